Context: an optimization exercise on an open-source flow, tuned for small area and few clock cycles per item. The choices shown serve that exercise and are no tape-out recipe. RTL that was checked went through simulation tests only; none was proved equivalent to the original. Order is by start time. A run may have started before the one above it ended, and the first run may already hold edits. The series may have gaps, and a smaller design here may also do less where the tests do not look. For runs 1 and 2, only the layout was checked, not whether the RTL still works. Power and IR drop assume default switching activity.

$ cat design/flow/config.mk
export PLATFORM = sky130hd
export DESIGN_NAME = bfc
export DESIGN_NICKNAME = bfc
export VERILOG_FILES = /design/flow/design.v
export SDC_FILE = /design/flow/constraint.sdc
export NUM_CORES = 4
export LEC_CHECK = 0
export CAP_MARGIN = 20
export CORE_MARGIN = 2
export CORE_UTILIZATION = 25
export SLEW_MARGIN = 20
$ cat design/flow/constraint.sdc
create_clock -name core_clock -period 7.0 [get_ports {clk}]
set_input_delay 1.4000 -clock core_clock [delete_from_list [all_inputs] [get_ports {clk}]]
set_output_delay 1.4000 -clock core_clock [all_outputs]
set_load 0.01 [all_outputs]
$ cat design/flow/design.v
module bfc (
    input  wire        clk,
    input  wire        rst,         
    input  wire        cmd_valid,
    output wire        cmd_ready,
    input  wire [31:0] cmd_data,
    output wire        rsp_valid,
    input  wire        rsp_ready,
    output wire [31:0] rsp_data
);
    localparam CURVE_LEFT_HIGH = 1'b1;
    localparam [7:0] OP_NOP        = 8'h00,
                     OP_STRD       = 8'h01,
                     OP_STCLR      = 8'h02,
                     OP_CTRLRD     = 8'h03,
                     OP_CTRLWR     = 8'h04,
                     OP_BFX        = 8'h08,
                     OP_BFI        = 8'h09,
                     OP_UNPK_CURVE = 8'h10,
                     OP_UNPK_DTRS  = 8'h11,
                     OP_UNPK_SENS  = 8'h12,
                     OP_UNPK_OSC   = 8'h13,
                     OP_UNPK_LFO   = 8'h14,
                     OP_UNPK_FBKS  = 8'h15,
                     OP_UNPK_ALG   = 8'h16,
                     OP_UNPK_TRN   = 8'h17,
                     OP_UNPK_U99   = 8'h18,
                     OP_UNPK_SIZE  = 8'h19,
                     OP_PACK_CURVE = 8'h20,
                     OP_PACK_DTRS  = 8'h21,
                     OP_PACK_SENS  = 8'h22,
                     OP_PACK_OSC   = 8'h23,
                     OP_PACK_LFO   = 8'h24,
                     OP_PACK_FBKS  = 8'h25,
                     OP_PACK_ALG   = 8'h26,
                     OP_PACK_TRN   = 8'h27,
                     OP_PACK_U99   = 8'h28,
                     OP_PACK_SIZE  = 8'h29,
                     OP_CKCLR      = 8'h30,
                     OP_CKADD      = 8'h31,
                     OP_CKRD       = 8'h32,
                     OP_CKCMP      = 8'h33;
    reg  [7:0] csum;
    reg  [2:0] status;      
    reg        ctrl_ckenf;
    reg        rsp_full;
    reg [31:0] rsp_q;
    assign cmd_ready = !rst && (!rsp_full || rsp_ready);
    assign rsp_valid = !rst && rsp_full;
    assign rsp_data  = rsp_q;
    wire accept = cmd_valid && cmd_ready;
    wire [7:0] op = cmd_data[31:24];
    wire [7:0] f2 = cmd_data[23:16];
    wire [7:0] f1 = cmd_data[15:8];
    wire [7:0] f0 = cmd_data[7:0];
    wire [3:0] bf_w  = cmd_data[15:12];
    wire [3:0] bf_lo = cmd_data[11:8];
    wire       bf_geom_ok = (bf_w >= 4'd1) && (bf_w <= 4'd8) &&
                            ({1'b0, bf_lo} + {1'b0, bf_w} <= 5'd8);
    wire [8:0] bf_mask9   = (9'd1 << bf_w) - 9'd1;
    wire [7:0] bf_mask    = bf_mask9[7:0];
    wire [7:0] bfx_val    = (f0 >> bf_lo) & bf_mask;
    wire [7:0] bfi_val    = (f0 & ~(bf_mask << bf_lo)) | ((f2 & bf_mask) << bf_lo);
    wire [3:0] dtrs_raw   = f0[6:3];
    wire       dtrs_err   = (dtrs_raw == 4'd15);
    wire [7:0] dtrs_det   = dtrs_err ? 8'd7 : ({4'd0, dtrs_raw} - 8'd7);
    wire [5:0] sens_vs    = f0[7:2];
    wire       sens_err   = (sens_vs > 6'd7);
    wire [7:0] sens_vs_c  = sens_err ? 8'd7 : {2'd0, sens_vs};
    wire [6:0] osc_coarse = f0[7:1];
    wire       osc_err    = (osc_coarse > 7'd31);
    wire [7:0] osc_c      = osc_err ? 8'd31 : {1'b0, osc_coarse};
    wire [2:0] lfo_wave   = f0[3:1];
    wire       lfo_err    = (lfo_wave > 3'd5);
    wire [7:0] lfo_wave_c = lfo_err ? 8'd5 : {5'd0, lfo_wave};
    wire       trn_err    = (f0 > 8'd48);
    wire [7:0] trn_val    = trn_err ? 8'd24 : (f0 - 8'd24);
    wire       u99_err    = (f0 > 8'd99);
    wire [7:0] u99_val    = u99_err ? 8'd99 : f0;
    wire [14:0] size_val  = {f1, 7'd0} | {7'd0, f0};
    wire [7:0] csum_sub   = csum - f0;
    wire [7:0] ck_expect  = {1'b0, csum[6:0]};
    wire       ck_miss    = (f0 != ck_expect);
    reg        legal;
    reg  [7:0] r0, r1, r2;
    reg        e0, e1, ckm;
    reg        set_err, set_ckbad;
    reg  [2:0] clr_mask;
    reg        wr_ctrl;
    reg        wr_csum;
    reg  [7:0] csum_next;
    always @(*) begin
        legal     = 1'b1;
        r0        = 8'd0;
        r1        = 8'd0;
        r2        = 8'd0;
        e0        = 1'b0;
        e1        = 1'b0;
        ckm       = 1'b0;
        set_err   = 1'b0;
        set_ckbad = 1'b0;
        clr_mask  = 3'd0;
        wr_ctrl   = 1'b0;
        wr_csum   = 1'b0;
        csum_next = csum;
        case (op)
            OP_NOP: begin
                legal = (cmd_data[23:0] == 24'd0);
            end
            OP_STRD: begin
                legal = (cmd_data[23:0] == 24'd0);
                r0    = {5'd0, status};
            end
            OP_STCLR: begin
                legal    = (cmd_data[23:3] == 21'd0);
                clr_mask = f0[2:0];
                r0       = {5'd0, status & ~f0[2:0]};
            end
            OP_CTRLRD: begin
                legal = (cmd_data[23:0] == 24'd0);
                r0    = {7'd0, ctrl_ckenf};
            end
            OP_CTRLWR: begin
                legal   = (cmd_data[23:1] == 23'd0);
                wr_ctrl = 1'b1;
                r0      = {7'd0, f0[0]};
            end
            OP_BFX: begin
                legal = (f2 == 8'd0) && bf_geom_ok;
                r0    = bfx_val;
            end
            OP_BFI: begin
                legal = bf_geom_ok;
                r0    = bfi_val;
            end
            OP_UNPK_CURVE: begin
                legal = (cmd_data[23:8] == 16'd0);
                if (CURVE_LEFT_HIGH) begin
                    r0 = {6'd0, f0[1:0]};
                    r1 = {6'd0, f0[3:2]};
                end else begin
                    r0 = {6'd0, f0[3:2]};
                    r1 = {6'd0, f0[1:0]};
                end
            end
            OP_UNPK_DTRS: begin
                legal   = (cmd_data[23:8] == 16'd0);
                r0      = {5'd0, f0[2:0]};
                r1      = dtrs_det;
                e1      = dtrs_err;
                set_err = dtrs_err;
            end
            OP_UNPK_SENS: begin
                legal   = (cmd_data[23:8] == 16'd0);
                r0      = {6'd0, f0[1:0]};
                r1      = sens_vs_c;
                e1      = sens_err;
                set_err = sens_err;
            end
            OP_UNPK_OSC: begin
                legal   = (cmd_data[23:8] == 16'd0);
                r0      = {7'd0, f0[0]};
                r1      = osc_c;
                e1      = osc_err;
                set_err = osc_err;
            end
            OP_UNPK_LFO: begin
                legal   = (cmd_data[23:8] == 16'd0);
                r0      = {7'd0, f0[0]};
                r1      = lfo_wave_c;
                r2      = {5'd0, f0[6:4]};
                e1      = lfo_err;
                set_err = lfo_err;
            end
            OP_UNPK_FBKS: begin
                legal = (cmd_data[23:8] == 16'd0);
                r0    = {5'd0, f0[2:0]};
                r1    = {7'd0, f0[3]};
            end
            OP_UNPK_ALG: begin
                legal = (cmd_data[23:8] == 16'd0);
                r0    = {3'd0, f0[4:0]} + 8'd1;
            end
            OP_UNPK_TRN: begin
                legal   = (cmd_data[23:8] == 16'd0);
                r0      = trn_val;
                e0      = trn_err;
                set_err = trn_err;
            end
            OP_UNPK_U99: begin
                legal   = (cmd_data[23:8] == 16'd0);
                r0      = u99_val;
                e0      = u99_err;
                set_err = u99_err;
            end
            OP_UNPK_SIZE: begin
                legal = (f2 == 8'd0);
                r0    = size_val[7:0];
                r1    = {1'b0, size_val[14:8]};
                r2    = size_val[14:7];
            end
            OP_PACK_CURVE: begin
                legal = (f2 == 8'd0);
                if (CURVE_LEFT_HIGH)
                    r0 = {4'd0, f1[1:0], f0[1:0]};
                else
                    r0 = {4'd0, f0[1:0], f1[1:0]};
            end
            OP_PACK_DTRS: begin
                legal = (f2 == 8'd0);
                r0    = {1'b0, f1[3:0] + 4'd7, f0[2:0]};
            end
            OP_PACK_SENS: begin
                legal = (f2 == 8'd0);
                r0    = {f1[5:0], f0[1:0]};
            end
            OP_PACK_OSC: begin
                legal = (f2 == 8'd0);
                r0    = {f1[6:0], f0[0]};
            end
            OP_PACK_LFO: begin
                r0 = {1'b0, f2[2:0], f1[2:0], f0[0]};
            end
            OP_PACK_FBKS: begin
                legal = (f2 == 8'd0);
                r0    = {4'd0, f1[0], f0[2:0]};
            end
            OP_PACK_ALG: begin
                legal = (cmd_data[23:8] == 16'd0);
                r0    = {3'd0, f0[4:0] - 5'd1};
            end
            OP_PACK_TRN: begin
                legal = (cmd_data[23:8] == 16'd0);
                r0    = f0 + 8'd24;
            end
            OP_PACK_U99: begin
                legal = (cmd_data[23:8] == 16'd0);
                r0    = f0;
            end
            OP_PACK_SIZE: begin
                legal = (cmd_data[23:14] == 10'd0);
                r0    = {1'b0, cmd_data[6:0]};
                r1    = {1'b0, cmd_data[13:7]};
            end
            OP_CKCLR: begin
                legal     = (cmd_data[23:0] == 24'd0);
                wr_csum   = 1'b1;
                csum_next = 8'd0;
                r0        = 8'd0;
            end
            OP_CKADD: begin
                legal     = (cmd_data[23:8] == 16'd0);
                wr_csum   = 1'b1;
                csum_next = csum_sub;
                r0        = csum_sub;
            end
            OP_CKRD: begin
                legal = (cmd_data[23:0] == 24'd0);
                r0    = ck_expect;
                r1    = csum;
            end
            OP_CKCMP: begin
                legal     = (cmd_data[23:8] == 16'd0);
                r0        = ck_expect;
                r1        = f0;
                ckm       = ck_miss;
                set_ckbad = ck_miss;
                set_err   = ck_miss && ctrl_ckenf;
            end
            default: begin
                legal = 1'b0;
            end
        endcase
    end
    wire [31:0] rsp_next = legal ? {4'd0, ckm, 1'b0, e1, e0, r2, r1, r0}
                                 : 32'h8000_0000;
    always @(posedge clk) begin
        if (rst) begin
            csum       <= 8'd0;
            status     <= 3'd0;
            ctrl_ckenf <= 1'b0;
        end else if (accept) begin
            if (legal) begin
                if (wr_csum)
                    csum <= csum_next;
                if (wr_ctrl)
                    ctrl_ckenf <= f0[0];
                status <= (status & ~clr_mask) | {1'b0, set_ckbad, set_err};
            end else begin
                status[2] <= 1'b1;
            end
        end
    end
    always @(posedge clk) begin
        if (rst) begin
            rsp_full <= 1'b0;
        end else if (accept) begin
            rsp_full <= 1'b1;
        end else if (rsp_ready) begin
            rsp_full <= 1'b0;
        end
    end
    always @(posedge clk) begin
        if (accept)
            rsp_q <= rsp_next;
    end
endmodule
$ cat design/flow/run.sh
#!/bin/bash
# synth_recipe.tcl (not shown) runs the flow's synth.tcl, then flattens the netlist and writes it again
# the make line also repeats each setting of config.mk as NAME=value (left out here)
make -C /OpenROAD-flow-scripts/flow DESIGN_CONFIG=/design/flow/config.mk WORK_HOME=/design/flow/orfs CLKGATE_MAP_FILE= SYNTH_SCRIPT=/design/flow/synth_recipe.tcl finish
==> results of run 1 <==
[cell families (layout without fill, tap and decap cells)]
| logic type | count (synthesis) | after routing | share of synthesized area |
|---|---|---|---|
| xor gates and xnor gates | 15 | 15 | 0.0259 |
| muxes | 19 | 19 | 0.0469 |
| DFF | 41 | 41 | 0.217 |
| and+or+nand+nor | 265 | 265 | 0.277 |
| AOI/OAI and AO/OA | 228 | 228 | 0.307 |
| other | 1 | 4 | 0.000740 |
| adders and majority gates | 21 | 21 | 0.0548 |
| buffers and inverters | 84 | 111 | 0.0709 |
[worst register-to-register path: stages (launching register included)]
cell     delay (ns)
dfxtp_1        0.34
inv_1          0.08
ha_1           0.17
inv_1          0.06
fa_1           0.40
a21o_1         0.19
a21oi_1        0.25
xnor2_1        0.09
nand2_1        0.14
nand2_1        0.07
nor3_1         0.36
a31oi_1        0.17
[Yosys cell counts (all sizes together), types with 6 or more instances]
master	instances	share of area
a2111oi	7	0.012
a211oi	7	0.010
a21oi	57	0.056
a221oi	10	0.017
a22oi	8	0.012
a31oi	16	0.020
and2	7	0.0086
and3	6	0.0074
buf	19	0.022
clkbuf	42	0.031
dfxtp	13	0.051
edfxtp	28	0.17
ha	19	0.047
inv	22	0.016
mux2i	11	0.022
nand2	71	0.053
nand3	26	0.026
nor2	61	0.045
nor2b	11	0.014
nor3	28	0.029
nor3b	7	0.010
nor4	9	0.017
nor4b	6	0.016
o211ai	6	0.0089
o21a	6	0.0089
o21ai	43	0.042
o31ai	7	0.010
or3	9	0.011
xnor2	8	0.014
xor2	7	0.012
[through the flow]
step	hold slack, ns	util
5_1_grt	0.539	0.303
4_1_cts	0.510	0.303
3_5_place_dp	0.502	0.295
2_1_floorplan	0.461	-
6_report	0.508	0.303
3_3_place_gp	0.498	0.295
[power by group through the flow]
stage,combinational (W),clock [W],sequential [W]
floorplan,0.000133,0,0.000278
global placement,0.000224,0,0.000273
detailed placement,0.000223,0,0.000274
CTS,0.000224,0.000259,0.000268
global route,0.000245,0.000267,0.000269
finish,0.000229,0.000255,0.000268
[per-layer routing]
layer  wire [um]  track usage  vias to the layer above
li1            -            -                     2625
met1        9100        0.268                     2822
met2        9760        0.307                      361
met3        2020       0.0409                       56
met4         976       0.0840                        0
met5           0            0                        -
[sequential cells by signal, indices dropped and copies added, names as in the netlist]
| signal | cells |
|---|---|
| csum | 8 |
| ctrl_ckenf | 1 |
| rsp_full | 1 |
| rsp_q | 28 |
| status | 3 |
[cell type report]
cell class | instances | area share
timing repair buffer | 80 | 0.126
inverter | 23 | 0.0142
clock buffer | 6 | 0.0247
sequential | 41 | 0.181
multi-input combinational | 552 | 0.596
clock inverter | 2 | 0.00186
tap | 270 | 0.0557
[how the worst max path moves through the flow]
stage	startpoint	endpoint	slack (ns)	depth (start not counted)
2_1_floorplan	cmd_data[14]	rsp_q[5]	3.02	10
3_3_place_gp	cmd_data[15]	rsp_q[2]	1.73	10
3_5_place_dp	cmd_data[15]	rsp_q[6]	1.65	11
4_1_cts	cmd_data[15]	rsp_q[6]	1.93	11
5_1_grt	cmd_data[15]	rsp_q[6]	1.50	11
6_report	cmd_data[15]	rsp_q[2]	1.84	10
==> impl_results.md, run 1 <==
* Yosys warnings at 1
* # setup viols final at 0
* Synth-to-Final Area Change at 19.8%
* Comb power frac at 0.304
* RePlAce Congestion at 1.02
* Largest net degree at the start of global routing at 43
* Vias/cell at around 6
* Reg area at between 1000 and 1500 sq um
* Post-synthesis cell area at 5070 sq um
* Total core area at between 20000 and 25000 sq um
* Initial DRC Count at between 900 and 1000
* Vias in the first global route at ~5400
* Largest stage delay on the critical path at about 0.76 ns
* Post-CTS Setup Bufs at 0
* All-Layer GR Usage at 0.198
* Final ANT Viol Nets at 0
* Initial Util at 0.253
* Max Clk Rate at ~190 MHz
* PostCTS Resize Cnt at 0
* Worst-margin pin slew at just under 0.9 ns
* Multi-input logic area at around 3600 sq um
* Final period utilization at 0.737
* Status: finished clean
* Minimum clock period at 5.16 ns
* RSZ-0062 raised after global routing: false
* Clock skew at approximately 0.0096 ns
* Synth cell types at 80
* CTS tree: built
* Row count at 52
* Sequential power share at 0.356
* DP Area at about 5900 sq um
* CP bufs+invs at 2
* Total CTS buffers at 5
* Sum of negative setup slack at 0 ns
* Pre-CTS setup slack at around 1.6 ns
* Routed vias at 5864
* Non-Filler Instances at 974
* Routed Wire Length at between 20000 and 25000 um
* Critical Path Source Type: input pin
* First-pass GRT wire length at 33200 um
* Drt pass-1 iters at 5
* Clock network fraction of total power at 0.339
* Htree depth at 2
* IO Pins at 70
* Die Area at around 21000 sq um
* # nets final at between 700 and 800
* Final-report hold violation count at 0
* Ys async rst share at 0
* DP Wirelength at ~16000 um
* Sequential area share after synthesis at 0.217
* Root Buffer: clkbuf_16
* Hold Path Class: reg -> reg
* R2r startpoint: csum[0]
* Design internal power at 0.000505 W
* Worst Hold Launch: csum[7]
* Slew margin rel. at 0.403
* Avg Cell Area, Syn at 7.52 sq um
* Die X at 146 um
* Fin. max-slew vios at 0
* Placed Instances at between 900 and 1000
* Hold path depth at 2
* Ys flop type: edfxtp_1
* Clock Sinks at 41
* Mapped Cells at roughly 670
* Most common cell after layout, fill and taps aside: nand2_1
* Final WS setup at between 1.5 and 2 ns
* Max stage delay cell, worst path: clkdlybuf4s50_1
* Hold EP: csum[7]
* Fill cell total of the finished layout at around 2200
* Clk slew on worst S/H paths at around 0.070 ns
* LEAKAGE at between 1.5 and 2 nW
* Worst r2r dst: rsp_q[4]
* Sw Ratio at 0.329
* WP data arrival at 5.17 ns
* CTS max path bufs at 2
* Share of cells above drive strength 1 at 0.0668
* Critical path type: in -> reg
* R2r worst-path depth at 11
* Most frequent cells in the layout: nand2_1, clkdlybuf4s50_1, nor2_1
* Port Buffer Count at 65
* Drt wl/cell at ~22 um
* Ant. Diodes at 0
* Switching power total at ~0.00025 W
* Register bit total from synthesis at 41
* Initial antenna violation count at 0
* Worst path required time at ~7.0 ns
* CP Capture Type: flip-flop
* Worst Path Max Fanout at 19
* Number of enable flip-flop cells after synthesis at 28
* Die height at around 150 um
* Cell area after layout at 6070 sq um
* Worst path cell trace: clkdlybuf4s50_1 -> nor4_2 -> inv_1 -> ha_1 -> xor2_1 -> o211ai_1 -> a21oi_1 -> o22ai_1 -> a2111oi_0 -> nor2_1
* Peak VDD IR at roughly 0.07 mV
* Cts hold-fix bufs at 0
* Max-cap violations at 0
* GRT overflow at 0
* Total Power at approximately 0.00075 W
* Skew-Pair Late Insertion Delay at about 0.3 ns
* Cell family with most CP delay: buffers and inverters
* Power per standard cell area at about 120 nW/um^2
* Post-route DRC at 0
* FF-to-FF setup slack at ~4.4 ns
==> inputs of run 2 (changes only) <==
==> design/flow/design.v (replaced) <==
module bfc (
    input  wire        clk,
    input  wire        rst,         
    input  wire        cmd_valid,
    output wire        cmd_ready,
    input  wire [31:0] cmd_data,
    output wire        rsp_valid,
    input  wire        rsp_ready,
    output wire [31:0] rsp_data
);
    reg  [7:0] csum;
    reg  [2:0] status;      
    reg        ctrl_ckenf;
    assign cmd_ready = rsp_ready;
    assign rsp_valid = cmd_valid;
    wire accept = cmd_valid && rsp_ready;
    wire [7:0] op = cmd_data[31:24];
    wire [7:0] f2 = cmd_data[23:16];
    wire [7:0] f1 = cmd_data[15:8];
    wire [7:0] f0 = cmd_data[7:0];
    wire [3:0] bf_w  = cmd_data[15:12];
    wire [3:0] bf_lo = cmd_data[11:8];
    wire       hi0 = (op[7:6] == 2'b00);
    wire [3:0] n   = op[3:0];
    wire       g0  = hi0 && (op[5:4] == 2'd0);
    wire       g1  = hi0 && (op[5:4] == 2'd1);
    wire       g2  = hi0 && (op[5:4] == 2'd2);
    wire       g3  = hi0 && (op[5:4] == 2'd3);
    wire [15:0] nd;
    genvar gi;
    generate
        for (gi = 0; gi < 16; gi = gi + 1) begin : g_nd
            assign nd[gi] = (n == gi);
        end
    endgenerate
    wire s_strd  = g0 & nd[1];
    wire s_stclr = g0 & nd[2];
    wire s_ctrd  = g0 & nd[3];
    wire s_ctwr  = g0 & nd[4];
    wire s_bfx   = g0 & nd[8];
    wire s_bfi   = g0 & nd[9];
    wire s_ucur  = g1 & nd[0];
    wire s_udtr  = g1 & nd[1];
    wire s_usen  = g1 & nd[2];
    wire s_uosc  = g1 & nd[3];
    wire s_ulfo  = g1 & nd[4];
    wire s_ufbk  = g1 & nd[5];
    wire s_ualg  = g1 & nd[6];
    wire s_utrn  = g1 & nd[7];
    wire s_uu99  = g1 & nd[8];
    wire s_usiz  = g1 & nd[9];
    wire s_pcur  = g2 & nd[0];
    wire s_pdtr  = g2 & nd[1];
    wire s_psen  = g2 & nd[2];
    wire s_posc  = g2 & nd[3];
    wire s_plfo  = g2 & nd[4];
    wire s_pfbk  = g2 & nd[5];
    wire s_palg  = g2 & nd[6];
    wire s_ptrn  = g2 & nd[7];
    wire s_pu99  = g2 & nd[8];
    wire s_psiz  = g2 & nd[9];
    wire s_ckclr = g3 & nd[0];
    wire s_ckadd = g3 & nd[1];
    wire s_ckrd  = g3 & nd[2];
    wire s_ckcmp = g3 & nd[3];
    wire z16 = (cmd_data[23:16] == 8'd0);
    wire z14 = z16 && (cmd_data[15:14] == 2'd0);
    wire z8  = z14 && (cmd_data[13:8] == 6'd0);
    wire z3  = z8  && (cmd_data[7:3] == 5'd0);
    wire z1  = z3  && (cmd_data[2:1] == 2'd0);
    wire z0  = z1  && !cmd_data[0];
    wire [4:0] bf_end     = {1'b0, bf_lo} + {1'b0, bf_w};
    wire       bf_geom_ok = (bf_w != 4'd0) && !bf_end[4] &&
                            (!bf_end[3] || (bf_end[2:0] == 3'd0));
    wire legal =
        (g0 & (nd[0] | nd[1] | nd[3]) & z0) |
        (s_stclr & z3) |
        (s_ctwr & z1) |
        (s_bfx & z16 & bf_geom_ok) |
        (s_bfi & bf_geom_ok) |
        (g1 & (n <= 4'd8) & z8) |
        (s_usiz & z16) |
        (g2 & (nd[0] | nd[1] | nd[2] | nd[3] | nd[5]) & z16) |
        s_plfo |
        (g2 & (nd[6] | nd[7] | nd[8]) & z8) |
        (s_psiz & z14) |
        (g3 & (nd[0] | nd[2]) & z0) |
        (g3 & (nd[1] | nd[3]) & z8);
    wire [8:0] bf_mask9 = (9'd1 << bf_w) - 9'd1;
    wire [7:0] bf_mask  = bf_mask9[7:0];
    wire [7:0] bfx_val  = (f0 >> bf_lo) & bf_mask;
    wire [7:0] bf_imask = bf_mask << bf_lo;
    wire [7:0] bfi_val  = (f0 & ~bf_imask) | ((f2 << bf_lo) & bf_imask);
    wire       dtrs_err = (f0[6:3] == 4'd15);
    wire [3:0] dtrs_d   = f0[6:3] + 4'd9;                  
    wire [7:0] dtrs_det = dtrs_err ? 8'd7 : {{4{f0[6:3] < 4'd7}}, dtrs_d};
    wire       sens_err = |f0[7:5];
    wire [2:0] sens_val = sens_err ? 3'd7 : f0[4:2];
    wire       osc_err  = |f0[7:6];
    wire [4:0] osc_val  = osc_err ? 5'd31 : f0[5:1];
    wire       lfo_err  = f0[3] & f0[2];
    wire [2:0] lfo_val  = {f0[3], f0[2] & ~f0[3], f0[1] | lfo_err};
    wire       trn_err  = (f0 > 8'd48);
    wire [7:0] trn_val  = trn_err ? 8'd24 : (f0 - 8'd24);
    wire       u99_err  = (f0 > 8'd99);
    wire [7:0] u99_val  = u99_err ? 8'd99 : f0;
    wire [5:0] alg_u    = {1'b0, f0[4:0]} + 6'd1;
    wire [4:0] alg_p    = f0[4:0] - 5'd1;
    wire [3:0] dtrs_p   = f1[3:0] + 4'd7;
    wire [7:0] trn_p    = f0 + 8'd24;
    wire [7:0] csum_sub = csum - f0;
    wire       ck_miss  = (f0 != {1'b0, csum[6:0]});
    wire e0 = (s_utrn & trn_err) | (s_uu99 & u99_err);
    wire e1 = (s_udtr & dtrs_err) | (s_usen & sens_err) |
              (s_uosc & osc_err) | (s_ulfo & lfo_err);
    wire ckm = s_ckcmp & ck_miss;
    wire [7:0] r0 =
        ({8{s_strd}}  & {5'd0, status}) |
        ({8{s_stclr}} & {5'd0, status & ~f0[2:0]}) |
        ({8{s_ctrd}}  & {7'd0, ctrl_ckenf}) |
        ({8{s_ctwr}}  & {7'd0, f0[0]}) |
        ({8{s_bfx}}   & bfx_val) |
        ({8{s_bfi}}   & bfi_val) |
        ({8{s_ucur | s_usen}} & {6'd0, f0[1:0]}) |
        ({8{s_udtr | s_ufbk}} & {5'd0, f0[2:0]}) |
        ({8{s_uosc | s_ulfo}} & {7'd0, f0[0]}) |
        ({8{s_ualg}}  & {2'd0, alg_u}) |
        ({8{s_utrn}}  & trn_val) |
        ({8{s_uu99}}  & u99_val) |
        ({8{s_usiz}}  & {f1[0] | f0[7], f0[6:0]}) |
        ({8{s_pcur}}  & {4'd0, f1[1:0], f0[1:0]}) |
        ({8{s_pdtr}}  & {1'b0, dtrs_p, f0[2:0]}) |
        ({8{s_psen}}  & {f1[5:0], f0[1:0]}) |
        ({8{s_posc}}  & {f1[6:0], f0[0]}) |
        ({8{s_plfo}}  & {1'b0, f2[2:0], f1[2:0], f0[0]}) |
        ({8{s_pfbk}}  & {4'd0, f1[0], f0[2:0]}) |
        ({8{s_palg}}  & {3'd0, alg_p}) |
        ({8{s_ptrn}}  & trn_p) |
        ({8{s_pu99}}  & f0) |
        ({8{s_psiz}}  & {1'b0, f0[6:0]}) |
        ({8{s_ckadd}} & csum_sub) |
        ({8{s_ckrd | s_ckcmp}} & {1'b0, csum[6:0]});
    wire [7:0] r1 =
        ({8{s_ucur}}  & {6'd0, f0[3:2]}) |
        ({8{s_udtr}}  & dtrs_det) |
        ({8{s_usen}}  & {5'd0, sens_val}) |
        ({8{s_uosc}}  & {3'd0, osc_val}) |
        ({8{s_ulfo}}  & {5'd0, lfo_val}) |
        ({8{s_ufbk}}  & {7'd0, f0[3]}) |
        ({8{s_usiz}}  & {1'b0, f1[7:1]}) |
        ({8{s_psiz}}  & {1'b0, f1[5:0], f0[7]}) |
        ({8{s_ckrd}}  & csum) |
        ({8{s_ckcmp}} & f0);
    wire [7:0] r2 =
        ({8{s_ulfo}}  & {5'd0, f0[6:4]}) |
        ({8{s_usiz}}  & {f1[7:1], f1[0] | f0[7]});
    wire [31:0] rsp_next = legal ? {4'd0, ckm, 1'b0, e1, e0, r2, r1, r0}
                                 : 32'h8000_0000;
    assign rsp_data = rsp_next;
    wire do_cmd = accept && legal;
    always @(posedge clk) begin
        if (rst) begin
            csum       <= 8'd0;
            status     <= 3'd0;
            ctrl_ckenf <= 1'b0;
        end else if (accept) begin
            if (legal) begin
                if (s_ckclr)
                    csum <= 8'd0;
                else if (s_ckadd)
                    csum <= csum_sub;
                if (s_ctwr)
                    ctrl_ckenf <= f0[0];
                status <= (status & ~({3{s_stclr}} & f0[2:0])) |
                          {1'b0, ckm, e0 | e1 | (ckm & ctrl_ckenf)};
            end else begin
                status[2] <= 1'b1;
            end
        end
    end
endmodule
--- a/design/flow/config.mk
+++ b/design/flow/config.mk
@@ -5,7 +5,9 @@
 export SDC_FILE = /design/flow/constraint.sdc
 export NUM_CORES = 4
 export LEC_CHECK = 0
+export ABC_AREA = 1
 export CAP_MARGIN = 20
 export CORE_MARGIN = 2
-export CORE_UTILIZATION = 25
+export CORE_UTILIZATION = 60
+export PLACE_DENSITY = 0.75
 export SLEW_MARGIN = 20
==> impl_results.md, run 2 <==
* Status: finished clean
* Final core utilization at 0.716
* Top reg by flops: csum
* Clk slew on worst S/H paths at ~0.050 ns
* Cts hold-fix bufs at 0
* Avg Cell Area, Syn at 5.11 sq um
* Largest stage delay on the critical path at 0.76 ns
* DP Area at approximately 4700 sq um
* Ant. Diodes at 0
* Initial Util at 0.609
* Clock skew at about 0.0046 ns
* Total core area at roughly 6700 sq um
* Max-cap violations at 0
* Drt wl/cell at 18.5 um
* Power per standard cell area at roughly 63 nW/um^2
* Port Buffer Count at between 60 and 70
* Initial antenna violation count at 0
* CP Capture Type: primary output
* CTS tree: built
* CP dominant cell by count: clkdlybuf4s50_1
* Most frequent cells in the layout: nand2_1, nor2_1, inv_1
* Post-route DRC at 0
* Fin. max-slew vios at 0
* Max stage delay cell, worst path: clkdlybuf4s50_1
* Critical path type: in -> out
* Peak VDD IR at 0.129 mV
* Final-report hold violation count at 0
* WP data arrival at between 4 and 5 ns
* Max Clk Rate at roughly 160 MHz
* Vias/cell at 6.36
* Initial DRC Count at 844
* Worst path required time at between 5 and 6 ns
* CP bufs+invs at 3
* Placed Instances at ~900
* Hold path depth at 2
* Routed Wire Length at ~17000 um
* Row count at 30
* Cell family with most CP delay: buffers and inverters
* Worst-margin pin slew at around 0.7 ns
* Sequential area share after synthesis at 0.0590
* IO Pins at 70
* Sum of negative setup slack at 0 ns
* Number of enable flip-flop cells after synthesis at 0
* Post-CTS Setup Bufs at 0
* Cell area after layout at approximately 4800 sq um
* Die height at about 86 um
* Most common cell in the netlist: nand2_1
* PostCTS Resize Cnt at 0
* Drt pass-1 iters at 8
* Register bit total from synthesis at 12
* Minimum clock period at between 6 and 7 ns
* Worst path cell trace: clkdlybuf4s50_1 -> inv_1 -> fa_1 -> or2_2 -> nand4_1 -> nand2_1 -> nand3_1 -> nand2_4 -> nor2_4 -> clkdlybuf4s50_1
* Total CTS buffers at 3
* Clock Sinks at 12
* # setup viols final at 0
* Die Area at 7460 sq um
* Largest net degree at the start of global routing at 32
* Synth area leaders: nand2_1, nor2_1, nand3_1, inv_1, o21ai_0
* GRT overflow at 0
* DP Wirelength at roughly 13000 um
* Vias in the first global route at approximately 5400
* Routed vias at around 6000
* All-Layer GR Usage at 0.455
* Synth cell types at 46
* Largest registers: csum: 8 flops, status: 3 flops, ctrl_ckenf: 1 flops
* Crit. path cell count at 10
* Skew-Pair Late Insertion Delay at about 0.24 ns
* Final period utilization at 0.873
* RePlAce Congestion at 1.14
* LEAKAGE at 2.20 nW
* Fill cell total of the finished layout at roughly 650
* Hold Path Class: reg -> reg
* Mapped Cells at around 800
* Yosys warnings at 1
* Top cell type's share of synthesized area at 0.201
* Slew margin rel. at 0.531
* Critical Path Source Type: input pin
* CTS max path bufs at 2
* Final ANT Viol Nets at 0
* Post-synthesis cell area at just over 4000 sq um
* Worst Path Max Fanout at 26
* Htree depth at 1
* Most common cell after layout, fill and taps aside: nand2_1
* Max reg flops at 8
* Share of cells above drive strength 1 at 0.0554
* Total Power at 0.000301 W
* Root Buffer: clkbuf_8
* Area leader, netlist: nand2_1
* # nets final at just over 900
* Ys async rst share at 0
* Synth-to-Final Area Change at 17.6%
* Ys flop type: dfxtp_1
* Die X at 86.4 um
* Most instantiated cells after synthesis: nand2_1, nor2_1, inv_1
* RSZ-0062 raised after global routing: false
* R2r worst-path depth at 17
* First-pass GRT wire length at about 27000 um
* Non-Filler Instances at a little over 900
-- run 2: layout make-up --
type	count	area [sq um]	area share
Inverter	99	372	0.0776
Clock buffer	3	41.3	0.00863
Tap cell	80	100	0.0209
Timing Repair Buffer	74	718	0.150
Multi-Input combinational cell	661	3320	0.693
Sequential cell	12	240	0.0502
-- run 2: cell families after synthesis --
logic type      after synthesis  synth area share
fa+ha+maj                    20            0.0652
compound gates              145             0.200
simple gates                480             0.520
xor+xnor                     12            0.0258
buf+inv                     127             0.129
flops                        12            0.0590
other cells                   1          0.000921
-- run 2: routing by layer --
| metal | vias up | global-route usage | share of wire |
|---|---|---|---|
| met5 | - | 0 | 0 |
| met4 | 0 | 0.280 | 0.070 |
| met3 | 136 | 0.0905 | 0.12 |
| met2 | 495 | 0.734 | 0.44 |
| met1 | 2557 | 0.554 | 0.37 |
| li1 | 2724 | - | - |
-- run 2: worst register-to-register path, cell delays in order, from the launching register on --
cell	delay [ns]
dfxtp_1	0.34
inv_1	0.07
ha_1	0.20
inv_1	0.07
fa_1	0.39
nand2_1	0.07
inv_1	0.05
nand2_1	0.05
nand2_1	0.07
nand2_1	0.07
nand2_1	0.05
nand2_1	0.06
nand2_1	0.05
nand2_1	0.06
nand2_1	0.06
nor2_1	0.09
nand3_1	0.09
a21oi_1	0.16
-- run 2: power breakdown --
part / switching (W) / internal, W / total [W]
Combinational: 0.000114 / 0.0000578 / 0.000172
Sequential: 0.000000237 / 0.0000689 / 0.0000691
Clock: 0.0000226 / 0.0000377 / 0.0000603
-- run 2: final timing paths --
kind,start,to,slack (ns)
worst max-delay path,cmd_data[13],rsp_data[31],0.89
worst min-delay path,status[0],status[0],0.49
worst max register to register,csum[0],csum[6],4.92
worst min register to register,status[0],status[0],0.49
-- run 2: stage by stage --
step | worst slack, ns | hold WS, ns
finish | 0.892 | 0.487
global route | 0.736 | 0.514
CTS | 0.938 | 0.483
detailed placement | 0.938 | 0.475
global placement | 1.02 | 0.468
floorplan | 2.42 | 0.442
==> inputs of run 3 (changes only) <==
==> design/flow/design.v (replaced) <==
module bfc (
    input  wire        clk,
    input  wire        rst,         
    input  wire        cmd_valid,
    output wire        cmd_ready,
    input  wire [31:0] cmd_data,
    output wire        rsp_valid,
    input  wire        rsp_ready,
    output wire [31:0] rsp_data
);
    reg  [7:0] csum;
    reg  [2:0] status;      
    reg        ctrl_ckenf;
    assign cmd_ready = rsp_ready;
    assign rsp_valid = cmd_valid;
    wire accept = cmd_valid && rsp_ready;
    wire [7:0] op = cmd_data[31:24];
    wire [7:0] f2 = cmd_data[23:16];
    wire [7:0] f1 = cmd_data[15:8];
    wire [7:0] f0 = cmd_data[7:0];
    wire [3:0] bf_w  = cmd_data[15:12];
    wire [2:0] bf_lo = cmd_data[10:8];
    wire [3:0] n  = op[3:0];
    wire       gs = (op[7:4] == 4'h0);      
    wire       gu = (op[7:4] == 4'h1);      
    wire       gp = (op[7:4] == 4'h2);      
    wire       gk = (op[7:4] == 4'h3);      
    wire z16 = (cmd_data[23:16] == 8'd0);
    wire z14 = z16 && (cmd_data[15:14] == 2'd0);
    wire z8  = z14 && (cmd_data[13:8] == 6'd0);
    wire z3  = z8  && (cmd_data[7:3] == 5'd0);
    wire z1  = z3  && (cmd_data[2:1] == 2'd0);
    wire z0  = z1  && !cmd_data[0];
    wire [4:0] bf_end  = {2'b0, bf_lo} + {1'b0, bf_w};
    wire       bf_geom = (bf_w != 4'd0) && !cmd_data[11] && !bf_end[4] &&
                         (!bf_end[3] || (bf_end[2:0] == 3'd0));
    wire legal =
        (gs & (n == 4'd0 || n == 4'd1 || n == 4'd3) & z0) |
        (gs & (n == 4'd2) & z3) |
        (gs & (n == 4'd4) & z1) |
        (gs & (n == 4'd8) & z16 & bf_geom) |
        (gs & (n == 4'd9) & bf_geom) |
        (gu & (n <= 4'd8) & z8) |
        (gu & (n == 4'd9) & z16) |
        (gp & (n <= 4'd3 || n == 4'd5) & z16) |
        (gp & (n == 4'd4)) |
        (gp & (n >= 4'd6 && n <= 4'd8) & z8) |
        (gp & (n == 4'd9) & z14) |
        (gk & (n == 4'd0 || n == 4'd2) & z0) |
        (gk & (n == 4'd1 || n == 4'd3) & z8);
    wire q_s = (op[5:4] == 2'd0);
    wire q_u = (op[5:4] == 2'd1);
    wire q_p = (op[5:4] == 2'd2);
    wire q_k = (op[5:4] == 2'd3);
    wire n3 = n[3], n2 = n[2], n1 = n[1], n0 = n[0];
    wire s_strd  = q_s & ~n3 & ~n1 & n0;
    wire s_stclr = q_s & n1 & ~n0;
    wire s_ctrd  = q_s & ~n3 & n1 & n0;
    wire s_ctwr  = q_s & n2;
    wire s_bfx   = q_s & n3 & ~n0;
    wire s_bfi   = q_s & n3 & n0;
    wire i0 = ~n3 & ~n2 & ~n1 & ~n0;
    wire i1 = ~n3 & ~n2 & ~n1 &  n0;
    wire i2 = ~n3 & ~n2 &  n1 & ~n0;
    wire i3 = ~n3 & ~n2 &  n1 &  n0;
    wire i4 =  n2 & ~n1 & ~n0;
    wire i5 =  n2 & ~n1 &  n0;
    wire i6 =  n2 &  n1 & ~n0;
    wire i7 =  n2 &  n1 &  n0;
    wire i8 =  n3 & ~n0;
    wire i9 =  n3 &  n0;
    wire s_ucur = q_u & i0, s_udtr = q_u & i1, s_usen = q_u & i2;
    wire s_uosc = q_u & i3, s_ulfo = q_u & i4, s_ufbk = q_u & i5;
    wire s_ualg = q_u & i6, s_utrn = q_u & i7, s_uu99 = q_u & i8;
    wire s_usiz = q_u & i9;
    wire s_pcur = q_p & i0, s_pdtr = q_p & i1, s_psen = q_p & i2;
    wire s_posc = q_p & i3, s_plfo = q_p & i4, s_pfbk = q_p & i5;
    wire s_palg = q_p & i6, s_ptrn = q_p & i7, s_pu99 = q_p & i8;
    wire s_psiz = q_p & i9;
    wire s_ckclr = q_k & ~n1 & ~n0;
    wire s_ckadd = q_k & ~n1 &  n0;
    wire s_ckrd  = q_k &  n1 & ~n0;
    wire s_ckcmp = q_k &  n1 &  n0;
    wire [7:0] xa1 = {f0[7],  bf_lo[0] ? f0[7:1]  : f0[6:0]};
    wire [7:0] xa2 = {xa1[7:6], bf_lo[1] ? xa1[7:2] : xa1[5:0]};
    wire [7:0] xa4 = {xa2[7:4], bf_lo[2] ? xa2[7:4] : xa2[3:0]};
    wire [7:0] lt_w;
    wire [7:0] ge_lo;
    wire [7:0] lt_end;
    genvar gi;
    generate
        for (gi = 0; gi < 8; gi = gi + 1) begin : g_therm
            assign lt_w[gi]   = (bf_w > gi);
            assign ge_lo[gi]  = (bf_lo <= gi);
            assign lt_end[gi] = (bf_end[3:0] > gi);
        end
    endgenerate
    wire [7:0] bfx_val = {lt_w[7:1], 1'b1} & xa4;
    wire [7:0] ia1 = {bf_lo[0] ? f2[6:0]  : f2[7:1],  f2[0]};
    wire [7:0] ia2 = {bf_lo[1] ? ia1[5:0] : ia1[7:2], ia1[1:0]};
    wire [7:0] ia4 = {bf_lo[2] ? ia2[3:0] : ia2[7:4], ia2[3:0]};
    wire [7:0] bf_m    = ge_lo & lt_end;
    wire [7:0] bfi_val = (f0 & ~bf_m) | (ia4 & bf_m);
    wire       dtrs_err = (f0[6:3] == 4'd15);
    wire [3:0] dtrs_d   = f0[6:3] + 4'd9;                  
    wire [7:0] dtrs_det = dtrs_err ? 8'd7 : {{4{f0[6:3] < 4'd7}}, dtrs_d};
    wire       sens_err = |f0[7:5];
    wire [2:0] sens_val = f0[4:2] | {3{sens_err}};
    wire       osc_err  = |f0[7:6];
    wire [4:0] osc_val  = f0[5:1] | {5{osc_err}};
    wire       lfo_err  = f0[3] & f0[2];
    wire [2:0] lfo_val  = {f0[3], f0[2] & ~f0[3], f0[1] | lfo_err};
    wire       trn_err  = f0[7] | f0[6] | (f0[5] & f0[4] & (f0[3:0] != 4'd0));
    wire [4:0] trn_hi   = {2'b0, f0[5:3]} - 5'd3;
    wire [7:0] trn_val  = trn_err ? 8'd24 : {trn_hi, f0[2:0]};
    wire       u99_err  = f0[7] | (f0[6] & f0[5] & (f0[4] | f0[3] | f0[2]));
    wire [7:0] u99_val  = u99_err ? 8'd99 : f0;
    wire [5:0] alg_u    = {1'b0, f0[4:0]} + 6'd1;
    wire [4:0] alg_p    = f0[4:0] - 5'd1;
    wire [3:0] dtrs_p   = f1[3:0] + 4'd7;
    wire [4:0] trn_p    = f0[7:3] + 5'd3;                   
    wire [7:0] csum_sub = csum - f0;
    wire       ck_miss  = (f0 != {1'b0, csum[6:0]});
    wire e0 = (s_utrn & trn_err) | (s_uu99 & u99_err);
    wire e1 = (s_udtr & dtrs_err) | (s_usen & sens_err) |
              (s_uosc & osc_err) | (s_ulfo & lfo_err);
    wire ckm = s_ckcmp & ck_miss;
    wire [7:0] r0 =
        ({8{s_strd}}  & {5'd0, status}) |
        ({8{s_stclr}} & {5'd0, status & ~f0[2:0]}) |
        ({8{s_ctrd}}  & {7'd0, ctrl_ckenf}) |
        ({8{s_ctwr}}  & {7'd0, f0[0]}) |
        ({8{s_bfx}}   & bfx_val) |
        ({8{s_bfi}}   & bfi_val) |
        ({8{s_ucur | s_usen}} & {6'd0, f0[1:0]}) |
        ({8{s_udtr | s_ufbk}} & {5'd0, f0[2:0]}) |
        ({8{s_uosc | s_ulfo}} & {7'd0, f0[0]}) |
        ({8{s_ualg}}  & {2'd0, alg_u}) |
        ({8{s_utrn}}  & trn_val) |
        ({8{s_uu99}}  & u99_val) |
        ({8{s_usiz}}  & {f1[0] | f0[7], f0[6:0]}) |
        ({8{s_pcur}}  & {4'd0, f1[1:0], f0[1:0]}) |
        ({8{s_pdtr}}  & {1'b0, dtrs_p, f0[2:0]}) |
        ({8{s_psen}}  & {f1[5:0], f0[1:0]}) |
        ({8{s_posc}}  & {f1[6:0], f0[0]}) |
        ({8{s_plfo}}  & {1'b0, f2[2:0], f1[2:0], f0[0]}) |
        ({8{s_pfbk}}  & {4'd0, f1[0], f0[2:0]}) |
        ({8{s_palg}}  & {3'd0, alg_p}) |
        ({8{s_ptrn}}  & {trn_p, f0[2:0]}) |
        ({8{s_pu99}}  & f0) |
        ({8{s_psiz}}  & {1'b0, f0[6:0]}) |
        ({8{s_ckadd}} & csum_sub) |
        ({8{s_ckrd | s_ckcmp}} & {1'b0, csum[6:0]});
    wire [7:0] r1 =
        ({8{s_ucur}}  & {6'd0, f0[3:2]}) |
        ({8{s_udtr}}  & dtrs_det) |
        ({8{s_usen}}  & {5'd0, sens_val}) |
        ({8{s_uosc}}  & {3'd0, osc_val}) |
        ({8{s_ulfo}}  & {5'd0, lfo_val}) |
        ({8{s_ufbk}}  & {7'd0, f0[3]}) |
        ({8{s_usiz}}  & {1'b0, f1[7:1]}) |
        ({8{s_psiz}}  & {1'b0, f1[5:0], f0[7]}) |
        ({8{s_ckrd}}  & csum) |
        ({8{s_ckcmp}} & f0);
    wire [7:0] r2 =
        ({8{s_ulfo}}  & {5'd0, f0[6:4]}) |
        ({8{s_usiz}}  & {f1[7:1], f1[0] | f0[7]});
    assign rsp_data = legal ? {4'd0, ckm, 1'b0, e1, e0, r2, r1, r0}
                            : 32'h8000_0000;
    always @(posedge clk) begin
        if (rst) begin
            csum       <= 8'd0;
            status     <= 3'd0;
            ctrl_ckenf <= 1'b0;
        end else if (accept) begin
            if (legal) begin
                if (s_ckclr)
                    csum <= 8'd0;
                else if (s_ckadd)
                    csum <= csum_sub;
                if (s_ctwr)
                    ctrl_ckenf <= f0[0];
                status <= (status & ~({3{s_stclr}} & f0[2:0])) |
                          {1'b0, ckm, e0 | e1 | (ckm & ctrl_ckenf)};
            end else begin
                status[2] <= 1'b1;
            end
        end
    end
endmodule
--- a/design/flow/config.mk
+++ b/design/flow/config.mk
@@ -8,6 +8,6 @@
 export ABC_AREA = 1
 export CAP_MARGIN = 20
 export CORE_MARGIN = 2
-export CORE_UTILIZATION = 60
-export PLACE_DENSITY = 0.75
+export CORE_UTILIZATION = 50
+export PLACE_DENSITY = 0.65
 export SLEW_MARGIN = 20
==> impl_results.md, run 3 <==
* Status: finished clean
* CTS tree: built
* Worst path required time at 5.60 ns
* Compound-Gate Fraction of Synth Area at 0.237
* Most common cell after layout, fill and taps aside: nand2_1
* Ant. Diodes at 0
* Port Buffer Count at 65
* Worst path cell trace: clkdlybuf4s50_1 -> buf_4 -> clkinv_1 -> ha_1 -> a21oi_1 -> o21a_1 -> nand3_1 -> a21oi_1 -> nand3b_1 -> nand2_1 -> inv_1 -> clkdlybuf4s50_1
* Initial antenna violation count at 0
* Max-cap violations at 0
* Yosys warnings at 1
* Clock Sinks at 12
* Ys flop type: dfxtp_1
* Max Clk Rate at 166 MHz
* GRT overflow at 0
* Cell area after layout at roughly 4400 sq um
* Avg Cell Area, Syn at roughly 5 sq um
* Met1 Use GR at 0.531
* RSZ-0062 raised after global routing: false
* Routed Wire Length at roughly 17000 um
* Clock skew at just over 0.008 ns
* Largest stage delay on the critical path at around 0.53 ns
* Post-route DRC at 0
* LEAKAGE at 2.07 nW
* RePlAce Congestion at about 1.1
* Synth-to-Final Area Change at 20.6%
* Synth cell types at about 40
* Minimum clock period at between 6 and 7 ns
* Most frequent cells in the layout: nand2_1, inv_1, nor2_1
* Top reg by flops: csum
* Worst-margin pin slew at 0.656 ns
* CP bufs+invs at 5
* Cts hold-fix bufs at 0
* Row count at 31
* Number of enable flip-flop cells after synthesis at 0
* Die Area at 8070 sq um
* Final-report hold violation count at 0
* Met3 GRT Util at 0.0712
* Die height at 89.9 um
* Multiplexer area fraction after synthesis at 0
* Die X at 89.9 um
* WP data arrival at 4.62 ns
* Sequential area share after synthesis at 0.0652
* CP Capture Type: primary output
* Slew margin rel. at 0.561
* Initial DRC Count at about 920
* Sum of negative setup slack at 0 ns
* Final ANT Viol Nets at 0
* Register bit total from synthesis at 12
* Routed vias at 5498
* All-Layer GR Usage at 0.407
* DP Wirelength at roughly 13000 um
* Met2 Use GR at 0.634
* Most common cell in the netlist: nand2_1
* Top cell type's share of synthesized area at 0.210
* Reg area at ~240 sq um
* Total core area at 7210 sq um
* CTS max path bufs at 2
* Vias in the first global route at approximately 5000
* PostCTS Resize Cnt at 0
* Largest registers: csum: 8 flops, status: 3 flops, ctrl_ckenf: 1 flops
* Fill cell total of the finished layout at about 740
* First-pass GRT wire length at about 26000 um
* Initial Util at 0.511
* Total CTS buffers at 3
* Max stage delay cell, worst path: clkdlybuf4s50_1
* Largest family of logic cells by synthesized area: simple AND/OR/NAND/NOR gates
* Final core utilization at 0.616
* Drt wl/cell at 19.4 um
* Hold Path Class: reg -> reg
* Post-synthesis adder-cell area fraction at 0.0788
* Skew-Pair Late Insertion Delay at 0.25 ns
* Final period utilization at 0.861
* Simple logic cell fraction of the synthesized area at 0.470
* XOR/XNOR share of the synthesized area at 0.00713
* Ys async rst share at 0
* Mapped Cells at approximately 720
* Area leader, netlist: nand2_1
* Worst Path Max Fanout at 12
* Critical Path Source Type: input pin
* DP Area at 4400 sq um
* Power per standard cell area at 73.7 nW/um^2
* Most instantiated cells after synthesis: nand2_1, inv_1, nor2_1
* Post-CTS Setup Bufs at 0
* Critical path type: in -> out
* Drt pass-1 iters at 7
* Share of cells above drive strength 1 at 0.0386
* Htree depth at 1
* Largest net degree at the start of global routing at 34
* Root Buffer: clkbuf_8
* Multi-input logic area at 2940 sq um
* Cell family with most CP delay: buffers and inverters
* Peak VDD IR at roughly 0.12 mV
* Post-synthesis cell area at about 3700 sq um
* # nets final at 838
* # setup viols final at 0
* IO Pins at 70
* GR peak layer: met2
* Total Power at approximately 0.00033 W
* Max reg flops at 8
* Clk slew on worst S/H paths at approximately 0.05 ns
* Fin. max-slew vios at 0
* Synth area leaders: nand2_1, inv_1, nor2_1, nand3_1, o21ai_0
* Vias/cell at between 6 and 7
-- run 3: cell type report --
class | instances | share of cell area
timing repair buffer | 76 | 0.165
tap | 99 | 0.0279
multi-input combinational | 589 | 0.661
inverter | 98 | 0.0827
sequential | 12 | 0.0540
clock buffer | 3 | 0.00929
-- run 3: through the flow --
| step | setup WS, ns | std cells | hold slack (ns) |
|---|---|---|---|
| after global routing | 0.779 | 877 | 0.503 |
| after floorplan | 2.51 | 725 | 0.439 |
| final | 0.976 | 877 | 0.467 |
| after detailed placement | 1.06 | 874 | 0.461 |
| after global placement | 1.02 | 874 | 0.449 |
| after CTS | 1.05 | 877 | 0.469 |
-- run 3: path summary, 6_finish.rpt --
check / start / end / slack (ns) / cells after the start
worst min-delay path: csum[0] / csum[0] / 0.47 / 2
worst max register to register: csum[0] / csum[6] / 4.98 / 10
worst max-delay path: cmd_data[4] / rsp_data[7] / 0.98 / 12
worst min register to register: csum[0] / csum[0] / 0.47 / 2
-- run 3: cells by family (layout without fill, tap and decap cells) --
logic type,after synthesis,in the layout
other,1,4
adder cells (fa/ha/maj),22,22
flip-flops,12,12
XOR/XNOR,3,3
AO/OA/AOI/OAI,155,155
AND/OR/NAND/NOR,405,405
buffers and inverters,124,177
-- run 3: routing by layer --
metal / vias to the layer above / wire [um]
met3: 98 / 2240
met2: 468 / 7330
met4: 0 / 996
met1: 2429 / 6430
li1: 2503 / -
met5: - / 0
-- run 3: power breakdown --
| part | total [W] | switching (W) | leakage [nW] | internal (W) |
|---|---|---|---|---|
| clock network | 0.0000665 | 0.0000284 | 0.0216 | 0.0000381 |
| logic | 0.000192 | 0.000130 | 1.95 | 0.0000622 |
| registers | 0.0000690 | 0.000000200 | 0.0968 | 0.0000688 |
| total | 0.000328 | 0.000159 | 2.07 | 0.000169 |
-- run 3: worst register-to-register path, cell delays in order (launching register included) --
cell      delay, ns
dfxtp_1        0.30
inv_1          0.11
ha_1           0.15
inv_1          0.08
fa_1           0.44
nand2_1        0.11
nand3_1        0.09
a21oi_1        0.13
o21ai_0        0.18
nand3b_1       0.22
a21oi_1        0.15
Testbench counts for the RTL of run 3, summed over its fixed seeds: cycles 17,559, items 17,559.
==> inputs of run 4 (changes only) <==
==> design/flow/flow/run.sh (new file) <==
#!/bin/bash
# Own layout flow: the standard synthesis, then the combinational logic
# re-mapped for area (registers untouched), then the standard layout with
# plain buf_1 port buffers.
set -euo pipefail
work=$(pwd)
plat=${FLOW_PLATFORM:-sky130hd}
res=$work/orfs/results/$plat/bfc/base
lib=$FLOW_HOME/platforms/$plat/lib/sky130_fd_sc_hd__tt_025C_1v80.lib
yosys_bin=$FLOW_HOME/../tools/install/yosys/bin/yosys
[[ -x $yosys_bin ]] || yosys_bin=yosys

# 1. standard synthesis
bash standard.sh synth > log_1_standard_synth.log 2>&1

# 2. re-map the logic between the registers
cp "$res/1_2_yosys.v" "$work/std_1_2_yosys.v"
du=$(sed 's/^/-dont_use /' "$work/flow/dont_use.txt" | tr '\n' ' ')
sed -e "s#{LIB}#$lib#g" -e "s#{IN}#$work/std_1_2_yosys.v#" \
    -e "s#{ABC}#$work/flow/area.abc#" -e "s#{DONT_USE}#$du#" \
    -e "s#{STAT}#$work/remap_stat.txt#" -e "s#{OUT}#$work/remap_1_2_yosys.v#" \
    "$work/flow/remap.ys" > "$work/remap.ys"
(cd "$work" && "$yosys_bin" -l "$work/log_2_remap.log" -q remap.ys) > /dev/null 2>&1
sleep 1
cp "$work/remap_1_2_yosys.v" "$res/1_2_yosys.v"
touch "$res/1_2_yosys.v"

# 3. standard layout from the re-mapped netlist
bash standard.sh "BUFFER_PORTS_ARGS=-buffer_cell sky130_fd_sc_hd__buf_1" finish > log_3_standard_finish.log 2>&1
==> design/flow/flow/area.abc (new file) <==
strash; dch -f; amap; topo
==> design/flow/flow/dont_use.txt (new file) <==
sky130_fd_sc_hd__lpflow_bleeder_1
sky130_fd_sc_hd__lpflow_clkbufkapwr_1
sky130_fd_sc_hd__lpflow_clkbufkapwr_16
sky130_fd_sc_hd__lpflow_clkbufkapwr_2
sky130_fd_sc_hd__lpflow_clkbufkapwr_4
sky130_fd_sc_hd__lpflow_clkbufkapwr_8
sky130_fd_sc_hd__lpflow_clkinvkapwr_1
sky130_fd_sc_hd__lpflow_clkinvkapwr_16
sky130_fd_sc_hd__lpflow_clkinvkapwr_2
sky130_fd_sc_hd__lpflow_clkinvkapwr_4
sky130_fd_sc_hd__lpflow_clkinvkapwr_8
sky130_fd_sc_hd__lpflow_decapkapwr_12
sky130_fd_sc_hd__lpflow_decapkapwr_3
sky130_fd_sc_hd__lpflow_decapkapwr_4
sky130_fd_sc_hd__lpflow_decapkapwr_6
sky130_fd_sc_hd__lpflow_decapkapwr_8
sky130_fd_sc_hd__lpflow_inputiso0n_1
sky130_fd_sc_hd__lpflow_inputiso0p_1
sky130_fd_sc_hd__lpflow_inputiso1n_1
sky130_fd_sc_hd__lpflow_inputiso1p_1
sky130_fd_sc_hd__lpflow_inputisolatch_1
sky130_fd_sc_hd__lpflow_isobufsrc_1
sky130_fd_sc_hd__lpflow_isobufsrc_16
sky130_fd_sc_hd__lpflow_isobufsrc_2
sky130_fd_sc_hd__lpflow_isobufsrc_4
sky130_fd_sc_hd__lpflow_isobufsrc_8
sky130_fd_sc_hd__lpflow_isobufsrckapwr_16
sky130_fd_sc_hd__lpflow_lsbuf_lh_hl_isowell_tap_1
sky130_fd_sc_hd__lpflow_lsbuf_lh_hl_isowell_tap_2
sky130_fd_sc_hd__lpflow_lsbuf_lh_hl_isowell_tap_4
sky130_fd_sc_hd__lpflow_lsbuf_lh_isowell_4
sky130_fd_sc_hd__lpflow_lsbuf_lh_isowell_tap_1
sky130_fd_sc_hd__lpflow_lsbuf_lh_isowell_tap_2
sky130_fd_sc_hd__lpflow_lsbuf_lh_isowell_tap_4
sky130_fd_sc_hd__probe_p_8
sky130_fd_sc_hd__probec_p_8
==> design/flow/flow/remap.ys (new file) <==
# Re-map the combinational logic of the standard synthesis for area.
# The registers stay as the standard synthesis made them (same instances,
# names and cell types); only the logic between them is re-mapped.
read_liberty -ignore_miss_func {LIB}
read_verilog {IN}
hierarchy -top bfc
setattr -mod -set keep_hierarchy 1 sky130_fd_sc_hd__*df* sky130_fd_sc_hd__*dl*
flatten
opt_clean
abc -script {ABC} -liberty {LIB} {DONT_USE}
opt_clean -purge
hilomap -singleton -hicell sky130_fd_sc_hd__conb_1 HI -locell sky130_fd_sc_hd__conb_1 LO
insbuf -buf sky130_fd_sc_hd__buf_1 A X
splitnets
opt_clean -purge
select -module bfc
tee -o {STAT} stat -liberty {LIB}
write_verilog -noattr -noexpr -nohex -nodec -selected {OUT}
==> design/flow/standard.sh (new file) <==
#!/bin/bash
# synth_recipe.tcl (not shown) runs the flow's synth.tcl, then flattens the netlist and writes it again
# the make line also repeats each setting of config.mk as NAME=value (left out here)
make -C /OpenROAD-flow-scripts/flow DESIGN_CONFIG=/design/flow/config.mk WORK_HOME=/design/flow/orfs CLKGATE_MAP_FILE= SYNTH_SCRIPT=/design/flow/synth_recipe.tcl "${@:-finish}"
removed: design/flow/run.sh
==> impl_results.md, run 4 <==
* Status: finished clean
* Final period utilization at 0.881
* CTS tree: built
* Fin. max-slew vios at 0
* Hold EP: status[1]
* Hold path depth at 2
* Synth-to-Final Area Change at 15.9%
* Worst Path Max Fanout at 17
* All-Layer GR Usage at 0.452
* Root Buffer: clkbuf_8
* Die height at between 80 and 90 um
* Vias in the first global route at 4303
* Minimum clock period at 6.17 ns
* Avg Cell Area, Syn at about 5.3 sq um
* Drt wl/cell at approximately 21 um
* IO Pins at 70
* Port Buffer Count at 65
* Initial antenna violation count at 0
* Most frequent cells in the layout: nor2_1, clkinv_1, buf_1
* Die X at ~80 um
* Hold Slack at 0.499 ns
* PostCTS Resize Cnt at 0
* Sum of negative setup slack at 0 ns
* Total core area at about 5500 sq um
* Worst Hold Launch: status[1]
* Post-route DRC at 0
* Htree depth at 1
* Clock Sinks at 12
* Largest net degree at the start of global routing at 20
* Worst path required time at between 5 and 6 ns
* Initial Util at 0.523
* Slew margin rel. at 0.443
* Fill cell total of the finished layout at 573
* DP Wirelength at 11500 um
* R2r worst-path depth at 13
* LEAKAGE at slightly above 1 nW
* CTS max path bufs at 2
* Pre-CTS setup slack at 1.06 ns
* Power per standard cell area at around 85 nW/um^2
* Initial DRC Count at 654
* Comb power frac at 0.535
* Die Area at around 6400 sq um
* Most common cell after layout, fill and taps aside: nor2_1
* CP Capture Type: primary output
* Clock network fraction of total power at 0.224
* Critical Path Source Type: input pin
* Final WS setup at between 0.8 and 0.9 ns
* GRT overflow at 0
* Share of cells above drive strength 1 at 0.0258
* Mapped Cells at about 540
* Ant. Diodes at 0
* Worst-margin pin slew at approximately 0.82 ns
* Skew-Pair Late Insertion Delay at 0.25 ns
* Final-report hold violation count at 0
* Hold Path Class: reg -> reg
* Cell area after layout at 3360 sq um
* Cts hold-fix bufs at 0
* FF-to-FF setup slack at 4.42 ns
* Top reg by flops: csum
* Drt pass-1 iters at 6
* WP data arrival at between 4 and 5 ns
* Max Clk Rate at between 150 and 200 MHz
* Sw Ratio at 0.482
* Routed vias at 4785
* Routed Wire Length at roughly 15000 um
* Design internal power at approximately 0.00015 W
* Total CTS buffers at 3
* # setup viols final at 0
* Final ANT Viol Nets at 0
* Vias/cell at a little under 7
* Post-synthesis cell area at between 2000 and 3000 sq um
* Clock skew at 0.00460 ns
* Row count at 27
* R2r startpoint: csum[0]
* Worst r2r dst: csum[7]
* Peak VDD IR at approximately 0.13 mV
* Largest registers: csum: 8 flops, status: 3 flops, ctrl_ckenf: 1 flops
* Max reg flops at 8
* Total Power at 0.000287 W
* Critical path type: in -> out
* Sequential power share at 0.241
* Max-cap violations at 0
* Clk slew on worst S/H paths at about 0.05 ns
* Switching power total at around 0.00014 W
* RSZ-0062 raised after global routing: false
* Yosys warnings at 1
* RePlAce Congestion at about 1.1
* DP Area at approximately 3300 sq um
* First-pass GRT wire length at approximately 22000 um
* Critical Path Start: cmd_data[10]
* Post-CTS Setup Bufs at 0
* # nets final at roughly 660
==> run 4: cell types whose count changed in the layout (fill, tap and decap cells not counted), moves of 65 or more <==
| cell | delta |
|---|---|
| nor2_1 | +82 |
| buf_1 | +65 |
| clkdlybuf4s50_1 | -65 |
| clkinv_1 | +68 |
| inv_1 | -88 |
| nand2_1 | -172 |
==> run 4: critical path: stages <==
cell and delay (ns):
buf_1 0.40, clkinv_1 0.58, o22ai_1 0.38, nor2_1 0.11, a21oi_1 0.39, nor2_1 0.09
o21ai_0 0.19, o311a_1 0.60, buf_4 0.36, a41oi_1 0.09, buf_1 0.16
==> run 4: power groups by stage <==
stage	logic (W)	clock network [W]	registers (W)
after CTS	0.000143	0.0000643	0.0000690
after detailed placement	0.000143	0	0.0000703
after global routing	0.000161	0.0000662	0.0000690
after floorplan	0.0000841	0	0.0000703
after global placement	0.000143	0	0.0000703
final	0.000153	0.0000643	0.0000690
==> run 4: worst max-delay path by stage <==
stage                        end  slack (ns)  depth (start not counted)
finish               rsp_data[3]        0.83                         11
global route         rsp_data[3]        0.68                         11
CTS                  rsp_data[3]        1.05                         11
floorplan           rsp_data[10]        2.15                          8
global placement     rsp_data[3]        1.27                         11
detailed placement   rsp_data[3]        1.06                         11
==> run 4: cell type report <==
class | count | area [sq um] | share of cell area
multi-input combinational | 455 | 2370 | 0.706
sequential | 12 | 240 | 0.0715
clock buffer | 3 | 41.3 | 0.0123
timing repair buffer | 78 | 342 | 0.102
tap | 72 | 90.1 | 0.0268
inverter | 73 | 274 | 0.0816
==> run 4: metal layers <==
metal / up-vias / global-route usage / part of all wire
met4: 0 / 0.273 / 0.066
met2: 422 / 0.712 / 0.43
met1: 2127 / 0.570 / 0.38
met3: 99 / 0.0809 / 0.13
met5: - / 0 / 0
li1: 2137 / - / -
==> run 4: metrics by stage <==
stage | util | cells
after floorplan | - | 546
after global placement | 0.599 | 690
after detailed placement | 0.599 | 690
after CTS | 0.606 | 693
after global routing | 0.606 | 693
final | 0.606 | 693
==> inputs of run 5 (changes only) <==
--- a/design/flow/design.v
+++ b/design/flow/design.v
@@ -81,26 +81,32 @@
     wire s_ckadd = q_k & ~n1 &  n0;
     wire s_ckrd  = q_k &  n1 & ~n0;
     wire s_ckcmp = q_k &  n1 &  n0;
-    wire [7:0] xa1 = {f0[7],  bf_lo[0] ? f0[7:1]  : f0[6:0]};
-    wire [7:0] xa2 = {xa1[7:6], bf_lo[1] ? xa1[7:2] : xa1[5:0]};
-    wire [7:0] xa4 = {xa2[7:4], bf_lo[2] ? xa2[7:4] : xa2[3:0]};
+    wire [7:0] f0_rev;
+    genvar gi;
+    generate
+        for (gi = 0; gi < 8; gi = gi + 1) begin : g_rev
+            assign f0_rev[gi] = f0[7 - gi];
+        end
+    endgenerate
+    wire [7:0] sh0 = f2 | (f0_rev & {8{~op[0]}});
+    wire [7:0] sh1 = {bf_lo[0] ? sh0[6:0] : sh0[7:1], sh0[0]};
+    wire [7:0] sh2 = {bf_lo[1] ? sh1[5:0] : sh1[7:2], sh1[1:0]};
+    wire [7:0] sh4 = {bf_lo[2] ? sh2[3:0] : sh2[7:4], sh2[3:0]};
+    wire [7:0] sh4_rev;
     wire [7:0] lt_w;
     wire [7:0] ge_lo;
     wire [7:0] lt_end;
-    genvar gi;
     generate
         for (gi = 0; gi < 8; gi = gi + 1) begin : g_therm
-            assign lt_w[gi]   = (bf_w > gi);
-            assign ge_lo[gi]  = (bf_lo <= gi);
-            assign lt_end[gi] = (bf_end[3:0] > gi);
+            assign sh4_rev[gi] = sh4[7 - gi];
+            assign lt_w[gi]    = (bf_w > gi);
+            assign ge_lo[gi]   = (bf_lo <= gi);
+            assign lt_end[gi]  = (bf_end[3:0] > gi);
         end
     endgenerate
-    wire [7:0] bfx_val = {lt_w[7:1], 1'b1} & xa4;
-    wire [7:0] ia1 = {bf_lo[0] ? f2[6:0]  : f2[7:1],  f2[0]};
-    wire [7:0] ia2 = {bf_lo[1] ? ia1[5:0] : ia1[7:2], ia1[1:0]};
-    wire [7:0] ia4 = {bf_lo[2] ? ia2[3:0] : ia2[7:4], ia2[3:0]};
+    wire [7:0] bfx_val = {lt_w[7:1], 1'b1} & sh4_rev;
     wire [7:0] bf_m    = ge_lo & lt_end;
-    wire [7:0] bfi_val = (f0 & ~bf_m) | (ia4 & bf_m);
+    wire [7:0] bfi_val = (f0 & ~bf_m) | (sh4 & bf_m);
     wire       dtrs_err = (f0[6:3] == 4'd15);
     wire [3:0] dtrs_d   = f0[6:3] + 4'd9;                  
     wire [7:0] dtrs_det = dtrs_err ? 8'd7 : {{4{f0[6:3] < 4'd7}}, dtrs_d};
==> design/flow/flow/area.abc (replaced) <==
strash; dc2; balance -l; resub -K 6 -l; rewrite -l; resub -K 6 -N 2 -l; refactor -l; resub -K 8 -l; balance -l; resub -K 8 -N 2 -l; rewrite -l; resub -K 10 -l; rewrite -z -l; resub -K 10 -N 2 -l; balance -l; resub -K 12 -l; refactor -z -l; resub -K 12 -N 2 -l; rewrite -z -l; balance -l; &get -n; &deepsyn -T 30; &put
dch -f; amap; topo
==> impl_results.md, run 5 <==
* Status: finished clean
* Clk slew on worst S/H paths at roughly 0.060 ns
* Largest net degree at the start of global routing at 27
* Minimum clock period at between 6 and 7 ns
* Comb power frac at 0.526
* Share of cells above drive strength 1 at 0.0206
* Max-cap violations at 0
* Initial DRC Count at roughly 860
* # nets final at between 500 and 600
* LEAKAGE at ~0.9 nW
* Hold Slack at between 0.4 and 0.5 ns
* Vias/cell at just over 7
* Max reg flops at 8
* RePlAce Congestion at ~1.1
* Routed Wire Length at about 13000 um
* Drt pass-1 iters at 9
* Clock Sinks at 12
* Yosys warnings at 1
* Vias in the first global route at between 3000 and 4000
* Drt wl/cell at 21.8 um
* Post-route DRC at 0
* Post-CTS Setup Bufs at 0
* Worst r2r dst: csum[7]
* Skew-Pair Late Insertion Delay at ~0.25 ns
* Slew margin rel. at 0.241
* Largest registers: csum: 8 flops, status: 3 flops, ctrl_ckenf: 1 flops
* Multi-input logic area at approximately 2100 sq um
* CP Capture Type: primary output
* Total CTS buffers at 3
* Die Area at about 5700 sq um
* Die height at approximately 76 um
* Port Buffer Count at 65
* CTS tree: built
* Critical Path Source Type: input pin
* All-Layer GR Usage at 0.454
* Root Buffer: clkbuf_8
* Total Power at approximately 0.00031 W
* Design internal power at approximately 0.00016 W
* Fin. max-slew vios at 0
* Final-report hold violation count at 0
* CTS max path bufs at 2
* Die X at ~76 um
* WP data arrival at between 5 and 6 ns
* RSZ-0062 raised after global routing: false
* Final core utilization at 0.594
* Synth-to-Final Area Change at 16.6%
* Mapped Cells at around 460
* Worst path required time at about 5.6 ns
* Hold Path Class: reg -> reg
* Total core area at between 5000 and 6000 sq um
* Crit path capture: rsp_data[11]
* R2r startpoint: csum[2]
* Initial Util at 0.509
* Final WS setup at around 0.31 ns
* IO Pins at 70
* Critical path type: in -> out
* Sum of negative setup slack at 0 ns
* PostCTS Resize Cnt at 0
* Final period utilization at 0.955
* Peak VDD IR at 0.109 mV
* Reg area at around 240 sq um
* Ant. Diodes at 0
* Clock network fraction of total power at 0.252
* Post-synthesis cell area at 2570 sq um
* Critical Path Start: cmd_data[10]
* Power per standard cell area at approximately 100 nW/um^2
* Htree depth at 1
* Most frequent cells in the layout: nor2_1, clkinv_1, buf_1
* Worst-margin pin slew at 1.11 ns
* Initial antenna violation count at 0
* Top reg by flops: csum
* Worst Path Max Fanout at 24
* Cts hold-fix bufs at 0
* Sw Ratio at 0.469
* Most common cell after layout, fill and taps aside: nor2_1
* Final ANT Viol Nets at 0
* Clock skew at approximately 0.0078 ns
* Row count at 26
* Avg Cell Area, Syn at between 5 and 6 sq um
* Routed vias at about 4300
* # setup viols final at 0
* Pre-CTS setup slack at 0.526 ns
* DP Wirelength at between 10000 and 15000 um
* First-pass GRT wire length at 19400 um
* Sequential power share at 0.222
* Switching power total at 0.000146 W
* Fill cell total of the finished layout at 539
* R2r worst-path depth at 13
* FF-to-FF setup slack at approximately 4.6 ns
* GRT overflow at 0
* Max Clk Rate at between 100 and 150 MHz
## run 5: metrics by stage
step	std cells	instance area, sq um
6_report	605	2990
5_1_grt	605	2990
4_1_cts	605	2990
3_5_place_dp	601	2930
3_3_place_gp	601	2930
2_1_floorplan	466	2580
## run 5: worst min path at each step
stage | slack, ns | endpoint | cells past startpoint | from
2_1_floorplan | 0.44 | status[2] | 2 | status[2]
3_3_place_gp | 0.46 | status[1] | 2 | status[1]
3_5_place_dp | 0.46 | status[1] | 2 | status[1]
4_1_cts | 0.47 | status[1] | 2 | status[1]
5_1_grt | 0.50 | status[1] | 2 | status[1]
6_report | 0.47 | status[1] | 2 | status[1]
## run 5: area by class of cell
cell class              count  area share
repair buffers             71      0.0966
multi-input cells         378       0.688
well taps                  70      0.0293
inverters                  70      0.0878
clock buffers               4      0.0184
flip-flops and latches     12      0.0803
## run 5: per-layer routing
layer | vias to the layer above | GRT usage | share of wire
met2 | 460 | 0.679 | 0.40
met4 | 0 | 0.273 | 0.088
met3 | 127 | 0.106 | 0.15
met1 | 1817 | 0.593 | 0.36
li1 | 1877 | - | -
met5 | - | 0 | 0
## run 5: worst max-delay path, stage by stage
cell and delay [ns]:
buf_1 0.29, nor2_1 0.35, clkinv_1 0.17, nor2_1 0.27, clkinv_1 0.20, nor2_1 0.16
nand3_1 0.12, nor3_1 0.15, o2111ai_1 0.12, a31oi_1 0.20, nor3_1 0.06, nor3_1 0.38
clkinv_1 0.75, a31oi_1 0.45, buf_1 0.19
## run 5: power by group through the flow
stage	combinational [W]	clock, W	sequential, W
3_3_place_gp	0.000153	0	0.0000704
6_report	0.000163	0.0000784	0.0000689
3_5_place_dp	0.000151	0	0.0000704
4_1_cts	0.000152	0.0000791	0.0000689
5_1_grt	0.000171	0.0000820	0.0000689
2_1_floorplan	0.0000924	0	0.0000704
Testbench counts for the RTL of run 5, summed over its fixed seeds: cycles 17,559, items 17,559.
==> inputs of run 6 (changes only) <==
--- a/design/flow/design.v
+++ b/design/flow/design.v
@@ -53,34 +53,6 @@
     wire q_p = (op[5:4] == 2'd2);
     wire q_k = (op[5:4] == 2'd3);
     wire n3 = n[3], n2 = n[2], n1 = n[1], n0 = n[0];
-    wire s_strd  = q_s & ~n3 & ~n1 & n0;
-    wire s_stclr = q_s & n1 & ~n0;
-    wire s_ctrd  = q_s & ~n3 & n1 & n0;
-    wire s_ctwr  = q_s & n2;
-    wire s_bfx   = q_s & n3 & ~n0;
-    wire s_bfi   = q_s & n3 & n0;
-    wire i0 = ~n3 & ~n2 & ~n1 & ~n0;
-    wire i1 = ~n3 & ~n2 & ~n1 &  n0;
-    wire i2 = ~n3 & ~n2 &  n1 & ~n0;
-    wire i3 = ~n3 & ~n2 &  n1 &  n0;
-    wire i4 =  n2 & ~n1 & ~n0;
-    wire i5 =  n2 & ~n1 &  n0;
-    wire i6 =  n2 &  n1 & ~n0;
-    wire i7 =  n2 &  n1 &  n0;
-    wire i8 =  n3 & ~n0;
-    wire i9 =  n3 &  n0;
-    wire s_ucur = q_u & i0, s_udtr = q_u & i1, s_usen = q_u & i2;
-    wire s_uosc = q_u & i3, s_ulfo = q_u & i4, s_ufbk = q_u & i5;
-    wire s_ualg = q_u & i6, s_utrn = q_u & i7, s_uu99 = q_u & i8;
-    wire s_usiz = q_u & i9;
-    wire s_pcur = q_p & i0, s_pdtr = q_p & i1, s_psen = q_p & i2;
-    wire s_posc = q_p & i3, s_plfo = q_p & i4, s_pfbk = q_p & i5;
-    wire s_palg = q_p & i6, s_ptrn = q_p & i7, s_pu99 = q_p & i8;
-    wire s_psiz = q_p & i9;
-    wire s_ckclr = q_k & ~n1 & ~n0;
-    wire s_ckadd = q_k & ~n1 &  n0;
-    wire s_ckrd  = q_k &  n1 & ~n0;
-    wire s_ckcmp = q_k &  n1 &  n0;
     wire [7:0] f0_rev;
     genvar gi;
     generate
@@ -117,60 +89,234 @@
     wire       lfo_err  = f0[3] & f0[2];
     wire [2:0] lfo_val  = {f0[3], f0[2] & ~f0[3], f0[1] | lfo_err};
     wire       trn_err  = f0[7] | f0[6] | (f0[5] & f0[4] & (f0[3:0] != 4'd0));
-    wire [4:0] trn_hi   = {2'b0, f0[5:3]} - 5'd3;
-    wire [7:0] trn_val  = trn_err ? 8'd24 : {trn_hi, f0[2:0]};
     wire       u99_err  = f0[7] | (f0[6] & f0[5] & (f0[4] | f0[3] | f0[2]));
     wire [7:0] u99_val  = u99_err ? 8'd99 : f0;
-    wire [5:0] alg_u    = {1'b0, f0[4:0]} + 6'd1;
-    wire [4:0] alg_p    = f0[4:0] - 5'd1;
     wire [3:0] dtrs_p   = f1[3:0] + 4'd7;
-    wire [4:0] trn_p    = f0[7:3] + 5'd3;                   
-    wire [7:0] csum_sub = csum - f0;
-    wire       ck_miss  = (f0 != {1'b0, csum[6:0]});
-    wire e0 = (s_utrn & trn_err) | (s_uu99 & u99_err);
-    wire e1 = (s_udtr & dtrs_err) | (s_usen & sens_err) |
-              (s_uosc & osc_err) | (s_ulfo & lfo_err);
-    wire ckm = s_ckcmp & ck_miss;
-    wire [7:0] r0 =
-        ({8{s_strd}}  & {5'd0, status}) |
-        ({8{s_stclr}} & {5'd0, status & ~f0[2:0]}) |
-        ({8{s_ctrd}}  & {7'd0, ctrl_ckenf}) |
-        ({8{s_ctwr}}  & {7'd0, f0[0]}) |
-        ({8{s_bfx}}   & bfx_val) |
-        ({8{s_bfi}}   & bfi_val) |
-        ({8{s_ucur | s_usen}} & {6'd0, f0[1:0]}) |
-        ({8{s_udtr | s_ufbk}} & {5'd0, f0[2:0]}) |
-        ({8{s_uosc | s_ulfo}} & {7'd0, f0[0]}) |
-        ({8{s_ualg}}  & {2'd0, alg_u}) |
-        ({8{s_utrn}}  & trn_val) |
-        ({8{s_uu99}}  & u99_val) |
-        ({8{s_usiz}}  & {f1[0] | f0[7], f0[6:0]}) |
-        ({8{s_pcur}}  & {4'd0, f1[1:0], f0[1:0]}) |
-        ({8{s_pdtr}}  & {1'b0, dtrs_p, f0[2:0]}) |
-        ({8{s_psen}}  & {f1[5:0], f0[1:0]}) |
-        ({8{s_posc}}  & {f1[6:0], f0[0]}) |
-        ({8{s_plfo}}  & {1'b0, f2[2:0], f1[2:0], f0[0]}) |
-        ({8{s_pfbk}}  & {4'd0, f1[0], f0[2:0]}) |
-        ({8{s_palg}}  & {3'd0, alg_p}) |
-        ({8{s_ptrn}}  & {trn_p, f0[2:0]}) |
-        ({8{s_pu99}}  & f0) |
-        ({8{s_psiz}}  & {1'b0, f0[6:0]}) |
-        ({8{s_ckadd}} & csum_sub) |
-        ({8{s_ckrd | s_ckcmp}} & {1'b0, csum[6:0]});
-    wire [7:0] r1 =
-        ({8{s_ucur}}  & {6'd0, f0[3:2]}) |
-        ({8{s_udtr}}  & dtrs_det) |
-        ({8{s_usen}}  & {5'd0, sens_val}) |
-        ({8{s_uosc}}  & {3'd0, osc_val}) |
-        ({8{s_ulfo}}  & {5'd0, lfo_val}) |
-        ({8{s_ufbk}}  & {7'd0, f0[3]}) |
-        ({8{s_usiz}}  & {1'b0, f1[7:1]}) |
-        ({8{s_psiz}}  & {1'b0, f1[5:0], f0[7]}) |
-        ({8{s_ckrd}}  & csum) |
-        ({8{s_ckcmp}} & f0);
-    wire [7:0] r2 =
-        ({8{s_ulfo}}  & {5'd0, f0[6:4]}) |
-        ({8{s_usiz}}  & {f1[7:1], f1[0] | f0[7]});
+    wire       is_alg   = n2 & n1 & ~n0;                   
+    wire       is_trn   = n2 & n1 & n0;                    
+    wire [7:0] ck_a     = {csum[7] & ~op[1], csum[6:0]};
+    wire [7:0] ad_x     = {f0[7:5] & {3{~is_alg}}, f0[4:0]};
+    wire       k_ualg   = q_u & is_alg;
+    wire       k_palg   = q_p & is_alg;
+    wire       k_utrn   = q_u & is_trn;
+    wire [7:0] ad_k     = {k_utrn, k_utrn, k_utrn,
+                           k_palg | (is_trn & op[5]),
+                           k_palg | is_trn,
+                           k_palg, k_palg,
+                           k_palg | k_ualg};
+    wire [7:0] ad_y     = q_k ? ~ck_a : ad_k;
+    wire [7:0] ad_sum   = ad_x + ad_y;
+    wire [7:0] csum_sub = ~ad_sum;                         
+    wire       ck_miss  = (ad_sum != 8'hFF);
+    wire [7:0] trn_val  = trn_err ? 8'd24 : ad_sum;
+    wire [5:0] alg_u    = ad_sum[5:0];
+    wire [4:0] alg_p    = ad_sum[4:0];
+    wire [7:0] trn_p    = ad_sum;
+    wire [2:0] stclr_val = status & ~f0[2:0];
+    wire sel0 = (~op[5] & ~op[4] & op[3] & op[0]);
+    wire sel1 = (~op[5] & ~op[4] & op[3] & ~op[0]);
+    wire sel2 = (op[5] & op[4] & ~op[1] & op[0]);
+    wire sel3 = (op[5] & op[4] & op[1]);
+    wire sel4 = (~op[5] & ~op[4] & op[1] & op[0]);
+    wire sel5 = (op[2] & ~op[1]) | (~op[5] & op[4] & ~op[2]) | (op[5] & ~op[4] & ~op[2]);
+    wire sel6 = (op[2] & op[1] & ~op[0]) | (~op[4] & op[2] & op[1]);
+    wire sel7 = (~op[5] & ~op[4] & op[1] & ~op[0]);
+    wire sel8 = (~op[5] & ~op[4] & ~op[3] & ~op[1] & op[0]);
+    wire sel9 = (op[4] & op[2] & op[1] & op[0]);
+    wire sel10 = (op[4] & op[3] & ~op[0]);
+    wire sel11 = (~op[5] & op[4] & ~op[2] & ~op[0]) | (~op[5] & op[4] & ~op[1] & op[0]) | (op[5] & ~op[4] & ~op[2] & ~op[0]) | (op[5] & ~op[4] & ~op[1] & op[0]);
+    wire sel12 = (op[5] & ~op[4] & ~op[2] & op[1] & op[0]) | (op[5] & op[2] & ~op[1] & ~op[0]);
+    wire sel13 = (op[5] & ~op[4] & ~op[3] & ~op[2] & ~op[0]);
+    wire sel14 = (~op[5] & op[4] & ~op[1] & op[0]) | (op[5] & ~op[4] & ~op[1] & op[0]) | (op[5] & op[3]);
+    wire sel15 = (op[2] & op[1]);
+    wire sel16 = (op[5] & ~op[4] & ~op[3] & ~op[2] & ~op[1] & op[0]);
+    wire sel17 = (~op[4] & op[2] & ~op[1] & op[0]);
+    wire sel18 = (op[4] & op[3] & op[0]) | (op[5] & op[3]);
+    wire sel19 = (op[5] & op[2] & ~op[1] & ~op[0]);
+    wire sel20 = (op[5] & ~op[4] & ~op[2] & op[1] & op[0]);
+    wire sel21 = (op[5] & ~op[4] & ~op[2] & op[1] & ~op[0]);
+    wire sel22 = (op[4] & op[3]) | (op[5] & op[3]);
+    wire sel23 = (op[4] & op[2] & op[1] & ~op[0]) | (~op[4] & op[2] & op[1] & op[0]);
+    wire sel24 = (~op[4] & op[2] & op[1] & op[0]);
+    wire sel25 = (op[5] & op[3] & ~op[0]);
+    wire sel26 = (op[4] & op[3] & op[0]);
+    wire sel27 = (op[5] & op[4] & op[1] & op[0]);
+    wire sel28 = (op[5] & op[4] & op[1] & ~op[0]);
+    wire sel29 = (op[5] & op[3] & op[0]);
+    wire sel30 = (~op[5] & op[4] & ~op[3] & ~op[2] & ~op[1] & ~op[0]);
+    wire sel31 = (~op[5] & op[4] & ~op[3] & ~op[2] & ~op[1] & op[0]);
+    wire sel32 = (op[4] & op[2] & ~op[1] & op[0]);
+    wire sel33 = (op[4] & op[2] & ~op[1] & ~op[0]);
+    wire sel34 = (~op[5] & op[4] & ~op[2] & op[1] & op[0]);
+    wire sel35 = (~op[5] & op[4] & ~op[2] & op[1] & ~op[0]);
+    wire sel36 = (~op[5] & ~op[4] & op[2]);
+    wire sel37 = (op[5] & op[4] & ~op[1] & ~op[0]);
+    wire [7:0] r0, r1, r2;
+    wire e0, e1, ckm;
+    wire s_stclr, s_ctwr, s_ckclr, s_ckadd, s_ckcmp;
+    assign r0[0] = sel0 & bfi_val[0] |
+        sel1 & bfx_val[0] |
+        sel2 & csum_sub[0] |
+        sel3 & csum[0] |
+        sel4 & ctrl_ckenf |
+        sel5 & f0[0] |
+        sel6 & ad_sum[0] |
+        sel7 & stclr_val[0] |
+        sel8 & status[0] |
+        sel9 & ~trn_err & ad_sum[0] |
+        sel10 & u99_err;
+    assign r0[1] = sel0 & bfi_val[1] |
+        sel1 & bfx_val[1] |
+        sel2 & csum_sub[1] |
+        sel3 & csum[1] |
+        sel6 & ad_sum[1] |
+        sel11 & f0[1] |
+        sel12 & f1[0] |
+        sel7 & stclr_val[1] |
+        sel8 & status[1] |
+        sel9 & ~trn_err & ad_sum[1] |
+        sel10 & u99_err;
+    assign r0[2] = sel0 & bfi_val[2] |
+        sel1 & bfx_val[2] |
+        sel2 & csum_sub[2] |
+        sel3 & csum[2] |
+        sel6 & ad_sum[2] |
+        sel13 & f1[0] |
+        sel14 & f0[2] |
+        sel12 & f1[1] |
+        sel7 & stclr_val[2] |
+        sel8 & status[2] |
+        sel9 & ~trn_err & ad_sum[2] |
+        sel10 & ~u99_err & f0[2];
+    assign r0[3] = sel0 & bfi_val[3] |
+        sel1 & bfx_val[3] |
+        sel2 & csum_sub[3] |
+        sel3 & csum[3] |
+        sel15 & ad_sum[3] |
+        sel13 & f1[1] |
+        sel16 & dtrs_p[0] |
+        sel17 & f1[0] |
+        sel12 & f1[2] |
+        sel18 & f0[3] |
+        sel9 & trn_err |
+        sel10 & ~u99_err & f0[3];
+    assign r0[4] = sel0 & bfi_val[4] |
+        sel1 & bfx_val[4] |
+        sel2 & csum_sub[4] |
+        sel3 & csum[4] |
+        sel15 & ad_sum[4] |
+        sel16 & dtrs_p[1] |
+        sel19 & f2[0] |
+        sel20 & f1[3] |
+        sel21 & f1[2] |
+        sel18 & f0[4] |
+        sel9 & trn_err |
+        sel10 & ~u99_err & f0[4];
+    assign r0[5] = sel0 & bfi_val[5] |
+        sel1 & bfx_val[5] |
+        sel2 & csum_sub[5] |
+        sel3 & csum[5] |
+        sel16 & dtrs_p[2] |
+        sel19 & f2[1] |
+        sel20 & f1[4] |
+        sel21 & f1[3] |
+        sel22 & f0[5] |
+        sel23 & ad_sum[5] |
+        sel9 & ~trn_err & ad_sum[5] |
+        sel10 & u99_err;
+    assign r0[6] = sel0 & bfi_val[6] |
+        sel1 & bfx_val[6] |
+        sel2 & csum_sub[6] |
+        sel3 & csum[6] |
+        sel16 & dtrs_p[3] |
+        sel19 & f2[2] |
+        sel20 & f1[5] |
+        sel21 & f1[4] |
+        sel22 & f0[6] |
+        sel24 & ad_sum[6] |
+        sel9 & ~trn_err & ad_sum[6] |
+        sel10 & u99_err;
+    assign r0[7] = sel0 & bfi_val[7] |
+        sel1 & bfx_val[7] |
+        sel2 & csum_sub[7] |
+        sel20 & f1[6] |
+        sel21 & f1[5] |
+        sel24 & ad_sum[7] |
+        sel25 & f0[7] |
+        sel26 & (f0[7]|f1[0]) |
+        sel9 & ~trn_err & ad_sum[7] |
+        sel10 & ~u99_err & f0[7];
+    assign r1[0] = sel27 & f0[0] |
+        sel28 & csum[0] |
+        sel29 & f0[7] |
+        sel30 & f0[2] |
+        sel31 & dtrs_det[0] |
+        sel32 & f0[3] |
+        sel33 & lfo_val[0] |
+        sel34 & osc_val[0] |
+        sel35 & sens_val[0] |
+        sel26 & f1[1];
+    assign r1[1] = sel27 & f0[1] |
+        sel28 & csum[1] |
+        sel29 & f1[0] |
+        sel30 & f0[3] |
+        sel31 & dtrs_det[1] |
+        sel33 & lfo_val[1] |
+        sel34 & osc_val[1] |
+        sel35 & sens_val[1] |
+        sel26 & f1[2];
+    assign r1[2] = sel27 & f0[2] |
+        sel28 & csum[2] |
+        sel29 & f1[1] |
+        sel31 & dtrs_det[2] |
+        sel33 & lfo_val[2] |
+        sel34 & osc_val[2] |
+        sel35 & sens_val[2] |
+        sel26 & f1[3];
+    assign r1[3] = sel27 & f0[3] |
+        sel28 & csum[3] |
+        sel29 & f1[2] |
+        sel31 & dtrs_det[3] |
+        sel34 & osc_val[3] |
+        sel26 & f1[4];
+    assign r1[4] = sel27 & f0[4] |
+        sel28 & csum[4] |
+        sel29 & f1[3] |
+        sel31 & dtrs_det[4] |
+        sel34 & osc_val[4] |
+        sel26 & f1[5];
+    assign r1[5] = sel27 & f0[5] |
+        sel28 & csum[5] |
+        sel29 & f1[4] |
+        sel31 & dtrs_det[5] |
+        sel26 & f1[6];
+    assign r1[6] = sel27 & f0[6] |
+        sel28 & csum[6] |
+        sel29 & f1[5] |
+        sel31 & dtrs_det[6] |
+        sel26 & f1[7];
+    assign r1[7] = sel27 & f0[7] |
+        sel28 & csum[7] |
+        sel31 & dtrs_det[7];
+    assign r2[0] = sel33 & f0[4] |
+        sel26 & (f0[7]|f1[0]);
+    assign r2[1] = sel33 & f0[5] |
+        sel26 & f1[1];
+    assign r2[2] = sel33 & f0[6] |
+        sel26 & f1[2];
+    assign r2[3] = sel26 & f1[3];
+    assign r2[4] = sel26 & f1[4];
+    assign r2[5] = sel26 & f1[5];
+    assign r2[6] = sel26 & f1[6];
+    assign r2[7] = sel26 & f1[7];
+    assign e0 = sel9 & trn_err | sel10 & u99_err;
+    assign e1 = sel31 & dtrs_err | sel35 & sens_err | sel34 & osc_err | sel33 & lfo_err;
+    assign ckm = sel27 & ck_miss;
+    assign s_stclr = sel7;
+    assign s_ctwr = sel36;
+    assign s_ckclr = sel37;
+    assign s_ckadd = sel2;
+    assign s_ckcmp = sel27;
     assign rsp_data = legal ? {4'd0, ckm, 1'b0, e1, e0, r2, r1, r0}
                             : 32'h8000_0000;
     always @(posedge clk) begin
==> design/flow/flow/area.abc (replaced) <==
strash; dc2; balance -l; resub -K 6 -l; rewrite -l; resub -K 6 -N 2 -l; refactor -l; resub -K 8 -l; balance -l; resub -K 8 -N 2 -l; rewrite -l; resub -K 10 -l; rewrite -z -l; resub -K 10 -N 2 -l; balance -l; resub -K 12 -l; refactor -z -l; resub -K 12 -N 2 -l; rewrite -z -l; balance -l; &get -n; &deepsyn -T 30; &put
dch -f; amap -F 1000 -A 1000 -C 1000; topo
--- a/design/flow/config.mk
+++ b/design/flow/config.mk
@@ -9,5 +9,7 @@
 export CAP_MARGIN = 20
 export CORE_MARGIN = 2
 export CORE_UTILIZATION = 50
+export CTS_BUF_LIST = sky130_fd_sc_hd__clkbuf_4
+export GPL_TIMING_DRIVEN = 0
 export PLACE_DENSITY = 0.65
 export SLEW_MARGIN = 20
==> impl_results.md, run 6 <==
* Worst path required time at ~5.6 ns
* Routed vias at 4162
* Power per standard cell area at around 100 nW/um^2
* CP Capture Type: primary output
* Die X at 74.4 um
* Post-synthesis cell area at around 2500 sq um
* RePlAce Congestion at 1.10
* Initial Util at 0.521
* Mapped Cells at between 400 and 500
* Largest net degree at the start of global routing at 35
* Most frequent cells in the layout: nor2_1, clkinv_1, buf_1
* Initial DRC Count at 1019
* DP Area at roughly 2800 sq um
* # setup viols final at 0
* Critical path type: in -> out
* Crit. path cell count at 18
* CTS max path bufs at 2
* Ant. Diodes at 0
* Sw Ratio at 0.526
* Port Buffer Count at 65
* Cts hold-fix bufs at 0
* Peak VDD IR at around 0.14 mV
* Post-route DRC at 0
* Total CTS buffers at 3
* Largest stage delay on the critical path at ~0.65 ns
* Cell area after layout at between 2000 and 3000 sq um
* Vias/cell at between 7 and 8
* Worst Path Max Fanout at 14
* Routed length on met3 at approximately 2100 um
* Row count at 25
* Total Power at about 0.00029 W
* Sequential power share at 0.235
* # nets final at ~560
* Minimum clock period at ~6.7 ns
* Synth-to-Final Area Change at 15.9%
* IO Pins at 70
* CP dominant cell by count: nor2_1
* Skew-Pair Late Insertion Delay at a little under 0.3 ns
* Drt pass-1 iters at 6
* Final period utilization at 0.957
* Met2 Wirelength at a little over 5000 um
* Clock skew at around 0.015 ns
* Final-report hold violation count at 0
* Clock network fraction of total power at 0.159
* GRT overflow at 0
* Max Clk Rate at 149 MHz
* Drt wl/cell at 21.2 um
* Yosys warnings at 1
* First-pass GRT wire length at around 19000 um
* Design internal power at about 0.00014 W
* Status: finished clean
* Most common cell after layout, fill and taps aside: nor2_1
* Final ANT Viol Nets at 0
* Slew margin rel. at 0.447
* Clk slew on worst S/H paths at approximately 0.09 ns
* Root Buffer: clkbuf_4
* Hold Path Class: reg -> reg
* RSZ-0062 raised after global routing: false
* Vias in the first global route at about 3600
* Worst-margin pin slew at between 0.8 and 0.9 ns
* Cell family with most CP delay: compound AO/OA/AOI/OAI gates
* Met1 wire length at 4580 um
* Clock Sinks at 12
* Largest registers: csum: 8 flops, status: 3 flops, ctrl_ckenf: 1 flops
* R2r worst-path depth at 17
* All-Layer GR Usage at 0.440
* Switching power total at 0.000155 W
* DR top layer: met4
* Htree depth at 1
* Total core area at about 4800 sq um
* Die Area at between 5000 and 6000 sq um
* Initial antenna violation count at 0
* Hold path depth at 2
* LEAKAGE at 0.860 nW
* Sum of negative setup slack at 0 ns
* Share of cells above drive strength 1 at 0.0154
* Fin. max-slew vios at 0
* Comb power frac at 0.606
* Routed Wire Length at roughly 12000 um
* DP Wirelength at roughly 9300 um
* Avg Cell Area, Syn at 5.57 sq um
* CP bufs+invs at 3
* Worst path cell trace: buf_1 -> clkinv_1 -> nor2_1 -> nor2_1 -> a21oi_1 -> o22ai_1 -> o21ai_0 -> nor2_1 -> nor2_1 -> o21a_1 -> o311ai_0 -> o21ai_0 -> o21ai_0 -> nor4_1 -> o21ai_0 -> a21oi_1 -> nor2_1 -> buf_1
* Max-cap violations at 0
* Top reg by flops: csum
* Post-CTS Setup Bufs at 0
* Critical Path Source Type: input pin
* CTS tree: built
* Max reg flops at 8
* Max stage delay cell, worst path: clkinv_1
* WP data arrival at 5.30 ns
* Die height at ~74 um
[run 6: power groups by stage]
stage	Clock [W]	Sequential (W)	Combinational (W)
6_report	0.0000470	0.0000692	0.000179
5_1_grt	0.0000502	0.0000692	0.000189
4_1_cts	0.0000457	0.0000692	0.000167
3_5_place_dp	0	0.0000708	0.000166
3_3_place_gp	0	0.0000707	0.000165
2_1_floorplan	0	0.0000705	0.000104
[run 6: worst paths after layout]
path	startpoint	endpoint	slack, ns
max	cmd_data[8]	rsp_data[6]	0.30
min	csum[7]	csum[7]	0.48
max reg2reg	csum[1]	status[0]	4.01
min reg2reg	csum[7]	csum[7]	0.48
[run 6: cell type report]
cell class	count	area, sq um
Clock buffer	3	22.5
Buffer	6	22.5
Clock inverter	1	3.75
Tap cell	67	83.8
Inverter	69	259
Fill cell	512	1880
Multi-Input combinational cell	361	1980
Timing Repair Buffer	66	262
Sequential cell	12	240
[run 6: stage by stage]
stage | hold slack [ns] | utilization | setup slack [ns] | cells
2_1_floorplan | 0.452 | - | 1.09 | 448
3_3_place_gp | 0.467 | 0.592 | -1.20 | 580
3_5_place_dp | 0.466 | 0.597 | -0.142 | 581
4_1_cts | 0.481 | 0.603 | 0.0427 | 585
5_1_grt | 0.528 | 0.604 | 0.0461 | 585
6_report | 0.482 | 0.604 | 0.299 | 585
[run 6: metal layers]
metal	track usage	vias to the layer above
li1	-	1826
met1	0.600	1796
met2	0.644	451
met3	0.137	89
met4	0.181	0
met5	0	-
[run 6: repair_timing]
item	in CTS	in global routing
resized for setup	1	2
gates cloned	0	0
endpoints found under the setup margin	2	4
[run 6: tightest hold or removal path, stage by stage, from the launching register on]
cell	delay (ns)
dfxtp_1	0.32
clkinv_1	0.05
o21ai_0	0.07
Testbench counts for the RTL of run 6, summed over its fixed seeds: cycles 17,559, items 17,559.
==> inputs of run 7 (changes only) <==
--- a/design/flow/design.v
+++ b/design/flow/design.v
@@ -8,7 +8,7 @@
     input  wire        rsp_ready,
     output wire [31:0] rsp_data
 );
-    reg  [7:0] csum;
+    reg  [7:0] csum_n;      
     reg  [2:0] status;      
     reg        ctrl_ckenf;
     assign cmd_ready = rsp_ready;
@@ -94,7 +94,7 @@
     wire [3:0] dtrs_p   = f1[3:0] + 4'd7;
     wire       is_alg   = n2 & n1 & ~n0;                   
     wire       is_trn   = n2 & n1 & n0;                    
-    wire [7:0] ck_a     = {csum[7] & ~op[1], csum[6:0]};
+    wire [7:0] csum     = ~csum_n;
     wire [7:0] ad_x     = {f0[7:5] & {3{~is_alg}}, f0[4:0]};
     wire       k_ualg   = q_u & is_alg;
     wire       k_palg   = q_p & is_alg;
@@ -104,7 +104,7 @@
                            k_palg | is_trn,
                            k_palg, k_palg,
                            k_palg | k_ualg};
-    wire [7:0] ad_y     = q_k ? ~ck_a : ad_k;
+    wire [7:0] ad_y     = q_k ? {csum_n[7] | op[1], csum_n[6:0]} : ad_k;
     wire [7:0] ad_sum   = ad_x + ad_y;
     wire [7:0] csum_sub = ~ad_sum;                         
     wire       ck_miss  = (ad_sum != 8'hFF);
@@ -321,15 +321,15 @@
                             : 32'h8000_0000;
     always @(posedge clk) begin
         if (rst) begin
-            csum       <= 8'd0;
+            csum_n     <= 8'hFF;
             status     <= 3'd0;
             ctrl_ckenf <= 1'b0;
         end else if (accept) begin
             if (legal) begin
                 if (s_ckclr)
-                    csum <= 8'd0;
+                    csum_n <= 8'hFF;
                 else if (s_ckadd)
-                    csum <= csum_sub;
+                    csum_n <= ad_sum;
                 if (s_ctwr)
                     ctrl_ckenf <= f0[0];
                 status <= (status & ~({3{s_stclr}} & f0[2:0])) |
==> design/flow/flow/run.sh (replaced) <==
#!/bin/bash
# Own layout flow: the standard synthesis, then the combinational logic
# between the registers re-mapped for area with a few ABC scripts (the
# smallest result with enough pre-layout timing slack is kept; registers
# untouched), then the standard layout
# with plain buf_1 port buffers.
set -euo pipefail
work=$(pwd)
plat=${FLOW_PLATFORM:-sky130hd}
res=$work/orfs/results/$plat/bfc/base
lib=$FLOW_HOME/platforms/$plat/lib/sky130_fd_sc_hd__tt_025C_1v80.lib
yosys_bin=$FLOW_HOME/../tools/install/yosys/bin/yosys
[[ -x $yosys_bin ]] || yosys_bin=yosys

# 1. standard synthesis
bash standard.sh synth > log_1_standard_synth.log 2>&1

# 2. re-map the logic between the registers, one run per ABC script
cp "$res/1_2_yosys.v" "$work/std_1_2_yosys.v"
du=$(sed 's/^/-dont_use /' "$work/flow/dont_use.txt" | tr '\n' ' ')
nff_std=$(grep -c 'sky130_fd_sc_hd__[a-z]*df[a-z0-9_]* ' "$work/std_1_2_yosys.v" || true)
best=""
best_area=""
best_ok=0
for abc in "$work"/flow/area*.abc; do
    t=$(basename "$abc" .abc)
    sed -e "s#{LIB}#$lib#g" -e "s#{IN}#$work/std_1_2_yosys.v#" \
        -e "s#{ABC}#$abc#" -e "s#{DONT_USE}#$du#" \
        -e "s#{STAT}#$work/remap_$t.stat#" -e "s#{OUT}#$work/remap_$t.v#" \
        "$work/flow/remap.ys" > "$work/remap_$t.ys"
    ( cd "$work" && "$yosys_bin" -l "$work/log_2_remap_$t.log" -q "remap_$t.ys" > /dev/null 2>&1 || true ) &
done
wait
plat_dir=$FLOW_HOME/platforms/$plat
or_bin=$FLOW_HOME/../tools/install/OpenROAD/bin/openroad
[[ -x $or_bin ]] || or_bin=openroad
min_slack=1.0
best_slack=""
for abc in "$work"/flow/area*.abc; do
    t=$(basename "$abc" .abc)
    [[ -s $work/remap_$t.v && -s $work/remap_$t.stat ]] || continue
    nff=$(grep -c 'sky130_fd_sc_hd__[a-z]*df[a-z0-9_]* ' "$work/remap_$t.v" || true)
    [[ $nff == "$nff_std" ]] || continue
    a=$(sed -n 's/.*Chip area for module .*: \([0-9.]*\).*/\1/p' "$work/remap_$t.stat" | head -1)
    [[ -n $a ]] || continue
    s=$(TECH_LEF=$plat_dir/lef/sky130_fd_sc_hd.tlef SC_LEF=$plat_dir/lef/sky130_fd_sc_hd_merged.lef \
        LIB=$lib NL=$work/remap_$t.v SDC=$work/constraint.sdc \
        "$or_bin" -no_init -exit "$work/flow/sta.tcl" 2> "$work/log_2_sta_$t.err" | tee "$work/log_2_sta_$t.log" |
        sed -n 's/^worst slack max \([-0-9.]*\).*/\1/p' | head -1)
    [[ -n $s ]] || continue
    echo "$t area $a slack $s" >> "$work/remap_areas.txt"
    # smallest area among those with enough slack for the layout; failing
    # that, the largest slack
    ok=$(awk -v s="$s" -v m="$min_slack" 'BEGIN{print (s >= m) ? 1 : 0}')
    if [[ $ok == 1 ]]; then
        if [[ -z $best_area || $best_ok == 0 ]] || awk -v a="$a" -v b="$best_area" 'BEGIN{exit !(a < b)}'; then
            best=$t; best_area=$a; best_slack=$s; best_ok=1
        fi
    elif [[ -z $best_area ]] || { [[ $best_ok == 0 ]] && awk -v s="$s" -v b="$best_slack" 'BEGIN{exit !(s > b)}'; }; then
        best=$t; best_area=$a; best_slack=$s; best_ok=0
    fi
done
echo "chosen: ${best:-standard} ${best_area} ${best_slack}" >> "$work/remap_areas.txt"
if [[ -n $best ]]; then
    sleep 1
    cp "$work/remap_$best.v" "$res/1_2_yosys.v"
    touch "$res/1_2_yosys.v"
fi

# 3. standard layout from the re-mapped netlist
bash standard.sh "BUFFER_PORTS_ARGS=-buffer_cell sky130_fd_sc_hd__buf_1" finish > log_3_standard_finish.log 2>&1
==> design/flow/flow/area1.abc (new file) <==
strash; dc2; balance -l; resub -K 6 -l; rewrite -l; resub -K 6 -N 2 -l; refactor -l; resub -K 8 -l; balance -l; resub -K 8 -N 2 -l; rewrite -l; resub -K 10 -l; rewrite -z -l; resub -K 10 -N 2 -l; balance -l; resub -K 12 -l; refactor -z -l; resub -K 12 -N 2 -l; rewrite -z -l; balance -l; &get -n; &deepsyn -T 30; &put
dch -f; amap -F 1000 -A 1000 -C 1000; topo
==> design/flow/flow/area3.abc (new file) <==
strash; dc2; balance -l; resub -K 6 -l; rewrite -l; resub -K 6 -N 2 -l; refactor -l; resub -K 8 -l; balance -l; resub -K 8 -N 2 -l; rewrite -l; resub -K 10 -l; rewrite -z -l; resub -K 10 -N 2 -l; balance -l; resub -K 12 -l; refactor -z -l; resub -K 12 -N 2 -l; rewrite -z -l; balance -l; &get -n; &deepsyn -T 30; &put
dch -f; amap; topo
==> design/flow/flow/area4.abc (new file) <==
strash; dc2; balance -l; resub -K 6 -l; rewrite -l; resub -K 6 -N 2 -l; refactor -l; resub -K 8 -l; balance -l; resub -K 8 -N 2 -l; rewrite -l; resub -K 10 -l; rewrite -z -l; resub -K 10 -N 2 -l; balance -l; resub -K 12 -l; refactor -z -l; resub -K 12 -N 2 -l; rewrite -z -l; balance -l; &get -n; &deepsyn -T 120; &put
dch -f; amap -F 1000 -A 1000 -C 1000; topo
==> design/flow/flow/area5.abc (new file) <==
strash; dc2; balance -l; resub -K 6 -l; rewrite -l; resub -K 6 -N 2 -l; refactor -l; resub -K 8 -l; balance -l; resub -K 8 -N 2 -l; rewrite -l; resub -K 10 -l; rewrite -z -l; resub -K 10 -N 2 -l; balance -l; resub -K 12 -l; refactor -z -l; resub -K 12 -N 2 -l; rewrite -z -l; balance -l; &get -n; &deepsyn -T 30; &put
dch -f; amap -F 1000 -A 1000 -C 1000; topo; buffer -c; upsize -c -D 2800; dnsize -c -D 2800
==> design/flow/flow/sta.tcl (new file) <==
# Pre-layout worst setup slack of a re-mapped netlist (no parasitics).
read_lef $::env(TECH_LEF)
read_lef $::env(SC_LEF)
read_liberty $::env(LIB)
read_verilog $::env(NL)
link_design bfc
read_sdc $::env(SDC)
report_worst_slack -max
--- a/design/flow/config.mk
+++ b/design/flow/config.mk
@@ -12,4 +12,5 @@
 export CTS_BUF_LIST = sky130_fd_sc_hd__clkbuf_4
 export GPL_TIMING_DRIVEN = 0
 export PLACE_DENSITY = 0.65
+export SETUP_SLACK_MARGIN = 0.3
 export SLEW_MARGIN = 20
removed: design/flow/flow/area.abc
==> impl_results.md, run 7 <==
* Total CTS buffers at 3
* Largest net degree at the start of global routing at 25
* Worst Path Max Fanout at 20
* Slew margin rel. at 0.553
* Ant. Diodes at 0
* Fill cell total of the finished layout at 511
* CP Capture Type: primary output
* Vias/cell at 7.25
* CTS max path bufs at 2
* Hold EP: status[2]
* Routed Wire Length at ~12000 um
* Critical path type: in -> out
* Share of cells above drive strength 1 at 0.0461
* Routed vias at 4103
* Skew-Pair Late Insertion Delay at 0.29 ns
* Hold Path Class: reg -> reg
* Critical Path Source Type: input pin
* DP Wirelength at 9190 um
* Die Area at approximately 5400 sq um
* Final period utilization at 0.962
* Mapped Cells at 427
* Status: finished clean
* R2r worst-path depth at 17
* Drt pass-1 iters at 9
* Cts hold-fix bufs at 0
* Worst r2r dst: status[0]
* First-pass GRT wire length at around 19000 um
* # nets final at 537
* Placed Instances at 562
* Pre-CTS setup slack at -1.54 ns
* Die height at 73.8 um
* Drt wl/cell at 21.9 um
* Non-Filler Instances at 566
* IO Pins at 70
* Vias in the first global route at about 3600
* Hold Slack at slightly above 0.5 ns
* Worst-margin pin slew at 0.665 ns
* Power per standard cell area at 98.6 nW/um^2
* Most common cell after layout, fill and taps aside: nor2_1
* Yosys warnings at 1
* Post-route DRC at 0
* WP data arrival at roughly 5.3 ns
* RSZ-0062 raised after global routing: true
* GRT overflow at 0
* CTS tree: built
* Hold path depth at 2
* # setup viols final at 0
* Fin. max-slew vios at 0
* Total core area at 4720 sq um
* Top reg by flops: csum_n
* Synth-to-Final Area Change at 17.6%
* Initial antenna violation count at 0
* Clock skew at 0.00848 ns
* Peak VDD IR at 0.0661 mV
* Minimum clock period at between 6 and 7 ns
* Avg Cell Area, Syn at ~5.7 sq um
* R2r startpoint: csum_n[1]
* Port Buffer Count at 65
* LEAKAGE at approximately 0.85 nW
* RePlAce Congestion at around 1.1
* Post-synthesis cell area at ~2400 sq um
* Initial DRC Count at ~960
* Worst Hold Launch: status[2]
* Die X at 73.8 um
* FF-to-FF setup slack at ~3.6 ns
* Max reg flops at 8
* Max-cap violations at 0
* Final WS setup at 0.269 ns
* Htree depth at 1
* Largest registers: csum_n: 8 flops, status: 3 flops, ctrl_ckenf: 1 flops
* Clock Sinks at 12
* Max Clk Rate at 149 MHz
* Clk slew on worst S/H paths at about 0.070 ns
* All-Layer GR Usage at 0.462
* Worst path required time at about 5.6 ns
* Final ANT Viol Nets at 0
* Root Buffer: clkbuf_4
* Initial Util at 0.515
* Sum of negative setup slack at 0 ns
* Most frequent cells in the layout: nor2_1, buf_1, clkinv_1
* Final-report hold violation count at 0
* Row count at 25
-- run 7: worst max-delay path by stage --
stage	start	end	slack, ns	cells past startpoint
6_report	cmd_data[25]	rsp_data[14]	0.27	18
5_1_grt	cmd_data[13]	rsp_data[14]	0.23	17
4_1_cts	cmd_data[26]	rsp_data[14]	0.28	18
3_5_place_dp	cmd_data[24]	rsp_data[14]	-1.54	17
3_3_place_gp	cmd_data[24]	rsp_data[14]	-1.64	17
2_1_floorplan	cmd_data[26]	rsp_data[14]	1.21	16
-- run 7: worst max-delay path, stage by stage --
cell and delay, ns:
buf_1 0.43, clkinvlp_4 0.47, nor3_1 0.36, o21ai_0 0.12, o41a_1 0.12, o22ai_1 0.23, o21a_1 0.13, a31oi_1 0.04
o32a_1 0.17, o21a_1 0.20, nor3_4 0.33, clkinv_4 0.28, nor2_2 0.34, clkinv_1 0.14, o21ai_0 0.21, a311oi_1 0.07
o21ai_0 0.10, buf_1 0.17
-- run 7: cell type report --
type / instances / area, sq um / share of cell area
Multi-Input combinational cell: 352 / 1990 / 0.694
Timing Repair Buffer: 66 / 260 / 0.0909
Inverter: 60 / 248 / 0.0865
Sequential cell: 12 / 240 / 0.0839
Tap cell: 67 / 83.8 / 0.0293
Clock buffer: 3 / 22.5 / 0.00786
Buffer: 6 / 22.5 / 0.00786
-- run 7: repair_timing --
| action | in CTS | in global routing |
|---|---|---|
| endpoints found under the setup margin | 30 | 6 |
| setup buffers | 0 | 1 |
| resized for setup | 13 | 14 |
| pin swaps | 0 | 1 |
-- run 7: power breakdown --
| part | switching (W) | total [W] | internal (W) |
|---|---|---|---|
| logic | 0.000121 | 0.000168 | 0.0000469 |
| clock network | 0.0000256 | 0.0000456 | 0.0000201 |
| registers | 0.000000224 | 0.0000689 | 0.0000687 |
-- run 7: through the flow --
stage	area, sq um	util	power, W
after CTS	2830	0.599	0.000269
final	2860	0.606	0.000282
after detailed placement	2770	0.587	0.000224
after global routing	2860	0.606	0.000296
after global placement	2770	0.587	0.000223
after floorplan	2450	-	0.000167
-- run 7: layer usage --
metal,wire length [um],vias up,GRT usage,share of wire
met5,0,-,0,0
met4,893,0,0.226,0.072
met3,2050,112,0.117,0.17
met2,5070,444,0.684,0.41
met1,4400,1775,0.617,0.35
li1,-,1772,-,-
Testbench counts for the RTL of run 7, summed over its fixed seeds: cycles 17,559, items 17,559.
==> inputs of run 8 (changes only) <==
--- a/design/flow/flow/run.sh
+++ b/design/flow/flow/run.sh
@@ -34,7 +34,7 @@
 plat_dir=$FLOW_HOME/platforms/$plat
 or_bin=$FLOW_HOME/../tools/install/OpenROAD/bin/openroad
 [[ -x $or_bin ]] || or_bin=openroad
-min_slack=1.0
+min_slack=1.3
 best_slack=""
 for abc in "$work"/flow/area*.abc; do
     t=$(basename "$abc" .abc)
--- a/design/flow/config.mk
+++ b/design/flow/config.mk
@@ -12,5 +12,5 @@
 export CTS_BUF_LIST = sky130_fd_sc_hd__clkbuf_4
 export GPL_TIMING_DRIVEN = 0
 export PLACE_DENSITY = 0.65
-export SETUP_SLACK_MARGIN = 0.3
+export SETUP_SLACK_MARGIN = 0.2
 export SLEW_MARGIN = 20
==> impl_results.md, run 8 <==
* Total CTS buffers at 3
* Power per standard cell area at around 97 nW/um^2
* Die Area at 5530 sq um
* Fill cell total of the finished layout at about 560
* Post-CTS Setup Bufs at 0
* # setup viols final at 0
* Final-report hold violation count at 0
* First-pass GRT wire length at ~18000 um
* Avg Cell Area, Syn at about 5.7 sq um
* Max-cap violations at 0
* Worst Path Max Fanout at 10
* Initial Util at 0.521
* CTS tree: built
* Clock Sinks at 12
* Share of cells above drive strength 1 at 0.0294
* R2r startpoint: csum_n[1]
* Vias in the first global route at about 3500
* Max reg flops at 8
* Post-route DRC at 0
* Hold path depth at 2
* Max Clk Rate at 153 MHz
* Port Buffer Count at between 60 and 70
* DP Wirelength at ~9200 um
* CP bufs+invs at 6
* Clk slew on worst S/H paths at around 0.080 ns
* Status: finished clean
* Worst Hold Launch: status[0]
* IO Pins at 70
* Minimum clock period at 6.54 ns
* All-Layer GR Usage at 0.432
* Sum of negative setup slack at 0 ns
* Peak VDD IR at approximately 0.11 mV
* Largest registers: csum_n: 8 flops, status: 3 flops, ctrl_ckenf: 1 flops
* RePlAce Congestion at approximately 1.1
* Largest stage delay on the critical path at 0.36 ns
* LEAKAGE at 1.01 nW
* Total Power at between 0.0002 and 0.0003 W
* Skew-Pair Late Insertion Delay at around 0.27 ns
* Most common cell after layout, fill and taps aside: nor2_1
* GRT overflow at 0
* Total core area at between 4000 and 5000 sq um
* RSZ-0062 raised after global routing: false
* Synth-to-Final Area Change at 15.5%
* Hold Path Class: reg -> reg
* PostCTS Resize Cnt at 0
* CTS max path bufs at 2
* Drt pass-1 iters at 9
* # nets final at 547
* Clock skew at 0.00948 ns
* Final ANT Viol Nets at 0
* Cell family with most CP delay: compound AO/OA/AOI/OAI gates
* CP Capture Type: primary output
* Final period utilization at 0.934
* Routed vias at a little over 4000
* R2r worst-path depth at 17
* Critical Path Start: cmd_data[26]
* Cts hold-fix bufs at 0
* Yosys warnings at 1
* Post-synthesis cell area at around 2500 sq um
* Final core utilization at 0.602
* Mapped Cells at 438
* Crit. path cell count at 19
* Die X at around 74 um
* Row count at 25
* Drt wl/cell at about 21 um
* Root Buffer: clkbuf_4
* Die height at around 74 um
* Worst-margin pin slew at slightly below 0.7 ns
* WP data arrival at 5.14 ns
* Initial antenna violation count at 0
* Htree depth at 1
* Ant. Diodes at 0
* Worst path cell trace: buf_1 -> inv_1 -> nor2_1 -> nand2_1 -> o41a_1 -> o22ai_1 -> o21a_1 -> a31oi_1 -> o32a_1 -> o21a_1 -> nor3_4 -> inv_1 -> buf_2 -> nor2_1 -> inv_1 -> o21ai_0 -> a311oi_1 -> o21ai_0 -> buf_1
* Top reg by flops: csum_n
* Initial DRC Count at around 840
* Worst path required time at ~5.6 ns
* Fin. max-slew vios at 0
* Critical Path Source Type: input pin
* Critical path type: in -> out
* Largest net degree at the start of global routing at 25
* CP dominant cell by count: inv_1
* Max stage delay cell, worst path: buf_1
* Slew margin rel. at 0.539
* Vias/cell at 7.03
* Most frequent cells in the layout: nor2_1, buf_1, inv_1
* Routed Wire Length at ~12000 um
run 8: final cells by class:
cell class / count / area (sq um) / area share
multi-input combinational: 352 / 1970 / 0.689
inverter: 60 / 225 / 0.0787
buffer: 17 / 65.1 / 0.0227
timing repair buffer: 65 / 248 / 0.0866
clock buffer: 3 / 22.5 / 0.00787
sequential: 12 / 240 / 0.0840
clock inverter: 1 / 3.75 / 0.00131
tap: 67 / 83.8 / 0.0293
run 8: where the power goes:
part	switching, W	internal [W]	total [W]
sequential	0.000000216	0.0000687	0.0000689
clock	0.0000226	0.0000206	0.0000432
combinational	0.000118	0.0000473	0.000165
run 8: path summary, 6_finish.rpt:
check                           slack, ns      endpoint
worst max-delay path                 0.46  rsp_data[14]
worst min-delay path                 0.51     status[0]
worst max register to register       3.71     status[0]
worst min register to register       0.51     status[0]
run 8: worst register-to-register path: stages (launching register included):
cell	delay [ns]
dfxtp_1	0.43
a22oi_1	0.13
o21ai_0	0.28
nor2_1	0.09
a21oi_1	0.24
o22ai_1	0.16
nor2_1	0.14
nor2_1	0.08
o22ai_1	0.29
a21oi_1	0.14
nor2_1	0.15
nor2_1	0.07
o21ai_0	0.25
inv_1	0.13
o311ai_1	0.36
nor2_1	0.12
nand2_1	0.08
a31oi_1	0.07
run 8: per-stage QoR:
| step | setup WS [ns] | hold slack, ns | instance area, sq um | cells |
|---|---|---|---|---|
| 3_3_place_gp | 0.303 | 0.492 | 2820 | 573 |
| 3_5_place_dp | 0.249 | 0.491 | 2820 | 573 |
| 6_report | 0.465 | 0.506 | 2860 | 577 |
| 4_1_cts | 0.250 | 0.510 | 2840 | 577 |
| 5_1_grt | 0.248 | 0.540 | 2860 | 577 |
| 2_1_floorplan | 1.70 | 0.456 | 2490 | 441 |
run 8: layer usage:
metal / global-route usage / up-vias / routed length, um
met4: 0.220 / 0 / 712
met3: 0.121 / 82 / 1890
met5: 0 / - / 0
li1: - / 1787 / -
met2: 0.633 / 412 / 4800
met1: 0.577 / 1777 / 4500
==> inputs of run 9 (changes only) <==
==> design/flow/flow/area6.abc (new file) <==
strash; dc2; balance -l; resub -K 6 -l; rewrite -l; resub -K 6 -N 2 -l; refactor -l; resub -K 8 -l; balance -l; resub -K 8 -N 2 -l; rewrite -l; resub -K 10 -l; rewrite -z -l; resub -K 10 -N 2 -l; balance -l; resub -K 12 -l; refactor -z -l; resub -K 12 -N 2 -l; rewrite -z -l; balance -l; &get -n; &deepsyn -T 30; &put
dch -f; amap -F 1000 -A 1000 -C 1000; topo; upsize -c -D 3000; dnsize -c -D 3000
==> design/flow/flow/area7.abc (new file) <==
strash; dc2; balance -l; resub -K 6 -l; rewrite -l; resub -K 6 -N 2 -l; refactor -l; resub -K 8 -l; balance -l; resub -K 8 -N 2 -l; rewrite -l; resub -K 10 -l; rewrite -z -l; resub -K 10 -N 2 -l; balance -l; resub -K 12 -l; refactor -z -l; resub -K 12 -N 2 -l; rewrite -z -l; balance -l; &get -n; &deepsyn -T 30; &put
dch -f; amap -F 1000 -A 1000 -C 1000; topo; upsize -c -D 2800; dnsize -c -D 2800
--- a/design/flow/config.mk
+++ b/design/flow/config.mk
@@ -8,9 +8,9 @@
 export ABC_AREA = 1
 export CAP_MARGIN = 20
 export CORE_MARGIN = 2
-export CORE_UTILIZATION = 50
+export CORE_UTILIZATION = 65
 export CTS_BUF_LIST = sky130_fd_sc_hd__clkbuf_4
 export GPL_TIMING_DRIVEN = 0
-export PLACE_DENSITY = 0.65
+export PLACE_DENSITY = 0.8
 export SETUP_SLACK_MARGIN = 0.2
 export SLEW_MARGIN = 20
removed: design/flow/flow/area3.abc
==> impl_results.md, run 9 <==
* Most frequent cells in the layout: nor2_1, buf_1, clkinv_1
* Vias/cell at 7.74
* Max Clk Rate at between 150 and 200 MHz
* Initial antenna violation count at 0
* Total core area at about 3600 sq um
* Clock network fraction of total power at 0.159
* Row count at 22
* Hold EP: csum_n[7]
* Die Area at approximately 4300 sq um
* First-pass GRT wire length at ~17000 um
* All-Layer GR Usage at 0.511
* Max reg flops at 8
* Largest net degree at the start of global routing at 25
* Root Buffer: clkbuf_4
* Hold path depth at 1
* Port Buffer Count at 65
* Cts hold-fix bufs at 0
* Worst r2r dst: status[0]
* Routed Wire Length at about 11000 um
* CP dominant cell by count: clkinv_1
* Post-route DRC at 0
* Largest stage delay on the critical path at 0.35 ns
* Design internal power at roughly 0.00014 W
* Mapped Cells at 427
* Htree depth at 1
* Ant. Diodes at 0
* Die X at roughly 65 um
* RePlAce Congestion at ~1.2
* Total CTS buffers at 3
* Max stage delay cell, worst path: nor3_2
* Worst Path Max Fanout at 20
* CTS tree: built
* GRT overflow at 0
* Final WS setup at 0.413 ns
* Minimum clock period at around 6.6 ns
* Critical path type: in -> out
* Critical Path Source Type: input pin
* Final ANT Viol Nets at 0
* Final period utilization at 0.941
* Final core utilization at 0.792
* Fin. max-slew vios at 0
* Largest registers: csum_n: 8 flops, status: 3 flops, ctrl_ckenf: 1 flops
* DP Wirelength at 8270 um
* Worst-margin pin slew at between 0.7 and 0.8 ns
* Skew-Pair Late Insertion Delay at between 0.2 and 0.3 ns
* IO Pins at 70
* Hold Path Class: reg -> reg
* Switching power total at around 0.00015 W
* CTS max path bufs at 2
* Status: finished clean
* Slew margin rel. at 0.490
* Most common cell after layout, fill and taps aside: nor2_1
* Share of cells above drive strength 1 at 0.0496
* Initial Util at 0.673
* Max-cap violations at 0
* # setup viols final at 0
* Clock skew at ~0.0029 ns
* RSZ-0062 raised after global routing: false
* Hold Slack at 0.523 ns
* Worst path cell trace: buf_1 -> nor2_1 -> clkinv_1 -> nor2_1 -> clkinv_1 -> nor3_2 -> a31oi_1 -> o32a_1 -> o21a_1 -> nor3_4 -> inv_2 -> nor2_2 -> clkinv_1 -> o21ai_0 -> a311oi_1 -> o21ai_0 -> buf_1
* FF-to-FF setup slack at roughly 3.6 ns
* Synth-to-Final Area Change at 17.7%
* Post-synthesis cell area at between 2000 and 2500 sq um
* Top reg by flops: csum_n
* Worst path required time at 5.60 ns
* # nets final at 541
* Pre-CTS setup slack at -0.430 ns
* Sw Ratio at 0.513
* Drt wl/cell at just over 20 um
* LEAKAGE at approximately 0.86 nW
* Avg Cell Area, Syn at 5.73 sq um
* CP Capture Type: primary output
* Vias in the first global route at approximately 3400
* Comb power frac at 0.599
* WP data arrival at a little over 5 ns
* R2r startpoint: csum_n[1]
* Peak VDD IR at 0.104 mV
* Routed vias at 4271
* Total Power at 0.000284 W
* Die height at approximately 65 um
* R2r worst-path depth at 14
* Initial DRC Count at 1201
* Yosys warnings at 1
* Drt pass-1 iters at 14
* Clk slew on worst S/H paths at 0.08 ns
* Sum of negative setup slack at 0 ns
* Clock Sinks at 12
* Final-report hold violation count at 0
* Worst Hold Launch: csum_n[7]
* Sequential power share at 0.243
* Power per standard cell area at around 99 nW/um^2
[run 9: power groups by stage]
stage / logic (W) / registers [W] / clock network [W]
floorplan: 0.0000969 / 0.0000704 / 0
global placement: 0.000148 / 0.0000704 / 0
detailed placement: 0.000150 / 0.0000705 / 0
finish: 0.000170 / 0.0000689 / 0.0000450
CTS: 0.000151 / 0.0000689 / 0.0000440
global route: 0.000177 / 0.0000689 / 0.0000495
[run 9: cell type report]
class                   count  area (sq um)
multi-input cells         352          1990
inverters                  60           243
fillers                   307           756
clock buffers               3          22.5
well taps                  48          60.1
flip-flops and latches     12           240
plain buffers               6          22.5
repair buffers             70           293
clock inverters             1          3.75
[run 9: metal layers]
layer,vias up,share of wire,global-route usage
li1,1789,-,-
met1,1791,0.33,0.637
met2,514,0.38,0.753
met3,177,0.18,0.212
met4,0,0.10,0.253
met5,-,0,0
[run 9: worst max-delay path by stage]
| stage | start | end | slack [ns] | cells past startpoint |
|---|---|---|---|---|
| floorplan | cmd_data[24] | rsp_data[27] | 1.56 | 17 |
| global placement | cmd_data[24] | rsp_data[27] | -0.27 | 16 |
| detailed placement | cmd_data[24] | rsp_data[27] | -0.43 | 16 |
| CTS | cmd_data[9] | rsp_data[14] | 0.29 | 18 |
| global route | cmd_data[10] | rsp_data[14] | 0.23 | 17 |
| finish | cmd_data[10] | rsp_data[14] | 0.41 | 17 |
[run 9: timing repair]
action | 4_1_cts | 5_1_grt
endpoints found under the setup margin | 18 | 9
gates resized for setup | 4 | 13
pin swaps | 0 | 0
setup buffers | 0 | 5
[run 9: metrics by stage]
| stage | cells | instance area, sq um |
|---|---|---|
| 4_1_cts | 547 | 2800 |
| 6_report | 552 | 2880 |
| 3_5_place_dp | 543 | 2760 |
| 2_1_floorplan | 430 | 2460 |
| 3_3_place_gp | 543 | 2760 |
| 5_1_grt | 552 | 2880 |
[run 9: critical path, delay by kind of cell]
kind,cells,cell delay [ns]
AOI/OAI and AO/OA,6,0.97
and+or+nand+nor,5,1.54
buffers and inverters,6,1.26
==> inputs of run 10 (changes only) <==
--- a/design/flow/config.mk
+++ b/design/flow/config.mk
@@ -8,9 +8,9 @@
 export ABC_AREA = 1
 export CAP_MARGIN = 20
 export CORE_MARGIN = 2
-export CORE_UTILIZATION = 65
+export CORE_UTILIZATION = 50
 export CTS_BUF_LIST = sky130_fd_sc_hd__clkbuf_4
 export GPL_TIMING_DRIVEN = 0
-export PLACE_DENSITY = 0.8
-export SETUP_SLACK_MARGIN = 0.2
+export PLACE_DENSITY = 0.65
+export SETUP_SLACK_MARGIN = 0.35
 export SLEW_MARGIN = 20
==> impl_results.md, run 10 <==
* Status: finished clean
* CTS tree: built
* IO Pins at 70
* Post-route DRC at 0
* # setup viols final at 0
* # nets final at 539
* CTS max path bufs at 2
* Final WS setup at 0.478 ns
* CP Capture Type: primary output
* Initial Util at 0.518
* Fin. max-slew vios at 0
* Pre-CTS setup slack at -0.403 ns
* Final period utilization at 0.932
* Max Clk Rate at between 150 and 200 MHz
* Slew margin rel. at 0.550
* Die height at around 74 um
* Die Area at 5460 sq um
* Yosys warnings at 1
* Drt pass-1 iters at 10
* Critical path type: in -> out
* Avg Cell Area, Syn at around 5.7 sq um
* Most frequent cells in the layout: nor2_1, buf_1, clkinv_1
* Worst path required time at between 5 and 6 ns
* All-Layer GR Usage at 0.464
* GRT overflow at 0
* Most common cell after layout, fill and taps aside: nor2_1
* Critical Path Source Type: input pin
* Clk slew on worst S/H paths at around 0.09 ns
* Max-cap violations at 0
* DP Wirelength at approximately 9400 um
* Hold Path Class: reg -> reg
* Max reg flops at 8
* Clock Sinks at 12
* Hold Slack at around 0.53 ns
* Minimum clock period at between 6 and 7 ns
* Worst-margin pin slew at 0.669 ns
* Port Buffer Count at 65
* RePlAce Congestion at 1.10
* Vias in the first global route at between 3000 and 4000
* Total CTS buffers at 3
* Largest net degree at the start of global routing at 25
* Mapped Cells at about 430
* Total Power at slightly below 0.0003 W
* Routed Wire Length at around 13000 um
* Post-synthesis cell area at between 2000 and 2500 sq um
* Row count at 25
* LEAKAGE at between 0.8 and 0.9 nW
* Final ANT Viol Nets at 0
* First-pass GRT wire length at ~19000 um
* WP data arrival at 5.12 ns
* Initial DRC Count at around 1000
* Peak VDD IR at 0.0946 mV
* Total core area at approximately 4700 sq um
* Share of cells above drive strength 1 at 0.0598
* Htree depth at 1
* RSZ-0062 raised after global routing: true
* Synth-to-Final Area Change at 18.6%
* Vias/cell at approximately 7.4
* Top reg by flops: csum_n
* Die X at ~74 um
* Worst Path Max Fanout at 24
* Skew-Pair Late Insertion Delay at between 0.2 and 0.3 ns
* Final-report hold violation count at 0
* Power per standard cell area at just over 100 nW/um^2
* Clock skew at 0.00121 ns
* Final core utilization at 0.614
* Largest registers: csum_n: 8 flops, status: 3 flops, ctrl_ckenf: 1 flops
* Drt wl/cell at 22.3 um
* Initial antenna violation count at 0
* Root Buffer: clkbuf_4
* Ant. Diodes at 0
* Routed vias at between 4000 and 5000
-- run 10: power breakdown --
part           switching [W]  internal, W   total, W  leakage [nW]
Clock              0.0000291    0.0000208  0.0000499        0.0154
Combinational       0.000125    0.0000483   0.000173         0.756
Sequential       0.000000278    0.0000687  0.0000690        0.0972
-- run 10: repair_timing --
| item | CTS | global route |
|---|---|---|
| hold buffers | 0 | 0 |
| gates cloned | 0 | 0 |
| gates resized for setup | 10 | 17 |
| endpoints found under the setup margin | 27 | 17 |
| hold endpoints to repair | 0 | 0 |
| setup buffers | 0 | 3 |
-- run 10: cell type report --
class	count	area, sq um
sequential	12	240
buffer	6	22.5
timing repair buffer	68	283
inverter	60	245
tap	67	83.8
fill	497	1820
clock buffer	3	22.5
clock inverter	1	3.75
multi-input combinational	352	2000
-- run 10: final timing paths --
path                                    from            to  slack (ns)  depth (start not counted)
worst max-delay path            cmd_data[24]  rsp_data[27]        0.48                         17
worst min-delay path               csum_n[2]     csum_n[2]        0.53                          2
worst max register to register     csum_n[1]     status[0]        3.67                         16
worst min register to register     csum_n[2]     csum_n[2]        0.53                          2
-- run 10: critical path, cell delays in order --
cell             delay (ns)
clkdlybuf4s15_2        0.57
inv_4                  0.23
a22oi_1                0.30
o21ai_0                0.17
nor2_1                 0.16
a21oi_1                0.09
o22ai_1                0.20
nor2_1                 0.08
nor2_1                 0.32
o22ai_1                0.21
a21oi_1                0.26
nor2_1                 0.08
a21oi_1                0.27
clkinv_1               0.17
o311ai_2               0.36
clkinv_1               0.10
buf_1                  0.13
-- run 10: routing by layer --
metal	share of wire	global-route usage	wire length (um)	vias up
met2	0.40	0.696	5130	476
li1	-	-	-	1792
met5	0	0	0	-
met4	0.067	0.158	846	0
met1	0.35	0.628	4500	1826
met3	0.17	0.143	2210	109
-- run 10: metrics by stage --
| stage | TNS (ns) | cells | cell area (sq um) |
|---|---|---|---|
| after floorplan | 0 | 430 | 2460 |
| after global placement | -2.27 | 562 | 2780 |
| after detailed placement | -2.02 | 562 | 2780 |
| after CTS | 0 | 566 | 2830 |
| after global routing | 0 | 569 | 2900 |
| final | 0 | 569 | 2900 |

==> separate check: timing with driven ports <==
In the flow no input, the clock included, has a driving cell. The finished layouts below were timed again as built, in two steps.
Step 1 assumes that a clkbuf_16 drives the clock port and a buf_2 every other input.
Step 2 times the ports against the registers' clock, not the clock port: input delays grow and output delays shrink by t, the midpoint of the rising clock arrivals with the driver on.
Slacks: ideal / step 1 / step 2; pairs: ideal / step 1.
| run | t (ns) | setup slack, ns | worst hold slack (ns) | clock arrival spread, ns | worst data-port slew with drivers (ns) |
|---|---|---|---|---|---|
| run 1 | 0.338 | 1.843 / 1.853 / 1.515 | 0.508 / 0.508 / 0.508 | 0.010 / 0.010 | 0.04 |
| run 2 | 0.256 | 0.892 / 0.858 / 0.858 | 0.487 / 0.487 / 0.487 | 0.004 / 0.004 | 0.04 |
| run 3 | 0.279 | 0.976 / 0.951 / 0.951 | 0.467 / 0.467 / 0.467 | 0.008 / 0.008 | 0.05 |
| run 4 | 0.270 | 0.830 / 0.805 / 0.805 | 0.499 / 0.499 / 0.499 | 0.005 / 0.004 | 0.03 |
| run 5 | 0.270 | 0.315 / 0.294 / 0.294 | 0.470 / 0.470 / 0.470 | 0.007 / 0.008 | 0.04 |
| run 6 | 0.300 | 0.299 / 0.272 / 0.272 | 0.482 / 0.482 / 0.482 | 0.015 / 0.015 | 0.05 |
| run 7 | 0.308 | 0.269 / 0.238 / 0.238 | 0.518 / 0.518 / 0.518 | 0.008 / 0.009 | 0.04 |
| run 8 | 0.289 | 0.465 / 0.437 / 0.437 | 0.506 / 0.506 / 0.506 | 0.009 / 0.009 | 0.03 |
| run 9 | 0.290 | 0.413 / 0.391 / 0.391 | 0.523 / 0.523 / 0.523 | 0.003 / 0.003 | 0.04 |
| run 10 | 0.321 | 0.478 / 0.450 / 0.450 | 0.525 / 0.525 / 0.525 | 0.001 / 0.001 | 0.03 |
After both steps setup and hold are still met in every run listed. The setup slack of run 1, which loses most, moves by +0.010 ns with the drivers and by -0.328 ns with both steps.
